Context: an optimization exercise on an open-source flow, tuned for small area. The choices shown serve that exercise and are no tape-out recipe.
At most, simulation tests tie the RTL to the original design; equivalence was not proved.
Order is by start time. A run may have started before the one above it ended, and the first run may already hold edits.
The series may have gaps, and a smaller design here may also do less where the tests do not look.
The RTL of runs 2 and 3 was laid out without a check of its function.

**run.sh**
```bash
#!/bin/bash
# synth_recipe.tcl (not shown) runs the flow's synth.tcl, then flattens the netlist and writes it again
# the make line also repeats each setting of config.mk as NAME=value (left out here)
make -C /OpenROAD-flow-scripts/flow DESIGN_CONFIG=/design/flow/config.mk WORK_HOME=/design/flow/orfs CLKGATE_MAP_FILE= SYNTH_SCRIPT=/design/flow/synth_recipe.tcl finish
```
**config.mk**
```make
export PLATFORM = sky130hd
export DESIGN_NAME = pft
export DESIGN_NICKNAME = pft
export VERILOG_FILES = /design/flow/design.v
export SDC_FILE = /design/flow/constraint.sdc
export NUM_CORES = 8
export LEC_CHECK = 0
export CAP_MARGIN = 20
export CORE_MARGIN = 2
export CORE_UTILIZATION = 40
export SLEW_MARGIN = 20
```
**constraint.sdc**
```tcl
create_clock -name core_clock -period 20.0 [get_ports {clk}]
set_input_delay 4.0000 -clock core_clock [delete_from_list [all_inputs] [get_ports {clk}]]
set_output_delay 4.0000 -clock core_clock [all_outputs]
set_load 0.01 [all_outputs]
```
**design.v**
```verilog
module pft (
    input  wire       clk,
    input  wire       rst,           
    input  wire       bus_sel,
    input  wire       bus_we,
    input  wire [8:0] bus_addr,
    input  wire [7:0] bus_wdata,
    output reg  [7:0] bus_rdata,
    output wire       txd,
    input  wire       rxd,
    output wire       irq,
    output wire       ev_dispatch,
    output wire       ev_valid,
    output wire       ev_syncerr
);
    localparam [23:0] BITPER_RESET = 24'd4;
    localparam [31:0] QUIET_RESET  = 32'd32;
    localparam [2:0] TX_IDLE   = 3'd0;
    localparam [2:0] TX_START  = 3'd1;
    localparam [2:0] TX_DATA   = 3'd2;
    localparam [2:0] TX_STOP1  = 3'd3;
    localparam [2:0] TX_STOP2  = 3'd4;
    localparam [2:0] TX_PARITY = 3'd5;
    localparam [2:0] TX_GUARD  = 3'd6;
    localparam [2:0] RX_IDLE     = 3'd0;
    localparam [2:0] RX_BITS     = 3'd1;
    localparam [2:0] RX_STOP1    = 3'd2;
    localparam [2:0] RX_STOP2    = 3'd3;
    localparam [2:0] RX_PARITY   = 3'd4;
    localparam [2:0] RX_FINAL    = 3'd5;
    localparam [2:0] RX_RECOVERY = 3'd6;
    localparam E_TX_TOO_LARGE = 0;
    localparam E_RX_FRAMING   = 1;
    localparam E_RX_LENGTH    = 2;
    localparam E_RX_TIMEOUT   = 3;
    localparam E_RX_PARITY    = 4;
    localparam E_RX_FINAL     = 5;
    localparam E_RX_CHECKSUM  = 6;
    localparam E_RX_OVERRUN   = 7;
    integer i, b;
    reg         rx_en;
    reg  [7:0]  errflags;
    reg  [2:0]  irqen;
    reg  [3:0]  txcmd;
    reg  [6:0]  txlen;
    reg  [6:0]  txwlen;
    reg  [23:0] bitper;
    reg  [31:0] quiet;
    reg  [3:0]  rxcmd;
    reg  [5:0]  rxlen;
    reg  [15:0] rxcsr;
    reg  [15:0] rxcsc;
    reg         rx_ready;
    reg         rx_valid;
    reg  [63*8-1:0] txpayload;       
    reg  [67*8-1:0] txwire;
    reg  [64*8-1:0] rxpayload;
    reg  [67*8-1:0] rxwire;
    reg  [31:0] now;
    reg  [2:0]  tx_ph;
    reg  [6:0]  tx_idx;
    reg  [2:0]  tx_bit;
    reg  [9:0]  tx_ones;
    reg  [6:0]  tx_n;
    reg  [23:0] tx_p;
    reg  [31:0] tx_dl;
    reg         txd_r;
    reg         tx_done;
    reg  [1:0]  sync;
    reg  [2:0]  rx_state;
    reg  [6:0]  rx_idx;
    reg  [3:0]  rx_bit;
    reg  [7:0]  rx_byte;
    reg  [9:0]  rx_ones;
    reg  [6:0]  rx_len;
    reg         rx_pbit;
    reg  [23:0] rx_p;
    reg  [22:0] rx_h;
    reg  [31:0] rx_dl;
    reg  [31:0] q_start;
    reg  [31:0] rx_q;
    reg         ev_dispatch_r;
    reg         ev_valid_r;
    reg         ev_syncerr_r;
    assign txd         = txd_r;
    assign ev_dispatch = ev_dispatch_r;
    assign ev_valid    = ev_valid_r;
    assign ev_syncerr  = ev_syncerr_r;
    wire tx_busy       = (tx_ph != TX_IDLE);
    wire rx_recovering = (rx_state == RX_RECOVERY);
    wire rx_active     = (rx_state == RX_BITS)   || (rx_state == RX_STOP1) ||
                         (rx_state == RX_STOP2)  || (rx_state == RX_PARITY) ||
                         (rx_state == RX_FINAL)  ||
                         ((rx_state == RX_IDLE) && (rx_idx != 7'd0));
    wire [7:0] status  = {2'b00, tx_done, rx_recovering, rx_active, rx_valid, rx_ready, tx_busy};
    assign irq = (irqen[0] & rx_ready) | (irqen[1] & (errflags != 8'd0)) | (irqen[2] & tx_done);
    wire bus_rd = bus_sel & ~bus_we;
    wire bus_wr = bus_sel &  bus_we;
    always @* begin
        bus_rdata = 8'h00;
        if (!rst && bus_rd) begin
            case (bus_addr)
                9'h000: bus_rdata = {7'd0, rx_en};
                9'h001: bus_rdata = status;
                9'h002: bus_rdata = errflags;
                9'h003: bus_rdata = {5'd0, irqen};
                9'h004: bus_rdata = {4'd0, txcmd};
                9'h005: bus_rdata = {1'b0, txlen};
                9'h006: bus_rdata = {1'b0, txwlen};
                9'h007: bus_rdata = {5'd0, rx_state};
                9'h008: bus_rdata = bitper[7:0];
                9'h009: bus_rdata = bitper[15:8];
                9'h00A: bus_rdata = bitper[23:16];
                9'h00C: bus_rdata = quiet[7:0];
                9'h00D: bus_rdata = quiet[15:8];
                9'h00E: bus_rdata = quiet[23:16];
                9'h00F: bus_rdata = quiet[31:24];
                9'h010: bus_rdata = {4'd0, rxcmd};
                9'h011: bus_rdata = {2'd0, rxlen};
                9'h012: bus_rdata = rxcsr[15:8];
                9'h013: bus_rdata = rxcsr[7:0];
                9'h014: bus_rdata = rxcsc[15:8];
                9'h015: bus_rdata = rxcsc[7:0];
                9'h016: bus_rdata = {1'b0, rx_idx};
                default: begin
                    if (bus_addr >= 9'h040 && bus_addr <= 9'h07E)
                        bus_rdata = txpayload[8*(bus_addr - 9'h040) +: 8];
                    else if (bus_addr >= 9'h080 && bus_addr <= 9'h0C2)
                        bus_rdata = txwire[8*(bus_addr - 9'h080) +: 8];
                    else if (bus_addr >= 9'h100 && bus_addr <= 9'h13F)
                        bus_rdata = rxpayload[8*(bus_addr - 9'h100) +: 8];
                    else if (bus_addr >= 9'h180 && bus_addr <= 9'h1C2)
                        bus_rdata = rxwire[8*(bus_addr - 9'h180) +: 8];
                end
            endcase
        end
    end
    wire wr_ctrl     = bus_wr && (bus_addr == 9'h000);
    wire cmd_txstart = wr_ctrl &  bus_wdata[1];
    wire cmd_enconly = wr_ctrl & ~bus_wdata[1] & bus_wdata[2];
    wire cmd_rxack   = wr_ctrl &  bus_wdata[3];
    wire cmd_errclr  = wr_ctrl &  bus_wdata[4];
    wire cmd_txdclr  = wr_ctrl &  bus_wdata[5];
    wire rx_en_w    = wr_ctrl ? bus_wdata[0] : rx_en;
    wire rx_ready_w = rx_ready & ~cmd_rxack;
    reg [23:0] bitper_w;
    reg [31:0] quiet_w;
    always @* begin
        bitper_w = bitper;
        quiet_w  = quiet;
        if (bus_wr) begin
            case (bus_addr)
                9'h008: bitper_w[7:0]   = bus_wdata;
                9'h009: bitper_w[15:8]  = bus_wdata;
                9'h00A: bitper_w[23:16] = bus_wdata;
                9'h00C: quiet_w[7:0]    = bus_wdata;
                9'h00D: quiet_w[15:8]   = bus_wdata;
                9'h00E: quiet_w[23:16]  = bus_wdata;
                9'h00F: quiet_w[31:24]  = bus_wdata;
                default: ;
            endcase
        end
    end
    wire [23:0] p_eff = (bitper_w < 24'd2) ? 24'd2 : bitper_w;
    wire enc_req  = (cmd_txstart | cmd_enconly) & ~tx_busy;
    wire enc_ok   = enc_req & ~txlen[6];     
    wire enc_fail = enc_req &  txlen[6];     
    wire tx_begin = cmd_txstart & ~tx_busy & ~txlen[6];
    wire [7:0] enc_b0 = {2'b00, txcmd, 2'b00};
    wire [7:0] enc_b1 = {1'b0, txlen[5:0], 1'b0};
    reg [3:0] pl_ones [0:62];
    reg [9:0] enc_cs;
    always @* begin
        for (i = 0; i < 63; i = i + 1) begin
            pl_ones[i] = 4'd0;
            for (b = 0; b < 8; b = b + 1)
                pl_ones[i] = pl_ones[i] + {3'd0, txpayload[8*i + b]};
        end
        enc_cs = 10'd0;
        for (b = 0; b < 8; b = b + 1)
            enc_cs = enc_cs + {9'd0, enc_b0[b]} + {9'd0, enc_b1[b]};
        for (i = 0; i < 63; i = i + 1)
            enc_cs = enc_cs + ((i < txlen) ? {6'd0, pl_ones[i]} : 10'd0);
    end
    reg [67*8-1:0] enc_wire;
    always @* begin
        enc_wire = {67*8{1'b0}};
        enc_wire[7:0]  = enc_b0;
        enc_wire[15:8] = enc_b1;
        for (i = 0; i < 63; i = i + 1)
            if (i < txlen)
                enc_wire[8*(i+2) +: 8] = txpayload[8*i +: 8];
        for (i = 2; i < 67; i = i + 1) begin
            if (i == txlen + 2) enc_wire[8*i +: 8] = {6'd0, enc_cs[9:8]};
            if (i == txlen + 3) enc_wire[8*i +: 8] = enc_cs[7:0];
        end
    end
    wire [31:0] tx_diff = now - tx_dl;
    wire        tx_due  = ~tx_diff[31];
    wire [7:0]  tx_cur  = txwire[8*tx_idx +: 8];
    wire        line    = sync[1];
    wire [31:0] rx_diff = now - rx_dl;
    wire        rx_due  = ~rx_diff[31];
    wire [31:0] q_diff  = now - q_start;
    reg  [3:0]  rx_byte_ones;
    always @* begin
        rx_byte_ones = 4'd0;
        for (b = 0; b < 8; b = b + 1)
            rx_byte_ones = rx_byte_ones + {3'd0, rx_byte[b]};
    end
    wire [6:0] rx_k = rx_idx + 7'd1;     
    reg [3:0]  rw_ones [0:66];
    reg [9:0]  rx_csc;
    always @* begin
        for (i = 0; i < 67; i = i + 1) begin
            rw_ones[i] = 4'd0;
            for (b = 0; b < 8; b = b + 1)
                rw_ones[i] = rw_ones[i] + {3'd0, rxwire[8*i + b]};
        end
        rx_csc = 10'd0;
        for (i = 0; i < 65; i = i + 1)
            rx_csc = rx_csc + ((i < rx_len + 2) ? {6'd0, rw_ones[i]} : 10'd0);
    end
    wire [15:0] rx_csr   = {rxwire[8*(rx_len + 2) +: 8], rxwire[8*(rx_len + 3) +: 8]};
    wire        rx_match = (rx_csr == {6'd0, rx_csc});
    always @(posedge clk) begin
        if (rst) begin
            rx_en     <= 1'b0;
            errflags  <= 8'd0;
            irqen     <= 3'd0;
            txcmd     <= 4'd0;
            txlen     <= 7'd0;
            txwlen    <= 7'd0;
            bitper    <= BITPER_RESET;
            quiet     <= QUIET_RESET;
            rxcmd     <= 4'd0;
            rxlen     <= 6'd0;
            rxcsr     <= 16'd0;
            rxcsc     <= 16'd0;
            rx_ready  <= 1'b0;
            rx_valid  <= 1'b0;
            txpayload <= {63*8{1'b0}};
            txwire    <= {67*8{1'b0}};
            rxpayload <= {64*8{1'b0}};
            rxwire    <= {67*8{1'b0}};
            now       <= 32'd0;
            tx_ph     <= TX_IDLE;
            tx_idx    <= 7'd0;
            tx_bit    <= 3'd0;
            tx_ones   <= 10'd0;
            tx_n      <= 7'd0;
            tx_p      <= 24'd0;
            tx_dl     <= 32'd0;
            txd_r     <= 1'b1;
            tx_done   <= 1'b0;
            sync      <= 2'b11;
            rx_state  <= RX_IDLE;
            rx_idx    <= 7'd0;
            rx_bit    <= 4'd0;
            rx_byte   <= 8'd0;
            rx_ones   <= 10'd0;
            rx_len    <= 7'd0;
            rx_pbit   <= 1'b0;
            rx_p      <= 24'd0;
            rx_h      <= 23'd0;
            rx_dl     <= 32'd0;
            q_start   <= 32'd0;
            rx_q      <= 32'd0;
            ev_dispatch_r <= 1'b0;
            ev_valid_r    <= 1'b0;
            ev_syncerr_r  <= 1'b0;
        end else begin
            if (bus_wr) begin
                case (bus_addr)
                    9'h003: irqen  <= bus_wdata[2:0];
                    9'h004: txcmd  <= bus_wdata[3:0];
                    9'h005: txlen  <= bus_wdata[6:0];
                    default: ;
                endcase
                if (bus_addr >= 9'h040 && bus_addr <= 9'h07E)
                    txpayload[8*(bus_addr - 9'h040) +: 8] <= bus_wdata;
            end
            bitper <= bitper_w;
            quiet  <= quiet_w;
            if (wr_ctrl) rx_en <= bus_wdata[0];
            if (cmd_errclr) errflags <= 8'd0;
            if (cmd_txdclr) tx_done <= 1'b0;
            if (cmd_rxack)  rx_ready <= 1'b0;
            if (enc_fail)   errflags[E_TX_TOO_LARGE] <= 1'b1;
            if (enc_ok) begin
                txwire <= enc_wire;
                txwlen <= txlen + 7'd4;
            end
            if (tx_begin) begin
                tx_n    <= txlen + 7'd4;
                tx_p    <= p_eff;
                tx_idx  <= 7'd0;
                tx_bit  <= 3'd0;
                tx_ones <= 10'd0;
                tx_ph   <= TX_START;
                txd_r   <= 1'b0;
                tx_dl   <= now + {8'd0, p_eff};
            end else if (tx_busy && tx_due) begin
                tx_dl <= tx_dl + {8'd0, tx_p};
                case (tx_ph)
                    TX_START: begin
                        txd_r   <= tx_cur[0];
                        tx_ones <= tx_ones + {9'd0, tx_cur[0]};
                        tx_bit  <= 3'd0;
                        tx_ph   <= TX_DATA;
                    end
                    TX_DATA: begin
                        if (tx_bit != 3'd7) begin
                            tx_bit  <= tx_bit + 3'd1;
                            txd_r   <= tx_cur[tx_bit + 3'd1];
                            tx_ones <= tx_ones + {9'd0, tx_cur[tx_bit + 3'd1]};
                        end else begin
                            txd_r <= 1'b1;
                            tx_ph <= TX_STOP1;
                        end
                    end
                    TX_STOP1: begin
                        txd_r <= 1'b1;
                        tx_ph <= TX_STOP2;
                    end
                    TX_STOP2: begin
                        if (tx_idx + 7'd1 < tx_n) begin
                            tx_idx <= tx_idx + 7'd1;
                            txd_r  <= 1'b0;
                            tx_ph  <= TX_START;
                        end else begin
                            txd_r <= tx_ones[0];
                            tx_ph <= TX_PARITY;
                        end
                    end
                    TX_PARITY: begin
                        txd_r <= 1'b1;
                        tx_ph <= TX_GUARD;
                    end
                    default: begin   
                        txd_r   <= 1'b1;
                        tx_ph   <= TX_IDLE;
                        tx_done <= 1'b1;
                        tx_dl   <= tx_dl;
                    end
                endcase
            end
            ev_dispatch_r <= 1'b0;
            ev_valid_r    <= 1'b0;
            ev_syncerr_r  <= 1'b0;
            if (!rx_en_w) begin
                rx_state <= RX_IDLE;
                rx_idx   <= 7'd0;
                rx_bit   <= 4'd0;
            end else begin
                case (rx_state)
                    RX_IDLE: begin
                        if (rx_idx == 7'd0) begin
                            if (!line) begin
                                rx_p     <= p_eff;
                                rx_h     <= p_eff[23:1];
                                rxwire   <= {67*8{1'b0}};
                                rx_ones  <= 10'd0;
                                rx_len   <= 7'd0;
                                rx_pbit  <= 1'b0;
                                rx_bit   <= 4'd0;
                                rx_byte  <= 8'd0;
                                rx_dl    <= now + {9'd0, p_eff[23:1]} + {8'd0, p_eff};
                                rx_state <= RX_BITS;
                            end
                        end else begin
                            if (!line) begin
                                rx_bit   <= 4'd0;
                                rx_byte  <= 8'd0;
                                rx_dl    <= now + {9'd0, rx_h} + {8'd0, rx_p};
                                rx_state <= RX_BITS;
                            end else if (rx_due) begin
                                errflags[E_RX_TIMEOUT] <= 1'b1;
                                ev_syncerr_r <= 1'b1;
                                rx_state <= RX_RECOVERY;
                                rx_idx   <= 7'd0;
                                rx_bit   <= 4'd0;
                                q_start  <= now;
                                rx_q     <= quiet_w;
                            end
                        end
                    end
                    RX_BITS: begin
                        if (rx_due) begin
                            rx_byte[rx_bit[2:0]] <= line;
                            rx_bit <= rx_bit + 4'd1;
                            rx_dl  <= now + {8'd0, rx_p};
                            if (rx_bit == 4'd7) rx_state <= RX_STOP1;
                        end
                    end
                    RX_STOP1: begin
                        if (rx_due) begin
                            if (!line) begin
                                errflags[E_RX_FRAMING] <= 1'b1;
                                ev_syncerr_r <= 1'b1;
                                rx_state <= RX_RECOVERY;
                                rx_idx   <= 7'd0;
                                rx_bit   <= 4'd0;
                                q_start  <= now;
                                rx_q     <= quiet_w;
                            end else begin
                                rx_dl    <= now + {8'd0, rx_p};
                                rx_state <= RX_STOP2;
                            end
                        end
                    end
                    RX_STOP2: begin
                        if (rx_due) begin
                            if (!line) begin
                                errflags[E_RX_FRAMING] <= 1'b1;
                                ev_syncerr_r <= 1'b1;
                                rx_state <= RX_RECOVERY;
                                rx_idx   <= 7'd0;
                                rx_bit   <= 4'd0;
                                q_start  <= now;
                                rx_q     <= quiet_w;
                            end else begin
                                for (i = 0; i < 67; i = i + 1)
                                    if (rx_idx == i)
                                        rxwire[8*i +: 8] <= rx_byte;
                                rx_ones <= rx_ones + {6'd0, rx_byte_ones};
                                rx_idx  <= rx_k;
                                if (rx_k == 7'd2) begin
                                    rx_len <= rx_byte[7:1];
                                    if (rx_byte[7]) begin
                                        errflags[E_RX_LENGTH] <= 1'b1;
                                        ev_syncerr_r <= 1'b1;
                                        rx_state <= RX_RECOVERY;
                                        rx_idx   <= 7'd0;
                                        rx_bit   <= 4'd0;
                                        q_start  <= now;
                                        rx_q     <= quiet_w;
                                    end else begin
                                        rx_dl    <= now + {7'd0, rx_p, 1'b0};
                                        rx_state <= RX_IDLE;
                                    end
                                end else if (rx_k >= 7'd3 && rx_k == rx_len + 7'd4) begin
                                    rx_dl    <= now + {8'd0, rx_p};
                                    rx_state <= RX_PARITY;
                                end else begin
                                    rx_dl    <= now + {7'd0, rx_p, 1'b0};
                                    rx_state <= RX_IDLE;
                                end
                            end
                        end
                    end
                    RX_PARITY: begin
                        if (rx_due) begin
                            rx_pbit  <= line;
                            rx_dl    <= now + {8'd0, rx_p};
                            rx_state <= RX_FINAL;
                        end
                    end
                    RX_FINAL: begin
                        if (rx_due) begin
                            if (!line || (rx_pbit != rx_ones[0])) begin
                                if (!line) errflags[E_RX_FINAL] <= 1'b1;
                                if (rx_pbit != rx_ones[0]) errflags[E_RX_PARITY] <= 1'b1;
                                ev_syncerr_r <= 1'b1;
                                rx_state <= RX_RECOVERY;
                                rx_idx   <= 7'd0;
                                rx_bit   <= 4'd0;
                                q_start  <= now;
                                rx_q     <= quiet_w;
                            end else begin
                                if (rx_ready_w) errflags[E_RX_OVERRUN] <= 1'b1;
                                rxcmd <= rxwire[5:2];
                                rxlen <= rx_len[5:0];
                                rxcsr <= rx_csr;
                                rxcsc <= {6'd0, rx_csc};
                                for (i = 0; i < 64; i = i + 1)
                                    rxpayload[8*i +: 8] <= (i < rx_len) ? rxwire[8*(i+2) +: 8] : 8'h00;
                                rx_ready      <= 1'b1;
                                rx_valid      <= rx_match;
                                ev_dispatch_r <= 1'b1;
                                ev_valid_r    <= rx_match;
                                if (rx_match) begin
                                    rx_state <= RX_IDLE;
                                    rx_idx   <= 7'd0;
                                    rx_bit   <= 4'd0;
                                end else begin
                                    errflags[E_RX_CHECKSUM] <= 1'b1;
                                    rx_state <= RX_RECOVERY;
                                    rx_idx   <= 7'd0;
                                    rx_bit   <= 4'd0;
                                    q_start  <= now;
                                    rx_q     <= quiet_w;
                                end
                            end
                        end
                    end
                    RX_RECOVERY: begin
                        if (!line)
                            q_start <= now;
                        else if (q_diff >= rx_q)
                            rx_state <= RX_IDLE;
                    end
                    default: rx_state <= RX_IDLE;
                endcase
            end
            sync <= {sync[0], rxd};
            now  <= now + 32'd1;
        end
    end
endmodule
```
==> results.ini, run 1 <==
[outcome]
status = complete, no violations

[timing]
drv_slew = 0
maxSlewHeadroom = 0.114
clock.fmax_mhz = 68.5
fin_worst_skew_ps = 74.5
finalSetupViolCount = 0
finalHoldViolCount = 0
worst_pin_slew_ps = 1320
fin_crit_sh = 0.730
rsz0062_at_grt = false
finalWorstPathRequiredPeriod_ps = 14600
timing.setup.tns_ps = 0
timing.hold.ws_ps = 433

[logic_synthesis]
syn_nets = 21000
yosys-top-cells-count = 2,471 x dfxtp_1, 2,000 x nand2_1, 1,822 x inv_1
synth_area_leaders = dfxtp_1 28%, fa_1 13%, mux4_2 8.3%, mux2i_1 7.7%, ha_1 5.3%
ys_async_sr_fraction = 0
avgSynthCellArea_um2 = 9.19
netlist_area_um2 = 176000
synth_cell_types = 90
yosysWarnings = 3
synth_cells = 19200
synth_edf_count = 0
synth_top_cell_by_area = dfxtp_1
synth_most_common_cell = dfxtp_1
yosys_register_bits = 2471
yosysTopAreaCellShare = 0.281
yosysSeqAreaShare = 0.281
synthFlopType = dfxtp_1

[setup_path]
worstSetupStartpoint = bus_addr[0]
reg2reg_slack_ps = 6970
setup.worst_path.start_class = input port
critical_path_class = input port to primary output
setup.worst_path.end = bus_rdata[4]
crit_slowest_cell = a221oi_1
critPathMostFrequentCell = buf_4
worstReg2RegStart = rx_len[1]
crit_fanout = 41
rr_endpoint = rx_q[16]
endpoint_kind = primary output
worstPathCellList = buf_8 -> buf_4 -> buf_4 -> buf_4 -> mux4_2 -> nor2_1 -> a211o_1 -> a221oi_1 -> a21oi_1 -> nor3_1 -> nor3_1 -> o22ai_1 -> clkdlybuf4s50_1
reg2reg_depth = 34
cp_data_required_time_ps = 16000
cp.arrival_ps = 10600
slowest_delay_ps = 920

[global_route]
grt_usage = 0.369
grt_pass1_vias = 150000
overflow = 0
antenna_found_initial = 78
grt_pass1_wl_um = 1180000
grt_max_degree = 180

[floorplanning]
start_util = 0.402
die-area_um2 = 445000
core_um2 = 438000
die_w_um = 667
pin_count = 35
row_count = 243
fp.dieH_um = 667

[hold_path]
min_from = sync[0]
min-delay-path-class = register to register

[detailed_routing]
viasPerCell = 6.47
drt_iter0_drc = 23700
detail_route.wl_per_cell_um = 34.1
vias = 160000
post-route-drc-count = 0
final_antenna_net_count = 0
drt-total-wl_um = 846000
dr.pass1.iters = 10

[placed_design]
portBuffers = 34
place.gp.congestion = 1.11
dpl.hpwl_um = 626000

[cells_and_area]
syn2layout_area_growth_pct = 9.78
layout-drive-gt1-share = 0.103
nFillCells = 42400
finalNetCount = 20500

[clocking]
cts_tree = done
postCtsHoldBufs = 0
cts_sinks = 2471
clk-insertion-delay-late_ps = 1000
cts-root-buf = clkbuf_16
cts_resized = 0
post-cts-setup-buffers = 0
cts_htree_levels = 5
cts_inserted_buffers = 293
cts_buffer_depth = 4
path_clk_slew_ps = 60

[flow_run]
max_cap_viol_count = 0

==> state kept, by name (all words and copies together), names as in the netlist, 504 cells and up <==
register / cells
rxwire: 536
txpayload: 504
txwire: 528
rxpayload: 512
==> critical path, delay by kind of cell <==
kind,cells,cell delay (ps)
buf+inv,5,3090
simple gates,3,490
compound gates,4,2510
mux,1,320
==> worst min-delay path by stage <==
| stage | endpoint | slack (ps) | cells past startpoint |
|---|---|---|---|
| floorplan | sync[1] | 390 | 1 |
| global placement | sync[1] | 410 | 1 |
| detailed placement | sync[1] | 410 | 1 |
| CTS | sync[1] | 430 | 1 |
| global route | sync[1] | 440 | 1 |
| finish | sync[1] | 430 | 1 |
==> cell families after synthesis <==
kind of cell,count (synthesis),share of synthesized area
AO/OA/AOI/OAI,3917,0.153
XOR/XNOR,410,0.0204
adder cells (fa/ha/maj),1852,0.179
buffers and inverters,3150,0.0684
flip-flops,2471,0.281
multiplexers,2138,0.169
AND/OR/NAND/NOR,5216,0.129
==> area by class of cell <==
| cell class | instances | area, um^2 | share of cell area |
|---|---|---|---|
| inverter | 1830 | 6880 | 0.0356 |
| clock inverter | 119 | 1700 | 0.00882 |
| antenna | 48 | 120 | 0.000622 |
| multi-input combinational | 13500 | 115000 | 0.596 |
| timing repair buffer | 497 | 4090 | 0.0212 |
| clock buffer | 400 | 8430 | 0.0436 |
| sequential | 2471 | 49500 | 0.256 |
| tap | 5880 | 7360 | 0.0381 |
==> stage by stage <==
step	cell area, um^2	instances	utilization	setup slack (ps)
floorplan	176000	19200	-	8720
finish	193000	24800	0.441	5400
global route	193000	24700	0.441	5510
CTS	193000	24700	0.440	5780
global placement	183000	24200	0.417	5380
detailed placement	183000	24200	0.417	5800
==> placed cells by master, fill, tap and decap left out, types with 33 or more instances in the layout <==
cell / instances
dfxtp_1: 2462
nand2_1: 1989
inv_1: 1819
nor2_1: 1478
mux2i_1: 1360
fa_1: 1102
a21oi_1: 1042
ha_1: 744
mux4_2: 648
nand3_1: 545
o21ai_0: 505
a22o_1: 499
a221oi_1: 497
nor3_1: 496
buf_4: 438
clkbuf_16: 299
a211oi_1: 223
xnor2_1: 201
xor2_1: 198
a21o_1: 192
o22ai_1: 164
a22oi_1: 149
mux2_2: 129
and2_1: 107
o211ai_1: 104
nand2b_1: 96
a31oi_1: 84
nor2b_1: 79
and3_1: 72
a311oi_1: 66
nand4_1: 62
clkbuf_8: 58
diode_2: 48
o21a_1: 47
clkbuf_1: 44
nor3b_1: 37
or2_2: 36
a211o_1: 35
clkinv_2: 35
nor4_1: 33
==> metal layers <==
metal | vias up | routed length, um | track usage
li1 | 66500 | - | -
met1 | 79500 | 323000 | 0.477
met2 | 11400 | 343000 | 0.523
met3 | 2680 | 112000 | 0.124
met4 | 64 | 66800 | 0.235
met5 | - | 605 | 0.00358
Power of run 1 is not shown: the default activity estimate is doubtful for this run.
==> inputs of run 2 (changes only) <==
==> design.v (replaced) <==
module pft (
    input  wire       clk,
    input  wire       rst,           
    input  wire       bus_sel,
    input  wire       bus_we,
    input  wire [8:0] bus_addr,
    input  wire [7:0] bus_wdata,
    output reg  [7:0] bus_rdata,
    output wire       txd,
    input  wire       rxd,
    output wire       irq,
    output wire       ev_dispatch,
    output wire       ev_valid,
    output wire       ev_syncerr
);
    localparam [2:0] TX_IDLE   = 3'd0;
    localparam [2:0] TX_START  = 3'd1;
    localparam [2:0] TX_DATA   = 3'd2;
    localparam [2:0] TX_STOP1  = 3'd3;
    localparam [2:0] TX_STOP2  = 3'd4;
    localparam [2:0] TX_PARITY = 3'd5;
    localparam [2:0] TX_GUARD  = 3'd6;
    localparam [2:0] RX_IDLE     = 3'd0;
    localparam [2:0] RX_BITS     = 3'd1;
    localparam [2:0] RX_STOP1    = 3'd2;
    localparam [2:0] RX_STOP2    = 3'd3;
    localparam [2:0] RX_PARITY   = 3'd4;
    localparam [2:0] RX_FINAL    = 3'd5;
    localparam [2:0] RX_RECOVERY = 3'd6;
    localparam [2:0] RX_GAP      = 3'd7;    
    integer i;
    function [3:0] pop8(input [7:0] v);
        pop8 = {3'd0, v[0]} + {3'd0, v[1]} + {3'd0, v[2]} + {3'd0, v[3]} +
               {3'd0, v[4]} + {3'd0, v[5]} + {3'd0, v[6]} + {3'd0, v[7]};
    endfunction
    reg         rx_en;
    reg  [7:0]  errflags;
    reg  [2:0]  irqen;
    reg  [3:0]  txcmd;
    reg  [6:0]  txlen;
    reg  [23:0] bitper;
    reg  [31:0] quiet;
    reg  [3:0]  rxcmd;
    reg  [5:0]  rxlen;
    reg  [15:0] rxcsr;
    reg  [9:0]  rxcsc;
    reg         rx_ready;
    reg         rx_valid;
    reg  [63*8-1:0] txpayload;
    reg  [63*8-1:0] wpay;            
    reg  [3:0]  wcmd;
    reg  [5:0]  wl;
    reg  [9:0]  wcs;
    reg         wenc;                
    reg  [67*8-1:0] rxw;             
    reg  [6:0]  wcnt;
    reg  [63*8-1:0] rxpay;           
    reg  [2:0]  tx_ph;
    reg  [6:0]  tx_idx;
    reg  [2:0]  tx_nb;               
    reg         tx_par;
    reg  [23:0] tx_p;
    reg  [23:0] tx_cnt;
    reg         txd_r;
    reg         tx_done;
    reg  [1:0]  sync;
    reg  [2:0]  rx_st;
    reg  [3:0]  rx_bit;              
    reg  [7:0]  rx_byte;
    reg  [7:0]  rx_prev;
    reg         rx_par;
    reg  [9:0]  rx_acc;
    reg         rx_pbit;
    reg  [23:0] rx_p;
    reg  [31:0] rx_cnt;              
    reg  [31:0] rx_q;
    reg         ev_dispatch_r;
    reg         ev_valid_r;
    reg         ev_syncerr_r;
    assign txd         = txd_r;
    assign ev_dispatch = ev_dispatch_r;
    assign ev_valid    = ev_valid_r;
    assign ev_syncerr  = ev_syncerr_r;
    wire tx_busy       = (tx_ph != TX_IDLE);
    wire rx_recovering = (rx_st == RX_RECOVERY);
    wire rx_active     = (rx_st != RX_IDLE) && (rx_st != RX_RECOVERY);
    wire [6:0] rx_idx  = rx_active ? wcnt : 7'd0;
    wire [2:0] rxstate = (rx_st == RX_GAP) ? RX_IDLE : rx_st;
    wire [7:0] status  = {2'b00, tx_done, rx_recovering, rx_active, rx_valid, rx_ready, tx_busy};
    assign irq = (irqen[0] & rx_ready) | (irqen[1] & (errflags != 8'd0)) | (irqen[2] & tx_done);
    wire bus_rd = bus_sel & ~bus_we;
    wire bus_wr = bus_sel &  bus_we;
    wire [6:0] ra = bus_addr[6:0];
    reg [126:0] roh;                 
    always @* for (i = 0; i < 127; i = i + 1) roh[i] = (ra == i);
    reg [7:0] rd_tp;
    always @* begin
        rd_tp = 8'h00;
        for (i = 0; i < 63; i = i + 1)
            rd_tp = rd_tp | (txpayload[8*i +: 8] & {8{roh[64+i]}});
    end
    wire [6:0] wl2 = {1'b0, wl} + 7'd2;
    wire [6:0] wl3 = {1'b0, wl} + 7'd3;
    reg [7:0] rd_tw_pl;
    always @* begin
        rd_tw_pl = 8'h00;
        for (i = 0; i < 63; i = i + 1)
            rd_tw_pl = rd_tw_pl | (wpay[8*i +: 8] & {8{roh[i+2]}});
    end
    wire [7:0] rd_tw = (rd_tw_pl & {8{ra < wl2}})
                     | ({2'b00, wcmd, 2'b00} & {8{roh[0]}})
                     | ({1'b0, wl, 1'b0} & {8{roh[1]}})
                     | ({6'd0, wcs[9:8]} & {8{ra == wl2}})
                     | (wcs[7:0] & {8{ra == wl3}});
    reg [7:0] rd_rp;
    always @* begin
        rd_rp = 8'h00;
        for (i = 0; i < 63; i = i + 1)
            rd_rp = rd_rp | (rxpay[8*i +: 8] & {8{roh[i]}});
    end
    reg [7:0] rd_rw;
    always @* begin
        rd_rw = 8'h00;
        for (i = 0; i < 67; i = i + 1)
            rd_rw = rd_rw | (rxw[8*i +: 8] & {8{roh[i]}});
    end
    reg [7:0] rd_reg;
    always @* begin
        case (bus_addr[5:0])
            6'h00: rd_reg = {7'd0, rx_en};
            6'h01: rd_reg = status;
            6'h02: rd_reg = errflags;
            6'h03: rd_reg = {5'd0, irqen};
            6'h04: rd_reg = {4'd0, txcmd};
            6'h05: rd_reg = {1'b0, txlen};
            6'h06: rd_reg = wenc ? ({2'b00, wl} + 8'd4) : 8'd0;
            6'h07: rd_reg = {5'd0, rxstate};
            6'h08: rd_reg = bitper[7:0];
            6'h09: rd_reg = bitper[15:8];
            6'h0A: rd_reg = bitper[23:16];
            6'h0C: rd_reg = quiet[7:0];
            6'h0D: rd_reg = quiet[15:8];
            6'h0E: rd_reg = quiet[23:16];
            6'h0F: rd_reg = quiet[31:24];
            6'h10: rd_reg = {4'd0, rxcmd};
            6'h11: rd_reg = {2'd0, rxlen};
            6'h12: rd_reg = rxcsr[15:8];
            6'h13: rd_reg = rxcsr[7:0];
            6'h14: rd_reg = {6'd0, rxcsc[9:8]};
            6'h15: rd_reg = rxcsc[7:0];
            6'h16: rd_reg = {1'b0, rx_idx};
            default: rd_reg = 8'h00;
        endcase
    end
    wire rd_en = ~rst & bus_rd;
    wire [3:0] rsel = {bus_addr[8:7] == 2'b11, bus_addr[8:7] == 2'b10,
                       bus_addr[8:7] == 2'b01, bus_addr[8:7] == 2'b00};
    always @* begin
        bus_rdata = ((rd_reg & {8{rsel[0] & ~bus_addr[6]}})
                   | (rd_tp  & {8{rsel[0]}})
                   | (rd_tw  & {8{rsel[1]}})
                   | (rd_rp  & {8{rsel[2] & (ra < {1'b0, rxlen})}})
                   | (rd_rw  & {8{rsel[3] & (ra < wcnt)}})) & {8{rd_en}};
    end
    wire wr_ctrl     = bus_wr && (bus_addr == 9'h000);
    wire cmd_txstart = wr_ctrl &  bus_wdata[1];
    wire cmd_enconly = wr_ctrl & ~bus_wdata[1] & bus_wdata[2];
    wire cmd_rxack   = wr_ctrl &  bus_wdata[3];
    wire cmd_errclr  = wr_ctrl &  bus_wdata[4];
    wire cmd_txdclr  = wr_ctrl &  bus_wdata[5];
    wire rx_en_w    = wr_ctrl ? bus_wdata[0] : rx_en;
    wire rx_ready_w = rx_ready & ~cmd_rxack;
    reg [23:0] bitper_w;
    reg [31:0] quiet_w;
    always @* begin
        bitper_w = bitper;
        quiet_w  = quiet;
        if (bus_wr) begin
            case (bus_addr)
                9'h008: bitper_w[7:0]   = bus_wdata;
                9'h009: bitper_w[15:8]  = bus_wdata;
                9'h00A: bitper_w[23:16] = bus_wdata;
                9'h00C: quiet_w[7:0]    = bus_wdata;
                9'h00D: quiet_w[15:8]   = bus_wdata;
                9'h00E: quiet_w[23:16]  = bus_wdata;
                9'h00F: quiet_w[31:24]  = bus_wdata;
                default: ;
            endcase
        end
    end
    wire [23:0] p_eff = (bitper_w[23:1] == 23'd0) ? 24'd2 : bitper_w;
    wire [7:0] tp_d = bus_wdata & {8{~rst}};
    reg [62:0] tp_en;
    always @* for (i = 0; i < 63; i = i + 1)
        tp_en[i] = rst | (bus_wr & (bus_addr == 9'h040 + i));
    always @(posedge clk)
        for (i = 0; i < 63; i = i + 1)
            if (tp_en[i]) txpayload[8*i +: 8] <= tp_d;
    wire enc_req  = (cmd_txstart | cmd_enconly) & ~tx_busy;
    wire enc_ok   = enc_req & ~txlen[6];
    wire enc_fail = enc_req &  txlen[6];
    wire tx_begin = cmd_txstart & ~tx_busy & ~txlen[6];
    reg  [55:0] tp_bs;               
    wire [2:0]  enc_q = txlen[5:3];
    wire [2:0]  enc_r = txlen[2:0];
    reg  [7:0]  enc_mq;
    reg  [6:0]  enc_mr;
    reg  [55:0] enc_pb;              
    always @* begin
        for (i = 0; i < 8; i = i + 1) enc_mq[i] = (i < enc_q);
        for (i = 0; i < 7; i = i + 1) enc_mr[i] = (i < enc_r);
        enc_pb = 56'd0;
        for (i = 0; i < 8; i = i + 1)
            if (enc_q == i)
                enc_pb = enc_pb | txpayload[64*i +: 56];
    end
    wire [9:0] enc_cs;
    pft_cstree u_cs (.pb(enc_pb), .mr(enc_mr), .bs(tp_bs), .mq(enc_mq),
                     .h({txcmd, txlen[5:0]}), .cs(enc_cs));
    wire        tp_wr  = bus_wr & (bus_addr[8:6] == 3'b001) & (bus_addr[5:0] != 6'd63);
    wire [2:0]  tp_blk = bus_addr[5:3];
    wire [6:0]  bs_new = tp_bs[7*tp_blk +: 7] + {3'd0, pop8(bus_wdata)} - {3'd0, pop8(rd_tp)};
    always @(posedge clk)
        for (i = 0; i < 8; i = i + 1)
            if (rst | (tp_wr & (tp_blk == i)))
                tp_bs[7*i +: 7] <= bs_new & {7{~rst}};
    always @(posedge clk)
        if (enc_ok) wpay <= txpayload;
    wire       tx_due = (tx_cnt == 24'd1);
    reg [66:0] toh;
    always @* for (i = 0; i < 67; i = i + 1) toh[i] = (tx_idx == i);
    reg [7:0] tx_pl;
    always @* begin
        tx_pl = 8'h00;
        for (i = 0; i < 63; i = i + 1)
            tx_pl = tx_pl | (wpay[8*i +: 8] & {8{toh[i+2]}});
    end
    wire [7:0] tx_cur = (tx_pl & {8{tx_idx < wl2}})
                      | ({2'b00, wcmd, 2'b00} & {8{toh[0]}})
                      | ({1'b0, wl, 1'b0} & {8{toh[1]}})
                      | ({6'd0, wcs[9:8]} & {8{tx_idx == wl2}})
                      | (wcs[7:0] & {8{tx_idx == wl3}});
    wire       tx_bitv = tx_cur[tx_nb];
    wire       line   = sync[1];
    wire       rx_due = (rx_cnt[31:1] == 31'd0);
    wire [6:0] rx_k   = wcnt + 7'd1;
    wire [5:0] rx_len = rxw[14:9];
    wire       rx_cnt_byte = (wcnt < 7'd2) || (wcnt < {1'b0, rx_len} + 7'd2);
    wire [15:0] rx_csr = {rx_prev, rx_byte};
    wire       rx_match = (rx_csr == {6'd0, rx_acc});
    wire rx_e_timeout = (rx_st == RX_GAP)    &  line & rx_due;
    wire rx_e_stop1   = (rx_st == RX_STOP1)  & ~line & rx_due;
    wire rx_e_stop2   = (rx_st == RX_STOP2)  & ~line & rx_due;
    wire rx_commit    = (rx_st == RX_STOP2)  &  line & rx_due;
    wire rx_e_length  = rx_commit & (rx_k == 7'd2) & rx_byte[7];
    wire rx_fin       = (rx_st == RX_FINAL)  & rx_due;
    wire rx_e_final   = rx_fin & ~line;
    wire rx_e_parity  = rx_fin & (rx_pbit != rx_par);
    wire rx_dispatch  = rx_fin & line & (rx_pbit == rx_par);
    wire rx_err       = rx_e_timeout | rx_e_stop1 | rx_e_stop2 | rx_e_length |
                        rx_e_final | rx_e_parity;
    always @(posedge clk)
        if (rx_en_w && rx_commit)
            for (i = 0; i < 67; i = i + 1)
                if (wcnt == i)
                    rxw[8*i +: 8] <= rx_byte;
    always @(posedge clk)
        if (rx_en_w && rx_dispatch)
            rxpay <= rxw[65*8-1:16];
    always @(posedge clk) begin
        if (rst) begin
            rx_en     <= 1'b0;
            errflags  <= 8'd0;
            irqen     <= 3'd0;
            txcmd     <= 4'd0;
            txlen     <= 7'd0;
            bitper    <= 24'd4;
            quiet     <= 32'd32;
            rxcmd     <= 4'd0;
            rxlen     <= 6'd0;
            rxcsr     <= 16'd0;
            rxcsc     <= 10'd0;
            rx_ready  <= 1'b0;
            rx_valid  <= 1'b0;
            wcmd      <= 4'd0;
            wl        <= 6'd0;
            wcs       <= 10'd0;
            wenc      <= 1'b0;
            wcnt      <= 7'd0;
            tx_ph     <= TX_IDLE;
            txd_r     <= 1'b1;
            tx_done   <= 1'b0;
            sync      <= 2'b11;
            rx_st     <= RX_IDLE;
            ev_dispatch_r <= 1'b0;
            ev_valid_r    <= 1'b0;
            ev_syncerr_r  <= 1'b0;
        end else begin
            if (bus_wr) begin
                case (bus_addr)
                    9'h003: irqen  <= bus_wdata[2:0];
                    9'h004: txcmd  <= bus_wdata[3:0];
                    9'h005: txlen  <= bus_wdata[6:0];
                    default: ;
                endcase
            end
            bitper <= bitper_w;
            quiet  <= quiet_w;
            if (wr_ctrl) rx_en <= bus_wdata[0];
            if (cmd_errclr) errflags <= 8'd0;
            if (cmd_txdclr) tx_done <= 1'b0;
            if (cmd_rxack)  rx_ready <= 1'b0;
            if (enc_fail)   errflags[0] <= 1'b1;
            if (enc_ok) begin
                wcmd <= txcmd;
                wl   <= txlen[5:0];
                wcs  <= enc_cs;
                wenc <= 1'b1;
            end
            if (tx_begin) begin
                tx_p   <= p_eff;
                tx_cnt <= p_eff;
                tx_idx <= 7'd0;
                tx_nb  <= 3'd0;
                tx_par <= 1'b0;
                tx_ph  <= TX_START;
                txd_r  <= 1'b0;
            end else if (tx_busy && tx_due) begin
                tx_cnt <= tx_p;
                case (tx_ph)
                    TX_START: begin
                        txd_r  <= tx_bitv;
                        tx_par <= tx_par ^ tx_bitv;
                        tx_nb  <= 3'd1;
                        tx_ph  <= TX_DATA;
                    end
                    TX_DATA: begin
                        if (tx_nb != 3'd0) begin
                            txd_r  <= tx_bitv;
                            tx_par <= tx_par ^ tx_bitv;
                            tx_nb  <= tx_nb + 3'd1;
                        end else begin
                            txd_r <= 1'b1;
                            tx_ph <= TX_STOP1;
                        end
                    end
                    TX_STOP1: begin
                        txd_r <= 1'b1;
                        tx_ph <= TX_STOP2;
                    end
                    TX_STOP2: begin
                        if (tx_idx < wl3) begin
                            tx_idx <= tx_idx + 7'd1;
                            txd_r  <= 1'b0;
                            tx_ph  <= TX_START;
                        end else begin
                            txd_r <= tx_par;
                            tx_ph <= TX_PARITY;
                        end
                    end
                    TX_PARITY: begin
                        txd_r <= 1'b1;
                        tx_ph <= TX_GUARD;
                    end
                    default: begin
                        txd_r   <= 1'b1;
                        tx_ph   <= TX_IDLE;
                        tx_done <= 1'b1;
                    end
                endcase
            end else begin
                tx_cnt <= tx_cnt - 24'd1;
            end
            ev_dispatch_r <= 1'b0;
            ev_valid_r    <= 1'b0;
            ev_syncerr_r  <= 1'b0;
            rx_cnt <= rx_cnt - 32'd1;
            if (!rx_en_w) begin
                rx_st <= RX_IDLE;
            end else begin
                case (rx_st)
                    RX_IDLE: begin
                        if (!line) begin
                            rx_p   <= p_eff;
                            rx_cnt <= {9'd0, p_eff[23:1]};
                            rx_bit <= 4'hF;
                            wcnt   <= 7'd0;
                            rx_par <= 1'b0;
                            rx_acc <= 10'd0;
                            rx_st  <= RX_BITS;
                        end
                    end
                    RX_GAP: begin
                        if (!line) begin
                            rx_cnt  <= {9'd0, rx_p[23:1]};
                            rx_bit  <= 4'hF;
                            rx_prev <= rx_byte;
                            rx_st   <= RX_BITS;
                        end
                    end
                    RX_BITS: begin
                        if (rx_due) begin
                            rx_cnt <= {8'd0, rx_p};
                            rx_bit <= rx_bit + 4'd1;
                            if (!rx_bit[3]) rx_byte <= {line, rx_byte[7:1]};
                            if (rx_bit == 4'd7) rx_st <= RX_STOP1;
                        end
                    end
                    RX_STOP1: begin
                        if (rx_due) begin
                            rx_cnt <= {8'd0, rx_p};
                            rx_st  <= RX_STOP2;
                        end
                    end
                    RX_STOP2: begin
                        if (rx_commit) begin
                            wcnt   <= rx_k;
                            rx_par <= rx_par ^ (^rx_byte);
                            if (rx_cnt_byte)
                                rx_acc <= rx_acc + {6'd0, pop8(rx_byte)};
                            if (rx_k >= 7'd3 && rx_k == {1'b0, rx_len} + 7'd4) begin
                                rx_cnt <= {8'd0, rx_p};
                                rx_st  <= RX_PARITY;
                            end else begin
                                rx_cnt <= {7'd0, rx_p, 1'b0};
                                rx_st  <= RX_GAP;
                            end
                        end
                    end
                    RX_PARITY: begin
                        if (rx_due) begin
                            rx_pbit <= line;
                            rx_cnt  <= {8'd0, rx_p};
                            rx_st   <= RX_FINAL;
                        end
                    end
                    RX_FINAL: begin
                        if (rx_dispatch) begin
                            if (rx_ready_w) errflags[7] <= 1'b1;
                            rxcmd <= rxw[5:2];
                            rxlen <= rx_len;
                            rxcsr <= rx_csr;
                            rxcsc <= rx_acc;
                            rx_ready      <= 1'b1;
                            rx_valid      <= rx_match;
                            ev_dispatch_r <= 1'b1;
                            ev_valid_r    <= rx_match;
                            if (rx_match) begin
                                rx_st <= RX_IDLE;
                            end else begin
                                errflags[6] <= 1'b1;
                                rx_st  <= RX_RECOVERY;
                                rx_cnt <= quiet_w;
                                rx_q   <= quiet_w;
                            end
                        end
                    end
                    RX_RECOVERY: begin
                        if (!line)
                            rx_cnt <= rx_q;
                        else if (rx_due)
                            rx_st <= RX_IDLE;
                    end
                    default: rx_st <= RX_IDLE;
                endcase
                if (rx_err) begin
                    if (rx_e_timeout) errflags[3] <= 1'b1;
                    if (rx_e_stop1 | rx_e_stop2) errflags[1] <= 1'b1;
                    if (rx_e_length) errflags[2] <= 1'b1;
                    if (rx_e_final)  errflags[5] <= 1'b1;
                    if (rx_e_parity) errflags[4] <= 1'b1;
                    ev_syncerr_r <= 1'b1;
                    rx_st  <= RX_RECOVERY;
                    rx_cnt <= quiet_w;
                    rx_q   <= quiet_w;
                end
            end
            sync <= {sync[0], rxd};
        end
    end
endmodule
module pft_cstree(input [55:0] pb, input [6:0] mr, input [55:0] bs, input [7:0] mq,
                  input [9:0] h, output [9:0] cs);
    wire t1 = bs[0] & mq[0];
    wire t2 = bs[1] & mq[0];
    wire t3 = bs[2] & mq[0];
    wire t4 = bs[3] & mq[0];
    wire t5 = bs[4] & mq[0];
    wire t6 = bs[5] & mq[0];
    wire t7 = bs[6] & mq[0];
    wire t8 = bs[7] & mq[1];
    wire t9 = bs[8] & mq[1];
    wire t10 = bs[9] & mq[1];
    wire t11 = bs[10] & mq[1];
    wire t12 = bs[11] & mq[1];
    wire t13 = bs[12] & mq[1];
    wire t14 = bs[13] & mq[1];
    wire t15 = bs[14] & mq[2];
    wire t16 = bs[15] & mq[2];
    wire t17 = bs[16] & mq[2];
    wire t18 = bs[17] & mq[2];
    wire t19 = bs[18] & mq[2];
    wire t20 = bs[19] & mq[2];
    wire t21 = bs[20] & mq[2];
    wire t22 = bs[21] & mq[3];
    wire t23 = bs[22] & mq[3];
    wire t24 = bs[23] & mq[3];
    wire t25 = bs[24] & mq[3];
    wire t26 = bs[25] & mq[3];
    wire t27 = bs[26] & mq[3];
    wire t28 = bs[27] & mq[3];
    wire t29 = bs[28] & mq[4];
    wire t30 = bs[29] & mq[4];
    wire t31 = bs[30] & mq[4];
    wire t32 = bs[31] & mq[4];
    wire t33 = bs[32] & mq[4];
    wire t34 = bs[33] & mq[4];
    wire t35 = bs[34] & mq[4];
    wire t36 = bs[35] & mq[5];
    wire t37 = bs[36] & mq[5];
    wire t38 = bs[37] & mq[5];
    wire t39 = bs[38] & mq[5];
    wire t40 = bs[39] & mq[5];
    wire t41 = bs[40] & mq[5];
    wire t42 = bs[41] & mq[5];
    wire t43 = bs[42] & mq[6];
    wire t44 = bs[43] & mq[6];
    wire t45 = bs[44] & mq[6];
    wire t46 = bs[45] & mq[6];
    wire t47 = bs[46] & mq[6];
    wire t48 = bs[47] & mq[6];
    wire t49 = bs[48] & mq[6];
    wire t50 = bs[49] & mq[7];
    wire t51 = bs[50] & mq[7];
    wire t52 = bs[51] & mq[7];
    wire t53 = bs[52] & mq[7];
    wire t54 = bs[53] & mq[7];
    wire t55 = bs[54] & mq[7];
    wire t56 = bs[55] & mq[7];
    wire [1:0] t57_v = {1'b0,pb[0]} + {1'b0,pb[1]} + {1'b0,pb[2]};
    wire t57 = t57_v[0];
    wire t58 = t57_v[1];
    wire [1:0] t59_v = {1'b0,pb[3]} + {1'b0,pb[4]} + {1'b0,pb[5]};
    wire t59 = t59_v[0];
    wire t60 = t59_v[1];
    wire [1:0] t61_v = {1'b0,t57} + {1'b0,t59} + {1'b0,pb[6]};
    wire t61 = t61_v[0];
    wire t62 = t61_v[1];
    wire [1:0] t63_v = {1'b0,t58} + {1'b0,t60} + {1'b0,t62};
    wire t63 = t63_v[0];
    wire t64 = t63_v[1];
    wire t65 = t61 & mr[0];
    wire t66 = pb[7] & mr[0];
    wire t67 = t63 & mr[0];
    wire t68 = t64 & mr[0];
    wire [1:0] t69_v = {1'b0,pb[8]} + {1'b0,pb[9]} + {1'b0,pb[10]};
    wire t69 = t69_v[0];
    wire t70 = t69_v[1];
    wire [1:0] t71_v = {1'b0,pb[11]} + {1'b0,pb[12]} + {1'b0,pb[13]};
    wire t71 = t71_v[0];
    wire t72 = t71_v[1];
    wire [1:0] t73_v = {1'b0,t69} + {1'b0,t71} + {1'b0,pb[14]};
    wire t73 = t73_v[0];
    wire t74 = t73_v[1];
    wire [1:0] t75_v = {1'b0,t70} + {1'b0,t72} + {1'b0,t74};
    wire t75 = t75_v[0];
    wire t76 = t75_v[1];
    wire t77 = t73 & mr[1];
    wire t78 = pb[15] & mr[1];
    wire t79 = t75 & mr[1];
    wire t80 = t76 & mr[1];
    wire [1:0] t81_v = {1'b0,pb[16]} + {1'b0,pb[17]} + {1'b0,pb[18]};
    wire t81 = t81_v[0];
    wire t82 = t81_v[1];
    wire [1:0] t83_v = {1'b0,pb[19]} + {1'b0,pb[20]} + {1'b0,pb[21]};
    wire t83 = t83_v[0];
    wire t84 = t83_v[1];
    wire [1:0] t85_v = {1'b0,t81} + {1'b0,t83} + {1'b0,pb[22]};
    wire t85 = t85_v[0];
    wire t86 = t85_v[1];
    wire [1:0] t87_v = {1'b0,t82} + {1'b0,t84} + {1'b0,t86};
    wire t87 = t87_v[0];
    wire t88 = t87_v[1];
    wire t89 = t85 & mr[2];
    wire t90 = pb[23] & mr[2];
    wire t91 = t87 & mr[2];
    wire t92 = t88 & mr[2];
    wire [1:0] t93_v = {1'b0,pb[24]} + {1'b0,pb[25]} + {1'b0,pb[26]};
    wire t93 = t93_v[0];
    wire t94 = t93_v[1];
    wire [1:0] t95_v = {1'b0,pb[27]} + {1'b0,pb[28]} + {1'b0,pb[29]};
    wire t95 = t95_v[0];
    wire t96 = t95_v[1];
    wire [1:0] t97_v = {1'b0,t93} + {1'b0,t95} + {1'b0,pb[30]};
    wire t97 = t97_v[0];
    wire t98 = t97_v[1];
    wire [1:0] t99_v = {1'b0,t94} + {1'b0,t96} + {1'b0,t98};
    wire t99 = t99_v[0];
    wire t100 = t99_v[1];
    wire t101 = t97 & mr[3];
    wire t102 = pb[31] & mr[3];
    wire t103 = t99 & mr[3];
    wire t104 = t100 & mr[3];
    wire [1:0] t105_v = {1'b0,pb[32]} + {1'b0,pb[33]} + {1'b0,pb[34]};
    wire t105 = t105_v[0];
    wire t106 = t105_v[1];
    wire [1:0] t107_v = {1'b0,pb[35]} + {1'b0,pb[36]} + {1'b0,pb[37]};
    wire t107 = t107_v[0];
    wire t108 = t107_v[1];
    wire [1:0] t109_v = {1'b0,t105} + {1'b0,t107} + {1'b0,pb[38]};
    wire t109 = t109_v[0];
    wire t110 = t109_v[1];
    wire [1:0] t111_v = {1'b0,t106} + {1'b0,t108} + {1'b0,t110};
    wire t111 = t111_v[0];
    wire t112 = t111_v[1];
    wire t113 = t109 & mr[4];
    wire t114 = pb[39] & mr[4];
    wire t115 = t111 & mr[4];
    wire t116 = t112 & mr[4];
    wire [1:0] t117_v = {1'b0,pb[40]} + {1'b0,pb[41]} + {1'b0,pb[42]};
    wire t117 = t117_v[0];
    wire t118 = t117_v[1];
    wire [1:0] t119_v = {1'b0,pb[43]} + {1'b0,pb[44]} + {1'b0,pb[45]};
    wire t119 = t119_v[0];
    wire t120 = t119_v[1];
    wire [1:0] t121_v = {1'b0,t117} + {1'b0,t119} + {1'b0,pb[46]};
    wire t121 = t121_v[0];
    wire t122 = t121_v[1];
    wire [1:0] t123_v = {1'b0,t118} + {1'b0,t120} + {1'b0,t122};
    wire t123 = t123_v[0];
    wire t124 = t123_v[1];
    wire t125 = t121 & mr[5];
    wire t126 = pb[47] & mr[5];
    wire t127 = t123 & mr[5];
    wire t128 = t124 & mr[5];
    wire [1:0] t129_v = {1'b0,pb[48]} + {1'b0,pb[49]} + {1'b0,pb[50]};
    wire t129 = t129_v[0];
    wire t130 = t129_v[1];
    wire [1:0] t131_v = {1'b0,pb[51]} + {1'b0,pb[52]} + {1'b0,pb[53]};
    wire t131 = t131_v[0];
    wire t132 = t131_v[1];
    wire [1:0] t133_v = {1'b0,t129} + {1'b0,t131} + {1'b0,pb[54]};
    wire t133 = t133_v[0];
    wire t134 = t133_v[1];
    wire [1:0] t135_v = {1'b0,t130} + {1'b0,t132} + {1'b0,t134};
    wire t135 = t135_v[0];
    wire t136 = t135_v[1];
    wire t137 = t133 & mr[6];
    wire t138 = pb[55] & mr[6];
    wire t139 = t135 & mr[6];
    wire t140 = t136 & mr[6];
    wire [1:0] t141_v = {1'b0,h[0]} + {1'b0,h[1]} + {1'b0,h[2]};
    wire t141 = t141_v[0];
    wire t142 = t141_v[1];
    wire [1:0] t143_v = {1'b0,h[3]} + {1'b0,h[4]} + {1'b0,h[5]};
    wire t143 = t143_v[0];
    wire t144 = t143_v[1];
    wire [1:0] t145_v = {1'b0,h[6]} + {1'b0,h[7]} + {1'b0,h[8]};
    wire t145 = t145_v[0];
    wire t146 = t145_v[1];
    wire [1:0] t147_v = {1'b0,h[9]} + {1'b0,t1} + {1'b0,t8};
    wire t147 = t147_v[0];
    wire t148 = t147_v[1];
    wire [1:0] t149_v = {1'b0,t15} + {1'b0,t22} + {1'b0,t29};
    wire t149 = t149_v[0];
    wire t150 = t149_v[1];
    wire [1:0] t151_v = {1'b0,t36} + {1'b0,t43} + {1'b0,t50};
    wire t151 = t151_v[0];
    wire t152 = t151_v[1];
    wire [1:0] t153_v = {1'b0,t65} + {1'b0,t66} + {1'b0,t77};
    wire t153 = t153_v[0];
    wire t154 = t153_v[1];
    wire [1:0] t155_v = {1'b0,t78} + {1'b0,t89} + {1'b0,t90};
    wire t155 = t155_v[0];
    wire t156 = t155_v[1];
    wire [1:0] t157_v = {1'b0,t101} + {1'b0,t102} + {1'b0,t113};
    wire t157 = t157_v[0];
    wire t158 = t157_v[1];
    wire [1:0] t159_v = {1'b0,t114} + {1'b0,t125} + {1'b0,t126};
    wire t159 = t159_v[0];
    wire t160 = t159_v[1];
    wire [1:0] t161_v = {1'b0,t137} + {1'b0,t138} + {1'b0,t141};
    wire t161 = t161_v[0];
    wire t162 = t161_v[1];
    wire [1:0] t163_v = {1'b0,t143} + {1'b0,t145} + {1'b0,t147};
    wire t163 = t163_v[0];
    wire t164 = t163_v[1];
    wire [1:0] t165_v = {1'b0,t149} + {1'b0,t151} + {1'b0,t153};
    wire t165 = t165_v[0];
    wire t166 = t165_v[1];
    wire [1:0] t167_v = {1'b0,t155} + {1'b0,t157} + {1'b0,t159};
    wire t167 = t167_v[0];
    wire t168 = t167_v[1];
    wire [1:0] t169_v = {1'b0,t161} + {1'b0,t163} + {1'b0,t165};
    wire t169 = t169_v[0];
    wire t170 = t169_v[1];
    wire t171 = t167 ^ t169;
    wire t172 = t167 & t169;
    wire [1:0] t173_v = {1'b0,t2} + {1'b0,t9} + {1'b0,t16};
    wire t173 = t173_v[0];
    wire t174 = t173_v[1];
    wire [1:0] t175_v = {1'b0,t23} + {1'b0,t30} + {1'b0,t37};
    wire t175 = t175_v[0];
    wire t176 = t175_v[1];
    wire [1:0] t177_v = {1'b0,t44} + {1'b0,t51} + {1'b0,t67};
    wire t177 = t177_v[0];
    wire t178 = t177_v[1];
    wire [1:0] t179_v = {1'b0,t79} + {1'b0,t91} + {1'b0,t103};
    wire t179 = t179_v[0];
    wire t180 = t179_v[1];
    wire [1:0] t181_v = {1'b0,t115} + {1'b0,t127} + {1'b0,t139};
    wire t181 = t181_v[0];
    wire t182 = t181_v[1];
    wire [1:0] t183_v = {1'b0,t142} + {1'b0,t144} + {1'b0,t146};
    wire t183 = t183_v[0];
    wire t184 = t183_v[1];
    wire [1:0] t185_v = {1'b0,t148} + {1'b0,t150} + {1'b0,t152};
    wire t185 = t185_v[0];
    wire t186 = t185_v[1];
    wire [1:0] t187_v = {1'b0,t154} + {1'b0,t156} + {1'b0,t158};
    wire t187 = t187_v[0];
    wire t188 = t187_v[1];
    wire [1:0] t189_v = {1'b0,t160} + {1'b0,t162} + {1'b0,t164};
    wire t189 = t189_v[0];
    wire t190 = t189_v[1];
    wire [1:0] t191_v = {1'b0,t166} + {1'b0,t168} + {1'b0,t170};
    wire t191 = t191_v[0];
    wire t192 = t191_v[1];
    wire [1:0] t193_v = {1'b0,t172} + {1'b0,t173} + {1'b0,t175};
    wire t193 = t193_v[0];
    wire t194 = t193_v[1];
    wire [1:0] t195_v = {1'b0,t177} + {1'b0,t179} + {1'b0,t181};
    wire t195 = t195_v[0];
    wire t196 = t195_v[1];
    wire [1:0] t197_v = {1'b0,t183} + {1'b0,t185} + {1'b0,t187};
    wire t197 = t197_v[0];
    wire t198 = t197_v[1];
    wire [1:0] t199_v = {1'b0,t189} + {1'b0,t191} + {1'b0,t193};
    wire t199 = t199_v[0];
    wire t200 = t199_v[1];
    wire [1:0] t201_v = {1'b0,t195} + {1'b0,t197} + {1'b0,t199};
    wire t201 = t201_v[0];
    wire t202 = t201_v[1];
    wire [1:0] t203_v = {1'b0,t3} + {1'b0,t10} + {1'b0,t17};
    wire t203 = t203_v[0];
    wire t204 = t203_v[1];
    wire [1:0] t205_v = {1'b0,t24} + {1'b0,t31} + {1'b0,t38};
    wire t205 = t205_v[0];
    wire t206 = t205_v[1];
    wire [1:0] t207_v = {1'b0,t45} + {1'b0,t52} + {1'b0,t68};
    wire t207 = t207_v[0];
    wire t208 = t207_v[1];
    wire [1:0] t209_v = {1'b0,t80} + {1'b0,t92} + {1'b0,t104};
    wire t209 = t209_v[0];
    wire t210 = t209_v[1];
    wire [1:0] t211_v = {1'b0,t116} + {1'b0,t128} + {1'b0,t140};
    wire t211 = t211_v[0];
    wire t212 = t211_v[1];
    wire [1:0] t213_v = {1'b0,t174} + {1'b0,t176} + {1'b0,t178};
    wire t213 = t213_v[0];
    wire t214 = t213_v[1];
    wire [1:0] t215_v = {1'b0,t180} + {1'b0,t182} + {1'b0,t184};
    wire t215 = t215_v[0];
    wire t216 = t215_v[1];
    wire [1:0] t217_v = {1'b0,t186} + {1'b0,t188} + {1'b0,t190};
    wire t217 = t217_v[0];
    wire t218 = t217_v[1];
    wire [1:0] t219_v = {1'b0,t192} + {1'b0,t194} + {1'b0,t196};
    wire t219 = t219_v[0];
    wire t220 = t219_v[1];
    wire [1:0] t221_v = {1'b0,t198} + {1'b0,t200} + {1'b0,t202};
    wire t221 = t221_v[0];
    wire t222 = t221_v[1];
    wire [1:0] t223_v = {1'b0,t203} + {1'b0,t205} + {1'b0,t207};
    wire t223 = t223_v[0];
    wire t224 = t223_v[1];
    wire [1:0] t225_v = {1'b0,t209} + {1'b0,t211} + {1'b0,t213};
    wire t225 = t225_v[0];
    wire t226 = t225_v[1];
    wire [1:0] t227_v = {1'b0,t215} + {1'b0,t217} + {1'b0,t219};
    wire t227 = t227_v[0];
    wire t228 = t227_v[1];
    wire [1:0] t229_v = {1'b0,t221} + {1'b0,t223} + {1'b0,t225};
    wire t229 = t229_v[0];
    wire t230 = t229_v[1];
    wire t231 = t227 ^ t229;
    wire t232 = t227 & t229;
    wire [1:0] t233_v = {1'b0,t4} + {1'b0,t11} + {1'b0,t18};
    wire t233 = t233_v[0];
    wire t234 = t233_v[1];
    wire [1:0] t235_v = {1'b0,t25} + {1'b0,t32} + {1'b0,t39};
    wire t235 = t235_v[0];
    wire t236 = t235_v[1];
    wire [1:0] t237_v = {1'b0,t46} + {1'b0,t53} + {1'b0,t204};
    wire t237 = t237_v[0];
    wire t238 = t237_v[1];
    wire [1:0] t239_v = {1'b0,t206} + {1'b0,t208} + {1'b0,t210};
    wire t239 = t239_v[0];
    wire t240 = t239_v[1];
    wire [1:0] t241_v = {1'b0,t212} + {1'b0,t214} + {1'b0,t216};
    wire t241 = t241_v[0];
    wire t242 = t241_v[1];
    wire [1:0] t243_v = {1'b0,t218} + {1'b0,t220} + {1'b0,t222};
    wire t243 = t243_v[0];
    wire t244 = t243_v[1];
    wire [1:0] t245_v = {1'b0,t224} + {1'b0,t226} + {1'b0,t228};
    wire t245 = t245_v[0];
    wire t246 = t245_v[1];
    wire [1:0] t247_v = {1'b0,t230} + {1'b0,t232} + {1'b0,t233};
    wire t247 = t247_v[0];
    wire t248 = t247_v[1];
    wire [1:0] t249_v = {1'b0,t235} + {1'b0,t237} + {1'b0,t239};
    wire t249 = t249_v[0];
    wire t250 = t249_v[1];
    wire [1:0] t251_v = {1'b0,t241} + {1'b0,t243} + {1'b0,t245};
    wire t251 = t251_v[0];
    wire t252 = t251_v[1];
    wire [1:0] t253_v = {1'b0,t247} + {1'b0,t249} + {1'b0,t251};
    wire t253 = t253_v[0];
    wire t254 = t253_v[1];
    wire [1:0] t255_v = {1'b0,t5} + {1'b0,t12} + {1'b0,t19};
    wire t255 = t255_v[0];
    wire t256 = t255_v[1];
    wire [1:0] t257_v = {1'b0,t26} + {1'b0,t33} + {1'b0,t40};
    wire t257 = t257_v[0];
    wire t258 = t257_v[1];
    wire [1:0] t259_v = {1'b0,t47} + {1'b0,t54} + {1'b0,t234};
    wire t259 = t259_v[0];
    wire t260 = t259_v[1];
    wire [1:0] t261_v = {1'b0,t236} + {1'b0,t238} + {1'b0,t240};
    wire t261 = t261_v[0];
    wire t262 = t261_v[1];
    wire [1:0] t263_v = {1'b0,t242} + {1'b0,t244} + {1'b0,t246};
    wire t263 = t263_v[0];
    wire t264 = t263_v[1];
    wire [1:0] t265_v = {1'b0,t248} + {1'b0,t250} + {1'b0,t252};
    wire t265 = t265_v[0];
    wire t266 = t265_v[1];
    wire [1:0] t267_v = {1'b0,t254} + {1'b0,t255} + {1'b0,t257};
    wire t267 = t267_v[0];
    wire t268 = t267_v[1];
    wire [1:0] t269_v = {1'b0,t259} + {1'b0,t261} + {1'b0,t263};
    wire t269 = t269_v[0];
    wire t270 = t269_v[1];
    wire [1:0] t271_v = {1'b0,t265} + {1'b0,t267} + {1'b0,t269};
    wire t271 = t271_v[0];
    wire t272 = t271_v[1];
    wire [1:0] t273_v = {1'b0,t6} + {1'b0,t13} + {1'b0,t20};
    wire t273 = t273_v[0];
    wire t274 = t273_v[1];
    wire [1:0] t275_v = {1'b0,t27} + {1'b0,t34} + {1'b0,t41};
    wire t275 = t275_v[0];
    wire t276 = t275_v[1];
    wire [1:0] t277_v = {1'b0,t48} + {1'b0,t55} + {1'b0,t256};
    wire t277 = t277_v[0];
    wire t278 = t277_v[1];
    wire [1:0] t279_v = {1'b0,t258} + {1'b0,t260} + {1'b0,t262};
    wire t279 = t279_v[0];
    wire t280 = t279_v[1];
    wire [1:0] t281_v = {1'b0,t264} + {1'b0,t266} + {1'b0,t268};
    wire t281 = t281_v[0];
    wire t282 = t281_v[1];
    wire [1:0] t283_v = {1'b0,t270} + {1'b0,t272} + {1'b0,t273};
    wire t283 = t283_v[0];
    wire t284 = t283_v[1];
    wire [1:0] t285_v = {1'b0,t275} + {1'b0,t277} + {1'b0,t279};
    wire t285 = t285_v[0];
    wire t286 = t285_v[1];
    wire [1:0] t287_v = {1'b0,t281} + {1'b0,t283} + {1'b0,t285};
    wire t287 = t287_v[0];
    wire t288 = t287_v[1];
    wire [1:0] t289_v = {1'b0,t7} + {1'b0,t14} + {1'b0,t21};
    wire t289 = t289_v[0];
    wire t290 = t289_v[1];
    wire [1:0] t291_v = {1'b0,t28} + {1'b0,t35} + {1'b0,t42};
    wire t291 = t291_v[0];
    wire t292 = t291_v[1];
    wire [1:0] t293_v = {1'b0,t49} + {1'b0,t56} + {1'b0,t274};
    wire t293 = t293_v[0];
    wire t294 = t293_v[1];
    wire [1:0] t295_v = {1'b0,t276} + {1'b0,t278} + {1'b0,t280};
    wire t295 = t295_v[0];
    wire t296 = t295_v[1];
    wire [1:0] t297_v = {1'b0,t282} + {1'b0,t284} + {1'b0,t286};
    wire t297 = t297_v[0];
    wire t298 = t297_v[1];
    wire [1:0] t299_v = {1'b0,t288} + {1'b0,t289} + {1'b0,t291};
    wire t299 = t299_v[0];
    wire t300 = t299_v[1];
    wire [1:0] t301_v = {1'b0,t293} + {1'b0,t295} + {1'b0,t297};
    wire t301 = t301_v[0];
    wire t302 = t301_v[1];
    wire t303 = t299 ^ t301;
    wire t304 = t299 & t301;
    wire [1:0] t305_v = {1'b0,t290} + {1'b0,t292} + {1'b0,t294};
    wire t305 = t305_v[0];
    wire t306 = t305_v[1];
    wire [1:0] t307_v = {1'b0,t296} + {1'b0,t298} + {1'b0,t300};
    wire t307 = t307_v[0];
    wire t308 = t307_v[1];
    wire [1:0] t309_v = {1'b0,t302} + {1'b0,t304} + {1'b0,t305};
    wire t309 = t309_v[0];
    wire t310 = t309_v[1];
    wire t311 = t307 ^ t309;
    wire t312 = t307 & t309;
    wire [1:0] t313_v = {1'b0,t306} + {1'b0,t308} + {1'b0,t310};
    wire t313 = t313_v[0];
    wire t314 = t313_v[1];
    wire t315 = t312 ^ t313;
    wire t316 = t312 & t313;
    wire t317 = t314 ^ t316;
    wire t318 = t314 & t316;
    assign cs = {t317, t315, t311, t303, t287, t271, t253, t231, t201, t171};
endmodule
--- a/config.mk
+++ b/config.mk
@@ -7,5 +7,7 @@
 export LEC_CHECK = 0
-export CAP_MARGIN = 20
+export CAP_MARGIN = 10
 export CORE_MARGIN = 2
-export CORE_UTILIZATION = 40
-export SLEW_MARGIN = 20
+export CORE_UTILIZATION = 65
+export GPL_TIMING_DRIVEN = 0
+export PLACE_DENSITY = 0.75
+export SLEW_MARGIN = 10
==> results.ini, run 2 <==
[global_route]
grt_max_degree = 127
grt_usage = 0.895
overflow = 1653
grt_pass1_wl_um = 1020000
grt_pass1_vias = 108000

[clocking]
cts_buffer_depth = 3  ; -1
cts_htree_levels = 4  ; -1
cts-root-buf = clkbuf_16
cts_inserted_buffers = 231  ; -21%
cts_resized = 0  ; unchanged
post-cts-setup-buffers = 0  ; unchanged
postCtsHoldBufs = 0  ; unchanged
cts_sinks = 2441  ; -1.2%

[placed_design]
portBuffers = 33  ; -2.9%
placed_area_um2 = 114000  ; -37%
dpl.hpwl_um = 483000  ; -23%
place.gp.congestion = 1.48  ; +34%
pre_cts_slack_ps = 3670  ; -2130 ps
place_inst = 10200  ; -58%

[logic_synthesis]
yosys_register_bits = 2441  ; -1.2%
ys_async_sr_fraction = 0  ; unchanged
synth_area_leaders = edfxtp_1 64%, a22oi_1 5.8%, dfxtp_1 3.0%, fa_1 2.3%, nand2_1 1.7%
synth_most_common_cell = edfxtp_1
synth_cells = 7748  ; -60%
netlist_area_um2 = 107000  ; -39%
yosys-top-cells-count = 2,283 x edfxtp_1, 834 x a22oi_1, 482 x nand2_1
synthFlopType = edfxtp_1
yosysSeqAreaShare = 0.670  ; +0.389
synth_edf_count = 2283  ; +2,283
avgSynthCellArea_um2 = 13.8  ; +50%
yosysTopAreaCellShare = 0.640  ; +0.359
synth_cell_types = 101  ; +12%
synth_top_cell_by_area = edfxtp_1
yosysWarnings = 1  ; -2
syn_nets = 7980  ; -62%

[floorplanning]
fp.dieH_um = 410  ; -39%
start_util = 0.656  ; +0.255
row_count = 148  ; -39%
pin_count = 35  ; unchanged
die_w_um = 410  ; -39%

[outcome]
haltStage = global routing (5_1_grt)
firstError = [ERROR GRT-0116] Global routing finished with congestion. Check the congestion regions in the DRC Viewer.
status = stopped before the end

run 2: changes by cell type after synthesis, sizes merged, moves of 658 or more:
cell,before,now
dfxtp,2471,158
edfxtp,0,2283
a21oi,1044,273
nor2,1503,423
ha,746,88
inv,1826,188
fa,1104,122
nand2,2017,484
mux2i,1361,121
a22oi,149,834
run 2: routing by layer:
metal / overflow / global-route usage
met2: 467 / 0.956
met1: 393 / 0.908
met4: 367 / 0.833
met3: 377 / 0.856
met5: 49 / 0.730
run 2: worst max-delay path by stage:
stage	end	slack [ps]	cells after the start
floorplan	ev_valid_r	3440	9
global placement	ev_valid_r	-2590	10
detailed placement	bus_rdata[7]	3670	15
CTS	bus_rdata[7]	3540	15
run 2: through the flow:
stage	hold WS [ps]	setup TNS, ps	utilization
after floorplan	389	0	-
after CTS	416	0	0.748
after global placement	394	-1222010	0.675
after detailed placement	416	0	0.701
run 2: cell families after synthesis:
kind of cell,count (synthesis),share of synthesized area
simple gates,1831,0.0864
flops,2441,0.670
compound gates,2220,0.153
fa+ha+maj,210,0.0331
mux,191,0.0211
xor+xnor,118,0.00978
buf+inv,737,0.0269
==> inputs of run 3 (changes only) <==
==> config.mk (replaced) <==
export PLATFORM = sky130hd
export DESIGN_NAME = pft
export DESIGN_NICKNAME = pft
export VERILOG_FILES = /design/flow/design.v
export SDC_FILE = /design/flow/constraint.sdc
export NUM_CORES = 8
export LEC_CHECK = 0
export CAP_MARGIN = 20
export CORE_MARGIN = 2
export CORE_UTILIZATION = 40
export CTS_BUF_LIST = sky130_fd_sc_hd__clkbuf_4
export CTS_CLUSTER_SIZE = 20
export SLEW_MARGIN = 20
==> results.ini, run 3 <==
[floorplanning]
die_w_um = 521  ; +27%
core_um2 = 266000
fp.dieH_um = 521  ; +27%
start_util = 0.403  ; -0.253
die-area_um2 = 272000
row_count = 189  ; +28%
pin_count = 35  ; unchanged

[setup_path]
critical_path_class = input port to primary output
setup.worst_path.start_class = input port
cp.arrival_ps = 10930
endpoint_kind = primary output
reg2reg_slack_ps = 5420
cp_data_required_time_ps = 16000
crit_fanout = 42

[cells_and_area]
layout_common_cells = 2,283 x edfxtp_1, 938 x clkbuf_4, 834 x a22oi_1, 482 x nand2_1, 454 x buf_4
syn2layout_area_growth_pct = 15.2
layout-drive-gt1-share = 0.214
final_cells = 12500
nFillCells = 24000
top_register = rxw
largest_register_ffs = 536
final_common_cell = edfxtp_1
finalNetCount = 8596

[placed_design]
place.gp.congestion = 1.13  ; -24%
pre_cts_slack_ps = 5630  ; +1960 ps
portBuffers = 34  ; +3.0%
place_inst = 11200  ; +10%
dpl.hpwl_um = 479000  ; -0.90%

[logic_synthesis]
synthFlopType = edfxtp_1
synth_compound_area_frac = 0.153  ; unchanged
synth_cell_types = 101  ; unchanged
syn_nets = 7980  ; unchanged
synth_edf_count = 2283  ; unchanged
synth_most_common_cell = edfxtp_1
synth_comb_area_leader = compound AO/OA/AOI/OAI gates
yosysWarnings = 1  ; unchanged
yosysSeqAreaShare = 0.670  ; unchanged
ys_async_sr_fraction = 0  ; unchanged
synth_cells = 7748  ; unchanged
yosysTopAreaCellShare = 0.640  ; unchanged
synthAdderAreaFrac = 0.0331  ; unchanged
synthSimpleGateAreaFrac = 0.0864  ; unchanged
avgSynthCellArea_um2 = 13.8  ; unchanged
netlist_area_um2 = 107000  ; unchanged
yosys_register_bits = 2441  ; unchanged
synthMuxAreaShare = 0.0211  ; unchanged
synth_xor_area_frac = 0.00978  ; unchanged
synth_top_cell_by_area = edfxtp_1
yosys-top-cells-count = 2,283 x edfxtp_1, 834 x a22oi_1, 482 x nand2_1
synth_area_leaders = edfxtp_1 64%, a22oi_1 5.8%, dfxtp_1 3.0%, fa_1 2.3%, nand2_1 1.7%

[detailed_routing]
drt-total-wl_um = 693000
vias = 95600
dr.pass1.iters = 13
detail_route.wl_per_cell_um = 55.5
final_antenna_net_count = 0
drt_iter0_drc = 21500
post-route-drc-count = 0
viasPerCell = 7.66

[global_route]
overflow = 0
grt_max_degree = 161
antenna_found_initial = 107
grt_usage = 0.496
grt_pass1_wl_um = 876000
grt_pass1_vias = 85600

[timing]
fin_worst_skew_ps = 203
worst_pin_slew_ps = 1450
setup_ws_ps = 5070
maxSlewHeadroom = 0.0234
rsz0062_at_grt = false
clock.fmax_mhz = 67.0
fin_crit_sh = 0.746
timing.setup.tns_ps = 0
finalWorstPathRequiredPeriod_ps = 14930
finalSetupViolCount = 0
drv_slew = 0
finalHoldViolCount = 0

[clocking]
cts_tree = done
cts_resized = 0  ; unchanged
postCtsHoldBufs = 0  ; unchanged
cts-root-buf = clkbuf_4
cts_sinks = 2441  ; unchanged
cts_inserted_buffers = 661  ; +190%
cts_htree_levels = 6  ; +2
path_clk_slew_ps = 80
clk-insertion-delay-late_ps = 1790
post-cts-setup-buffers = 0  ; unchanged
cts_buffer_depth = 4  ; +1

[outcome]
status = complete, no violations

[flow_run]
max_cap_viol_count = 0

[hold_path]
min-delay-path-class = register to register

run 3: final cells by class:
cell class | instances | area [um^2] | share of cell area
Inverter | 188 | 726 | 0.00588
Antenna cell | 106 | 265 | 0.00215
Tap cell | 3533 | 4420 | 0.0358
Timing Repair Buffer | 502 | 3970 | 0.0322
Multi-Input combinational cell | 4570 | 33800 | 0.274
Clock buffer | 938 | 7040 | 0.0571
Clock inverter | 203 | 1390 | 0.0112
Sequential cell | 2441 | 71700 | 0.581
run 3: path summary, 6_finish.rpt:
path	start	end	depth (start not counted)
worst max-delay path	bus_addr[2]	bus_rdata[5]	13
worst min-delay path	rxw[68]	rxpay[52]	0
worst max register to register	txlen[3]	wcs[9]	41
worst min register to register	rxw[68]	rxpay[52]	0
run 3: worst max-delay path, cell delays in order:
cell and delay, ps:
buf_2 220, buf_4 680, or4b_2 890, buf_4 300, nor2_1 1010, buf_4 380, a22oi_1 90, a31oi_1 1030
nor4_1 180, buf_4 250, a21oi_1 670, o31a_1 460, clkdlybuf4s50_1 640
run 3: cells by family after synthesis:
family,after synthesis
buffers and inverters,737
and+or+nand+nor,1831
muxes,191
AOI/OAI and AO/OA,2220
adders and majority gates,210
xor gates and xnor gates,118
DFF,2441
run 3: through the flow:
stage	utilization	hold slack, ps	area, um^2
6_report	0.464	279	123000
4_1_cts	0.463	346	123000
2_1_floorplan	-	389	107000
3_5_place_dp	0.431	409	115000
5_1_grt	0.463	368	123000
3_3_place_gp	0.431	395	114000
run 3: metal layers:
layer  track usage  vias to the layer above  wire length, um
met1         0.596                    47900           239000
met2         0.649                    11600           267000
met4         0.367                       98            66000
li1              -                    32900                -
met3         0.285                     3132           120000
met5        0.0451                        -             2460
Power of run 3 is not shown: the default activity estimate is doubtful for this run.
==> inputs of run 4 (changes only) <==
--- a/design.v
+++ b/design.v
@@ -62,3 +62,3 @@
     reg  [23:0] tx_p;
-    reg  [23:0] tx_cnt;
+    reg  [23:0] tx_cnt;              
     reg         txd_r;
@@ -228,3 +228,3 @@
         if (enc_ok) wpay <= txpayload;
-    wire       tx_due = (tx_cnt == 24'd1);
+    wire       tx_due = (tx_cnt == tx_p);
     reg [66:0] toh;
@@ -244,3 +244,11 @@
     wire       line   = sync[1];
-    wire       rx_due = (rx_cnt[31:1] == 31'd0);
+    reg [31:0] rx_tgt;
+    always @* begin
+        if (rx_st == RX_RECOVERY)                rx_tgt = rx_q;
+        else if (rx_st == RX_GAP)                rx_tgt = {7'd0, rx_p, 1'b0};
+        else if (rx_st == RX_BITS && rx_bit[3])  rx_tgt = {9'd0, rx_p[23:1]};
+        else                                     rx_tgt = {8'd0, rx_p};
+    end
+    wire       rx_due = (rx_cnt == rx_tgt);
+    wire       q_done = rx_due || (rx_q == 32'd0);
     wire [6:0] rx_k   = wcnt + 7'd1;
@@ -321,3 +329,3 @@
                 tx_p   <= p_eff;
-                tx_cnt <= p_eff;
+                tx_cnt <= 24'd1;
                 tx_idx <= 7'd0;
@@ -328,3 +336,3 @@
             end else if (tx_busy && tx_due) begin
-                tx_cnt <= tx_p;
+                tx_cnt <= 24'd1;
                 case (tx_ph)
@@ -371,3 +379,3 @@
             end else begin
-                tx_cnt <= tx_cnt - 24'd1;
+                tx_cnt <= tx_cnt + 24'd1;
             end
@@ -376,3 +384,3 @@
             ev_syncerr_r  <= 1'b0;
-            rx_cnt <= rx_cnt - 32'd1;
+            rx_cnt <= rx_cnt + 32'd1;
             if (!rx_en_w) begin
@@ -384,3 +392,3 @@
                             rx_p   <= p_eff;
-                            rx_cnt <= {9'd0, p_eff[23:1]};
+                            rx_cnt <= 32'd1;
                             rx_bit <= 4'hF;
@@ -394,3 +402,3 @@
                         if (!line) begin
-                            rx_cnt  <= {9'd0, rx_p[23:1]};
+                            rx_cnt  <= 32'd1;
                             rx_bit  <= 4'hF;
@@ -402,3 +410,3 @@
                         if (rx_due) begin
-                            rx_cnt <= {8'd0, rx_p};
+                            rx_cnt <= 32'd1;
                             rx_bit <= rx_bit + 4'd1;
@@ -410,3 +418,3 @@
                         if (rx_due) begin
-                            rx_cnt <= {8'd0, rx_p};
+                            rx_cnt <= 32'd1;
                             rx_st  <= RX_STOP2;
@@ -420,7 +428,7 @@
                                 rx_acc <= rx_acc + {6'd0, pop8(rx_byte)};
-                            if (rx_k >= 7'd3 && rx_k == {1'b0, rx_len} + 7'd4) begin
-                                rx_cnt <= {8'd0, rx_p};
+                            if (rx_k == {1'b0, rx_len} + 7'd4) begin
+                                rx_cnt <= 32'd1;
                                 rx_st  <= RX_PARITY;
                             end else begin
-                                rx_cnt <= {7'd0, rx_p, 1'b0};
+                                rx_cnt <= 32'd1;
                                 rx_st  <= RX_GAP;
@@ -432,3 +440,3 @@
                             rx_pbit <= line;
-                            rx_cnt  <= {8'd0, rx_p};
+                            rx_cnt <= 32'd1;
                             rx_st   <= RX_FINAL;
@@ -452,3 +460,3 @@
                                 rx_st  <= RX_RECOVERY;
-                                rx_cnt <= quiet_w;
+                                rx_cnt <= 32'd1;
                                 rx_q   <= quiet_w;
@@ -459,4 +467,4 @@
                         if (!line)
-                            rx_cnt <= rx_q;
-                        else if (rx_due)
+                            rx_cnt <= 32'd1;
+                        else if (q_done)
                             rx_st <= RX_IDLE;
@@ -473,3 +481,3 @@
                     rx_st  <= RX_RECOVERY;
-                    rx_cnt <= quiet_w;
+                    rx_cnt <= 32'd1;
                     rx_q   <= quiet_w;
--- a/config.mk
+++ b/config.mk
@@ -10,3 +10,4 @@
 export CORE_UTILIZATION = 40
-export CTS_BUF_LIST = sky130_fd_sc_hd__clkbuf_4
+export CTS_BUF_LIST = sky130_fd_sc_hd__clkbuf_16
+export CTS_CLUSTER_DIAMETER = 150
 export CTS_CLUSTER_SIZE = 20
==> results.ini, run 4 <==
[timing]
worst_pin_slew_ps = 1330  ; -124 ps
maxSlewHeadroom = 0.111  ; +0.0876
timing.setup.tns_ps = 0  ; unchanged
finalWorstPathRequiredPeriod_ps = 14800  ; -126 ps
fin_worst_skew_ps = 51.7  ; -151 ps
fin_crit_sh = 0.740  ; -0.00628
rsz0062_at_grt = false
finalSetupViolCount = 0  ; unchanged
finalHoldViolCount = 0  ; unchanged
clock.fmax_mhz = 67.6  ; +0.85%
drv_slew = 0  ; unchanged

[logic_synthesis]
yosys_register_bits = 2441  ; unchanged
netlist_area_um2 = 106000  ; -0.58%
yosysTopAreaCellShare = 0.644  ; +0.00372
synth_area_leaders = edfxtp_1 64%, a22oi_1 7.0%, dfxtp_1 3.0%, fa_1 2.3%, nand2_1 1.7%
synth_comb_area_leader = compound AO/OA/AOI/OAI gates
synth_cell_types = 97  ; -4.0%
synthAdderAreaFrac = 0.0330  ; -0.0000425
synth_compound_area_frac = 0.139  ; -0.0140
synth_top_cell_by_area = edfxtp_1
avgSynthCellArea_um2 = 14.0  ; +1.1%
yosys-top-cells-count = 2,283 x edfxtp_1, 992 x a22oi_1, 477 x nand2_1
synthFlopType = edfxtp_1
ys_async_sr_fraction = 0  ; unchanged
synth_edf_count = 2283  ; unchanged
synthSimpleGateAreaFrac = 0.0960  ; +0.00961
yosysWarnings = 1  ; unchanged
synth_most_common_cell = edfxtp_1
synth_xor_area_frac = 0.0135  ; +0.00376
syn_nets = 7853  ; -1.6%
synth_cells = 7623  ; -1.6%
synthMuxAreaShare = 0.0193  ; -0.00183
yosysSeqAreaShare = 0.674  ; +0.00390

[cells_and_area]
layout_common_cells = 2,283 x edfxtp_1, 985 x a22oi_1, 476 x nand2_1, 434 x buf_4, 284 x nor2_1
layout-drive-gt1-share = 0.135  ; -0.0789
syn2layout_area_growth_pct = 11.5
largest_register_ffs = 536  ; unchanged
final_common_cell = edfxtp_1
finalNetCount = 7965  ; -7.3%
top_register = rxw
nFillCells = 23600  ; -1.6%

[setup_path]
slowest_delay_ps = 910  ; -120 ps
crit_family = simple AND/OR/NAND/NOR gates
crit_slowest_cell = nor4_2
reg2reg_depth = 44  ; +7.3%
crit_fanout = 22  ; -48%
cp.arrival_ps = 10800  ; -130 ps
critPathMostFrequentCell = buf_4
rr_endpoint = wcs[9]
reg2reg_slack_ps = 5680  ; +260 ps
endpoint_kind = primary output
worstPathCellList = buf_4 -> buf_4 -> nand3b_1 -> buf_4 -> nor2_4 -> buf_4 -> a22o_1 -> a221oi_1 -> nand4_1 -> or4_1 -> nor4_2 -> a31oi_1 -> o31a_1 -> clkdlybuf4s50_1
cp_num_buf_inv = 5  ; -1
setup.worst_path.start_class = input port
worstReg2RegStart = txlen[4]
cp_data_required_time_ps = 16000  ; about the same
critical_path_class = input port to primary output

[placed_design]
portBuffers = 34  ; unchanged
place.gp.congestion = 1.12  ; -0.88%
dpl.hpwl_um = 512000  ; +7.0%

[floorplanning]
die_w_um = 520  ; -0.29%
row_count = 189  ; unchanged
fp.dieH_um = 520  ; -0.29%
pin_count = 35  ; unchanged
core_um2 = 265000  ; -0.36%
start_util = 0.402  ; -0.000900
die-area_um2 = 270000  ; -0.57%

[outcome]
status = complete, no violations

[global_route]
grt_pass1_vias = 78600  ; -8.1%
grt_max_degree = 168  ; +4.3%
antenna_found_initial = 143  ; +34%
grt_usage = 0.509  ; +0.0128
grt_pass1_wl_um = 881000  ; +0.61%
overflow = 0  ; unchanged

[hold_path]
min_from = rxw[306]
min_path_cells = 0  ; unchanged
hold-path-endpoint = rxpay[290]
min-delay-path-class = register to register

[flow_run]
max_cap_viol_count = 0  ; unchanged

[detailed_routing]
detail_route.wl_per_cell_um = 61.6  ; +11%
dr.pass1.iters = 10  ; -3
viasPerCell = 7.78  ; +1.6%
final_antenna_net_count = 0  ; unchanged
post-route-drc-count = 0  ; unchanged
drt_iter0_drc = 20100  ; -6.4%
drt-total-wl_um = 703000  ; +1.4%
vias = 88900  ; -7.1%

[clocking]
clk-insertion-delay-late_ps = 910  ; -880 ps
cts_inserted_buffers = 140  ; -79%
postCtsHoldBufs = 0  ; unchanged
cts_resized = 0  ; unchanged
cts-root-buf = clkbuf_16
cts_sinks = 2441  ; unchanged
cts_tree = done
cts_htree_levels = 4  ; -2
post-cts-setup-buffers = 0  ; unchanged
cts_buffer_depth = 3  ; -1
path_clk_slew_ps = 90  ; about the same

run 4: changes by cell type after synthesis, moves of 29 or more:
| cell | previous run | this run |
|---|---|---|
| a22oi_1 | 834 | 992 |
| a21oi_1 | 271 | 150 |
| nand4_1 | 134 | 216 |
| o21ai_0 | 195 | 129 |
| a221oi_1 | 151 | 91 |
| a22o_1 | 145 | 97 |
| o22ai_1 | 73 | 25 |
| and3_1 | 84 | 128 |
| and2_1 | 63 | 106 |
| nand3_1 | 209 | 176 |
| nor3_1 | 115 | 83 |
| buf_2 | 53 | 24 |
run 4: worst max-delay path by stage:
stage | from | end | cells after the start
2_1_floorplan | txlen[5] | wcs[9] | 46
3_3_place_gp | bus_addr[6] | bus_rdata[6] | 14
3_5_place_dp | bus_addr[6] | bus_rdata[6] | 14
4_1_cts | bus_addr[6] | bus_rdata[6] | 14
5_1_grt | txlen[4] | wcs[9] | 42
6_report | bus_addr[6] | bus_rdata[6] | 14
run 4: metrics by stage:
stage / instance area [um^2] / instances / hold slack [ps] / util / setup WS, ps
after CTS: 118000 / 11300 / 414 / 0.446 / 5720
after global placement: 114000 / 11100 / 398 / 0.430 / 5300
final: 119000 / 11400 / 427 / 0.448 / 5200
after floorplan: 106000 / 7623 / 389 / - / 7100
after detailed placement: 114000 / 11100 / 419 / 0.431 / 5780
after global routing: 118000 / 11300 / 421 / 0.447 / 5410
run 4: cell type report:
type | instances | area [um^2] | share of cell area
antenna | 93 | 233 | 0.00196
clock buffer | 140 | 3500 | 0.0295
clock inverter | 57 | 528 | 0.00445
inverter | 179 | 694 | 0.00585
multi-input combinational | 4489 | 33800 | 0.285
sequential | 2441 | 71700 | 0.604
tap | 3533 | 4420 | 0.0372
timing repair buffer | 484 | 3780 | 0.0319
run 4: per-layer routing:
layer  vias up  routed length, um  global-route usage
li1      30700                  -                   -
met1     45400             248000               0.618
met2     10000             274000               0.673
met3      2702             114000               0.279
met4        72              66300               0.372
met5         -                950              0.0167
run 4: worst reg2reg max path, delay by kind of cell (launching register included):
family	cells	cell delay, ps
flops	1	490
compound gates	4	610
simple gates	2	1120
buf+inv	14	2320
xor+xnor	1	120
fa+ha+maj	23	9570
run 4: cells by family after synthesis:
group / after synthesis
AO/OA/AOI/OAI: 1967
AND/OR/NAND/NOR: 1973
adder cells (fa/ha/maj): 208
flip-flops: 2441
XOR/XNOR: 163
multiplexers: 178
buffers and inverters: 693
Power of run 4 is not shown: the default activity estimate is doubtful for this run.
==> inputs of run 5 (changes only) <==
==> flow/run.sh (new file) <==
#!/bin/bash
# Layout flow: the standard flow (standard.sh), with two changes after the
# standard synthesis:
#   - clock tree: clkbuf_8 leaf buffers over clusters of at most 14 sinks,
#     clkbuf_16 for the rest of the tree, and no dummy loads
#   - the placement and timing repair do not use buf_4 (the platform's
#     don't-use list plus buf_4)
# Each step's full output goes to a log file in this folder.
set -euo pipefail
cd "$(dirname "$0")/.."

# the standard synthesis, unchanged
bash standard.sh synth > log_synth.txt 2>&1

export CTS_ARGS="-sink_clustering_enable -repair_clock_nets -sink_clustering_size 14 -sink_clustering_max_diameter 80 -buf_list sky130_fd_sc_hd__clkbuf_16 -sink_clustering_buffer sky130_fd_sc_hd__clkbuf_8 -dont_use_dummy_load"
DU="sky130_fd_sc_hd__probe_p_8 sky130_fd_sc_hd__probec_p_8 sky130_fd_sc_hd__lpflow_bleeder_1 sky130_fd_sc_hd__lpflow_clkbufkapwr_1 sky130_fd_sc_hd__lpflow_clkbufkapwr_16 sky130_fd_sc_hd__lpflow_clkbufkapwr_2 sky130_fd_sc_hd__lpflow_clkbufkapwr_4 sky130_fd_sc_hd__lpflow_clkbufkapwr_8 sky130_fd_sc_hd__lpflow_clkinvkapwr_1 sky130_fd_sc_hd__lpflow_clkinvkapwr_16 sky130_fd_sc_hd__lpflow_clkinvkapwr_2 sky130_fd_sc_hd__lpflow_clkinvkapwr_4 sky130_fd_sc_hd__lpflow_clkinvkapwr_8 sky130_fd_sc_hd__lpflow_decapkapwr_12 sky130_fd_sc_hd__lpflow_decapkapwr_3 sky130_fd_sc_hd__lpflow_decapkapwr_4 sky130_fd_sc_hd__lpflow_decapkapwr_6 sky130_fd_sc_hd__lpflow_decapkapwr_8 sky130_fd_sc_hd__lpflow_inputiso0n_1 sky130_fd_sc_hd__lpflow_inputiso0p_1 sky130_fd_sc_hd__lpflow_inputiso1n_1 sky130_fd_sc_hd__lpflow_inputiso1p_1 sky130_fd_sc_hd__lpflow_inputisolatch_1 sky130_fd_sc_hd__lpflow_isobufsrc_1 sky130_fd_sc_hd__lpflow_isobufsrc_16 sky130_fd_sc_hd__lpflow_isobufsrc_2 sky130_fd_sc_hd__lpflow_isobufsrc_4 sky130_fd_sc_hd__lpflow_isobufsrc_8 sky130_fd_sc_hd__lpflow_isobufsrckapwr_16 sky130_fd_sc_hd__lpflow_lsbuf_lh_hl_isowell_tap_1 sky130_fd_sc_hd__lpflow_lsbuf_lh_hl_isowell_tap_2 sky130_fd_sc_hd__lpflow_lsbuf_lh_hl_isowell_tap_4 sky130_fd_sc_hd__lpflow_lsbuf_lh_isowell_4 sky130_fd_sc_hd__lpflow_lsbuf_lh_isowell_tap_1 sky130_fd_sc_hd__lpflow_lsbuf_lh_isowell_tap_2 sky130_fd_sc_hd__lpflow_lsbuf_lh_isowell_tap_4 sky130_fd_sc_hd__buf_4"
bash standard.sh "DONT_USE_CELLS=$DU" finish > log_layout.txt 2>&1
==> standard.sh (new file) <==
#!/bin/bash
# synth_recipe.tcl (not shown) runs the flow's synth.tcl, then flattens the netlist and writes it again
# the make line also repeats each setting of config.mk as NAME=value (left out here)
make -C /OpenROAD-flow-scripts/flow DESIGN_CONFIG=/design/flow/config.mk WORK_HOME=/design/flow/orfs CLKGATE_MAP_FILE= SYNTH_SCRIPT=/design/flow/synth_recipe.tcl "${@:-finish}"
--- a/config.mk
+++ b/config.mk
@@ -10,5 +10,2 @@
 export CORE_UTILIZATION = 40
-export CTS_BUF_LIST = sky130_fd_sc_hd__clkbuf_16
-export CTS_CLUSTER_DIAMETER = 150
-export CTS_CLUSTER_SIZE = 20
 export SLEW_MARGIN = 20
removed: run.sh
==> results.ini, run 5 <==
[logic_synthesis]
synth_top_cell_by_area = edfxtp_1
yosysWarnings = 1  ; unchanged
synth_xor_area_frac = 0.0135  ; unchanged
synth_edf_count = 2283  ; unchanged
yosys_register_bits = 2441  ; unchanged
synthMuxAreaShare = 0.0193  ; unchanged
avgSynthCellArea_um2 = 14.0  ; unchanged
yosysTopAreaCellShare = 0.644  ; unchanged
syn_nets = 7853  ; unchanged
synth_compound_area_frac = 0.139  ; unchanged
synth_cells = 7623  ; unchanged
synth_most_common_cell = edfxtp_1
netlist_area_um2 = 106000  ; unchanged
synth_cell_types = 97  ; unchanged
yosysSeqAreaShare = 0.674  ; unchanged
synth_comb_area_leader = compound AO/OA/AOI/OAI gates
ys_async_sr_fraction = 0  ; unchanged
synthSimpleGateAreaFrac = 0.0960  ; unchanged
yosys-top-cells-count = 2,283 x edfxtp_1, 992 x a22oi_1, 477 x nand2_1
synth_area_leaders = edfxtp_1 64%, a22oi_1 7.0%, dfxtp_1 3.0%, fa_1 2.3%, nand2_1 1.7%
synthFlopType = edfxtp_1
synthAdderAreaFrac = 0.0330  ; unchanged

[setup_path]
reg2reg_depth = 43  ; -2.3%
worstSetupStartpoint = txlen[5]
setup.worst_path.start_class = register
cp_data_required_time_ps = 20790  ; +4790 ps
rr_endpoint = wcs[9]
cp.arrival_ps = 15750  ; +4950 ps
crit_slowest_cell = buf_2
reg2reg_slack_ps = 5040  ; -640 ps
endpoint_kind = register
slowest_delay_ps = 700  ; -210 ps
worstReg2RegStart = txlen[5]
critPathMostFrequentCell = fa_1
crit_fanout = 30  ; +36%
critical_path_class = register to register

[detailed_routing]
viasPerCell = 7.66  ; -1.6%
post-route-drc-count = 0  ; unchanged
wirelength_met1_um = 247000  ; -0.11%
detail_route.wl_per_cell_um = 60.7  ; -1.4%
drt_iter0_drc = 19300  ; -3.9%
wl_met3_um = 111000  ; -3.0%
final_antenna_net_count = 0  ; unchanged
top_layer = met5
dr.pass1.iters = 14  ; +4
vias = 88200  ; -0.74%
wl_met2_um = 274000  ; about the same
drt-total-wl_um = 699000  ; -0.63%

[floorplanning]
die-area_um2 = 270000  ; unchanged
row_count = 189  ; unchanged
fp.dieH_um = 520  ; unchanged
die_w_um = 520  ; unchanged
core_um2 = 265000  ; unchanged
pin_count = 35  ; unchanged
start_util = 0.402  ; unchanged

[cells_and_area]
layout_common_cells = 2,283 x edfxtp_1, 986 x a22oi_1, 495 x buf_2, 476 x nand2_1, 285 x nor2_1
top_register = rxw
finalNetCount = 8109  ; +1.8%
multi_input_area_um2 = 33700  ; -0.28%
regArea_um2 = 71700  ; unchanged
largest_register_ffs = 536  ; unchanged
syn2layout_area_growth_pct = 9.99
nFillCells = 23800  ; +0.79%
final_common_cell = edfxtp_1
layout-drive-gt1-share = 0.149  ; +0.0135

[timing]
fin_crit_sh = 0.748  ; +0.00781
finalSetupViolCount = 0  ; unchanged
worst_pin_slew_ps = 1340  ; +8.61 ps
rsz0062_at_grt = false
maxSlewHeadroom = 0.0994  ; -0.0116
drv_slew = 0  ; unchanged
clock.fmax_mhz = 66.9  ; -1.0%
finalWorstPathRequiredPeriod_ps = 14960  ; +156 ps
fin_worst_skew_ps = 81.4  ; +29.7 ps
setup_ws_ps = 5040  ; -156 ps
finalHoldViolCount = 0  ; unchanged
timing.setup.tns_ps = 0  ; unchanged

[clocking]
path_clk_slew_ps = 100  ; about the same
cts_resized = 0  ; unchanged
post-cts-setup-buffers = 0  ; unchanged
cts_inserted_buffers = 211  ; +51%
clk-insertion-delay-late_ps = 920  ; about the same
postCtsHoldBufs = 0  ; unchanged
cts_sinks = 2441  ; unchanged
cts-root-buf = clkbuf_16
cts_buffer_depth = 4  ; +1
cts_htree_levels = 4  ; unchanged
cts_tree = done

[hold_path]
hold-path-endpoint = rxpay[235]
min-delay-path-class = register to register
min_from = rxw[251]
min_path_cells = 0  ; unchanged

[global_route]
overflow = 0  ; unchanged
grt_usage = 0.506  ; -0.00315
grt_pass1_vias = 78200  ; -0.50%
antenna_found_initial = 126  ; -12%
grt_pass1_wl_um = 875000  ; -0.73%
grt_max_degree = 160  ; -4.8%

[placed_design]
place.gp.congestion = 1.12  ; -0.31%
dpl.hpwl_um = 527000  ; +2.8%
portBuffers = 34  ; unchanged
pre_cts_slack_ps = 5230  ; -557 ps

[outcome]
status = complete, no violations

[flow_run]
max_cap_viol_count = 0  ; unchanged

-- run 5: metrics by stage --
| step | hold WS (ps) | cells | utilization | instance area (um^2) |
|---|---|---|---|---|
| after floorplan | 389 | 7623 | - | 106000 |
| after global placement | 392 | 11200 | 0.427 | 113000 |
| after detailed placement | 396 | 11200 | 0.428 | 113000 |
| after CTS | 412 | 11400 | 0.440 | 116000 |
| after global routing | 430 | 11400 | 0.441 | 117000 |
| final | 413 | 11500 | 0.442 | 117000 |
-- run 5: layout make-up --
cell class | count | area share
Clock buffer | 211 | 0.0268
Sequential cell | 2441 | 0.613
Tap cell | 3533 | 0.0378
Antenna cell | 100 | 0.00214
Multi-Input combinational cell | 4489 | 0.288
Timing Repair Buffer | 557 | 0.0270
Inverter | 179 | 0.00593
-- run 5: worst max-delay path: cells and delay by family (launching register included) --
family          cells  cell delay [ps]
fa+ha+maj          23             9790
buf+inv            12             2290
compound gates      4              970
simple gates        3              880
flops               1              680
xor+xnor            1              130
-- run 5: worst max path at each step --
stage / end / slack (ps) / cells past startpoint
floorplan: wcs[9] / 7100 / 46
global placement: wcs[9] / 5020 / 43
detailed placement: wcs[9] / 5230 / 43
CTS: wcs[9] / 5160 / 43
global route: wcs[9] / 4630 / 43
finish: wcs[9] / 5040 / 43
-- run 5: metal layers --
metal | up-vias | GRT usage
met3 | 2504 | 0.265
met2 | 9747 | 0.672
met1 | 45000 | 0.617
li1 | 30900 | -
met5 | - | 0.0219
met4 | 42 | 0.376
-- run 5: logic make-up after synthesis --
group,Yosys count
simple gates,1973
xor+xnor,163
flops,2441
buf+inv,693
compound gates,1967
fa+ha+maj,208
mux,178
Power of run 5 is not shown: the default activity estimate is doubtful for this run.
==> inputs of run 6 (changes only) <==
--- a/config.mk
+++ b/config.mk
@@ -9,3 +9,3 @@
 export CORE_MARGIN = 2
-export CORE_UTILIZATION = 40
+export CORE_UTILIZATION = 45
 export SLEW_MARGIN = 20
==> results.ini, run 6 <==
[detailed_routing]
final_antenna_net_count = 0  ; unchanged
drt-total-wl_um = 671000  ; -4.0%
detail_route.wl_per_cell_um = 60.2  ; -0.83%
viasPerCell = 8.27  ; +7.9%
dr.pass1.iters = 13  ; -1
drt_iter0_drc = 22500  ; +17%
vias = 92200  ; +4.5%
post-route-drc-count = 0  ; unchanged

[setup_path]
crit_fanout = 19  ; -37%
setup.worst_path.start_class = input port
endpoint_kind = primary output
reg2reg_slack_ps = 5430  ; +390 ps
crit_slowest_cell = a2111oi_0
reg2reg_depth = 43  ; unchanged
critPathMostFrequentCell = buf_2
slowest_delay_ps = 980  ; +280 ps
worstPathCellList = buf_2 -> buf_2 -> or3b_2 -> buf_2 -> buf_2 -> nor2_4 -> buf_2 -> a22oi_1 -> nand3_1 -> a2111oi_0 -> nand4_1 -> a221o_1 -> o31a_1 -> clkdlybuf4s25_1
rr_endpoint = wcs[9]
cp_num_buf_inv = 6  ; -6
cp_data_required_time_ps = 16000  ; -4790 ps
crit_family = buffers and inverters
critical_path_class = input port to primary output
worstReg2RegStart = txlen[4]
cp.arrival_ps = 10940  ; -4810 ps

[floorplanning]
fp.dieH_um = 490  ; -5.7%
die-area_um2 = 240000  ; -11%
row_count = 178  ; -5.8%
start_util = 0.453  ; +0.0507
pin_count = 35  ; unchanged
core_um2 = 235000  ; -11%
die_w_um = 490  ; -5.7%

[logic_synthesis]
synth_area_leaders = edfxtp_1 64%, a22oi_1 7.0%, dfxtp_1 3.0%, fa_1 2.3%, nand2_1 1.7%
synthFlopType = edfxtp_1
yosysSeqAreaShare = 0.674  ; unchanged
avgSynthCellArea_um2 = 14.0  ; unchanged
ys_async_sr_fraction = 0  ; unchanged
synth_top_cell_by_area = edfxtp_1
synth_most_common_cell = edfxtp_1
syn_nets = 7853  ; unchanged
yosysTopAreaCellShare = 0.644  ; unchanged
synth_cell_types = 97  ; unchanged
synth_cells = 7623  ; unchanged
yosys_register_bits = 2441  ; unchanged
yosysWarnings = 1  ; unchanged
synth_edf_count = 2283  ; unchanged
netlist_area_um2 = 106000  ; unchanged
yosys-top-cells-count = 2,283 x edfxtp_1, 992 x a22oi_1, 477 x nand2_1

[global_route]
overflow = 0  ; unchanged
grt_max_degree = 157  ; -1.9%
grt_usage = 0.547  ; +0.0409
grt_pass1_vias = 80200  ; +2.6%
grt_pass1_wl_um = 853000  ; -2.5%
antenna_found_initial = 137  ; +8.7%

[cells_and_area]
layout-drive-gt1-share = 0.143  ; -0.00562
top_register = rxw
finalNetCount = 8055  ; -0.67%
layout_common_cells = 2,283 x edfxtp_1, 981 x a22oi_1, 477 x nand2_1, 442 x buf_2, 289 x nor2_1
largest_register_ffs = 536  ; unchanged
final_common_cell = edfxtp_1
syn2layout_area_growth_pct = 9.45

[placed_design]
portBuffers = 34  ; unchanged
dpl.hpwl_um = 492000  ; -6.5%
place.gp.congestion = 1.16  ; +3.6%

[outcome]
status = failed layout checks
failed_checks = max-slew violations

[clocking]
cts_htree_levels = 4  ; unchanged
postCtsHoldBufs = 0  ; unchanged
clk-insertion-delay-late_ps = 890  ; -30 ps
post-cts-setup-buffers = 0  ; unchanged
cts_resized = 0  ; unchanged
cts_buffer_depth = 3  ; -1
cts_sinks = 2441  ; unchanged
path_clk_slew_ps = 100  ; about the same
cts_inserted_buffers = 201  ; -4.7%
cts-root-buf = clkbuf_16
cts_tree = done

[timing]
drv_slew = 2  ; +2
clock.fmax_mhz = 67.0  ; +0.14%
rsz0062_at_grt = false
worst_pin_slew_ps = 1550  ; +215 ps
finalWorstPathRequiredPeriod_ps = 14940  ; -21.4 ps
finalSetupViolCount = 0  ; unchanged
fin_worst_skew_ps = 88.2  ; +6.85 ps
finalHoldViolCount = 0  ; unchanged
timing.setup.tns_ps = 0  ; unchanged
fin_crit_sh = 0.747  ; -0.00107
maxSlewHeadroom = -0.0358  ; -0.135

[hold_path]
min-delay-path-class = register to register
min_path_cells = 1  ; +1
hold-path-endpoint = sync[1]
min_from = sync[0]

[flow_run]
max_cap_viol_count = 0  ; unchanged

==> run 6: cell count changes in the layout (fill, tap and decap cells not counted), sizes merged <==
cell | previous run | this run
buf | 518 | 473
clkbuf | 223 | 214
inv | 178 | 177
diode | 100 | 171
clkinv | 1 | 2
==> run 6: how the worst max path moves through the flow <==
stage | slack [ps] | endpoint | from | cells past startpoint
finish | 5060 | bus_rdata[1] | bus_addr[4] | 14
global route | 5120 | wcs[9] | txlen[4] | 43
CTS | 5510 | wcs[9] | txlen[4] | 43
detailed placement | 5570 | wcs[9] | txlen[4] | 43
global placement | 5090 | wcs[9] | txlen[4] | 43
floorplan | 7100 | wcs[9] | txlen[5] | 46
==> run 6: per-stage QoR <==
| stage | worst slack, ps | utilization | hold slack [ps] | cells | instance area (um^2) |
|---|---|---|---|---|---|
| after floorplan | 7100 | - | 389 | 7623 | 106000 |
| after global placement | 5090 | 0.478 | 392 | 10700 | 112000 |
| after detailed placement | 5570 | 0.479 | 401 | 10700 | 113000 |
| after CTS | 5510 | 0.491 | 424 | 10900 | 116000 |
| after global routing | 5120 | 0.494 | 440 | 11000 | 116000 |
| final | 5060 | 0.495 | 430 | 11100 | 117000 |
==> run 6: routing by layer <==
metal / up-vias / wire length, um / track usage / share of wire
li1: 30900 / - / - / -
met5: - / 1010 / 0.0343 / 0.0015
met3: 3415 / 118000 / 0.339 / 0.18
met4: 54 / 70900 / 0.426 / 0.11
met1: 45900 / 225000 / 0.644 / 0.33
met2: 11900 / 256000 / 0.703 / 0.38
==> run 6: cells by family after synthesis <==
family / share of synthesized area
flip-flops: 0.674
AND/OR/NAND/NOR: 0.0960
AO/OA/AOI/OAI: 0.139
buffers and inverters: 0.0256
adder cells (fa/ha/maj): 0.0330
multiplexers: 0.0193
XOR/XNOR: 0.0135
==> run 6: area by class of cell <==
cell class	count	area [um^2]
inverters	179	694
diodes	171	428
clock buffers	201	2960
well taps	3150	3940
multi-input cells	4489	33700
flip-flops and latches	2441	71700
repair buffers	513	3030
fillers	20300	119000
Power of run 6 is not shown: the default activity estimate is doubtful for this run.
==> inputs of run 7 (changes only) <==
--- a/design.v
+++ b/design.v
@@ -69,3 +69,2 @@
     reg  [7:0]  rx_byte;
-    reg  [7:0]  rx_prev;
     reg         rx_par;
@@ -73,5 +72,7 @@
     reg         rx_pbit;
-    reg  [23:0] rx_p;
     reg  [31:0] rx_cnt;              
-    reg  [31:0] rx_q;
+    reg  [31:0] rx_pq;
+    wire [23:0] rx_p    = rx_pq[23:0];
+    wire [7:0]  rx_prev = rx_pq[31:24];
+    wire [31:0] rx_q    = rx_pq;
     reg         ev_dispatch_r;
@@ -391,3 +392,3 @@
                         if (!line) begin
-                            rx_p   <= p_eff;
+                            rx_pq[23:0] <= p_eff;
                             rx_cnt <= 32'd1;
@@ -404,3 +405,3 @@
                             rx_bit  <= 4'hF;
-                            rx_prev <= rx_byte;
+                            rx_pq[31:24] <= rx_byte;
                             rx_st   <= RX_BITS;
@@ -461,3 +462,3 @@
                                 rx_cnt <= 32'd1;
-                                rx_q   <= quiet_w;
+                                rx_pq  <= quiet_w;
                             end
@@ -482,3 +483,3 @@
                     rx_cnt <= 32'd1;
-                    rx_q   <= quiet_w;
+                    rx_pq  <= quiet_w;
                 end
--- a/config.mk
+++ b/config.mk
@@ -9,3 +9,3 @@
 export CORE_MARGIN = 2
-export CORE_UTILIZATION = 45
+export CORE_UTILIZATION = 40
 export SLEW_MARGIN = 20
==> results.ini, run 7 <==
[logic_synthesis]
synth_cell_types = 86  ; -11%
yosysSeqAreaShare = 0.678  ; +0.00412
syn_nets = 7521  ; -4.2%
yosysWarnings = 1  ; unchanged
ys_async_sr_fraction = 0  ; unchanged
synth_most_common_cell = edfxtp_1
yosys_register_bits = 2409  ; -1.3%
synth_cells = 7291  ; -4.4%
synth_edf_count = 2251  ; -1.4%
yosysTopAreaCellShare = 0.648  ; +0.00353
synthFlopType = edfxtp_1
synth_area_leaders = edfxtp_1 65%, a22oi_1 4.6%, dfxtp_1 3.0%, a221oi_1 2.5%, fa_1 2.3%
avgSynthCellArea_um2 = 14.3  ; +2.5%
yosys-top-cells-count = 2,251 x edfxtp_1, 642 x a22oi_1, 542 x nor2_1
synth_top_cell_by_area = edfxtp_1
netlist_area_um2 = 104000  ; -1.9%

[setup_path]
crit_fanout = 41  ; +22
crit_slowest_cell = dfxtp_4
cp_data_required_time_ps = 20780  ; +4780 ps
endpoint_kind = register
setup.worst_path.start_class = register
slowest_delay_ps = 830  ; -150 ps
critPathMostFrequentCell = fa_1
cp.arrival_ps = 15990  ; +5050 ps
critical_path_class = register to register
reg2reg_slack_ps = 4790  ; -640 ps

[clocking]
postCtsHoldBufs = 0  ; unchanged
cts_htree_levels = 4  ; unchanged
clk-insertion-delay-late_ps = 860  ; -30 ps
cts_sinks = 2409  ; -1.3%
cts_tree = done
cts-root-buf = clkbuf_16
cts_inserted_buffers = 203  ; +1.0%
cts_buffer_depth = 3  ; unchanged
post-cts-setup-buffers = 0  ; unchanged
path_clk_slew_ps = 100  ; about the same
cts_resized = 0  ; unchanged

[timing]
fin_worst_skew_ps = 106  ; +17.3 ps
finalWorstPathRequiredPeriod_ps = 15210  ; +273 ps
rsz0062_at_grt = false
worst_pin_slew_ps = 1440  ; -117 ps
finalHoldViolCount = 0  ; unchanged
fin_crit_sh = 0.760  ; +0.0136
finalSetupViolCount = 0  ; unchanged
timing.setup.tns_ps = 0  ; unchanged
drv_slew = 0  ; -2
maxSlewHeadroom = 0.0389  ; +0.0747
clock.fmax_mhz = 65.8  ; -1.8%

[cells_and_area]
final_common_cell = edfxtp_1
syn2layout_area_growth_pct = 9.85
layout_common_cells = 2,251 x edfxtp_1, 642 x a22oi_1, 456 x buf_2, 370 x nor2_1, 303 x a221oi_1
largest_register_ffs = 536  ; unchanged
top_register = rxw
layout-drive-gt1-share = 0.141  ; -0.00168
finalNetCount = 7787  ; -3.3%

[global_route]
antenna_found_initial = 127  ; -7.3%
overflow = 0  ; unchanged
grt_pass1_wl_um = 827000  ; -3.0%
grt_max_degree = 173  ; +10%
grt_usage = 0.486  ; -0.0612
grt_pass1_vias = 77700  ; -3.1%

[outcome]
status = complete, no violations

[floorplanning]
die-area_um2 = 265000  ; +10%
die_w_um = 515  ; +5.0%
pin_count = 35  ; unchanged
core_um2 = 259000  ; +10%
fp.dieH_um = 515  ; +5.0%
row_count = 187  ; +5.1%
start_util = 0.402  ; -0.0503

[placed_design]
portBuffers = 34  ; unchanged
place.gp.congestion = 1.19  ; +2.6%
dpl.hpwl_um = 482000  ; -2.0%

[detailed_routing]
post-route-drc-count = 0  ; unchanged
drt-total-wl_um = 658000  ; -1.9%
drt_iter0_drc = 20300  ; -10%
vias = 85900  ; -6.8%
detail_route.wl_per_cell_um = 59.5  ; -1.1%
dr.pass1.iters = 13  ; unchanged
final_antenna_net_count = 0  ; unchanged
viasPerCell = 7.77  ; -6.0%

[flow_run]
max_cap_viol_count = 0  ; unchanged

[hold_path]
min-delay-path-class = register to register

==> run 7: layout make-up <==
| type | instances | area [um^2] |
|---|---|---|
| fill | 23200 | 145000 |
| sequential | 2409 | 70800 |
| multi-input combinational | 4251 | 32800 |
| tap | 3402 | 4260 |
| clock buffer | 203 | 2990 |
| timing repair buffer | 507 | 2930 |
| inverter | 185 | 707 |
| antenna | 95 | 238 |
==> run 7: cell families (layout without fill, tap and decap cells) <==
kind of cell / Yosys count / count (layout) / share of synthesized area
buffers and inverters: 631 / 895 / 0.0232
AOI/OAI and AO/OA: 1994 / 1994 / 0.145
DFF: 2409 / 2409 / 0.678
other: 0 / 95 / 0
adders and majority gates: 208 / 208 / 0.0337
muxes: 274 / 274 / 0.0285
xor gates and xnor gates: 177 / 177 / 0.0149
and+or+nand+nor: 1598 / 1598 / 0.0767
==> run 7: final timing paths <==
path                     end  cells past startpoint      from
setup / recovery      wcs[9]                     41  txlen[3]
hold reg to reg   rxpay[334]                      0  rxw[350]
hold / removal    rxpay[334]                      0  rxw[350]
setup reg to reg      wcs[9]                     41  txlen[3]
==> run 7: per-layer routing <==
metal	track usage	wire, um
met1	0.585	225000
met3	0.208	97700
met2	0.665	263000
met4	0.410	71100
met5	0.0153	800
==> run 7: worst max-delay path: cells and delay by family, from the launching register on <==
kind	cells	cell delay [ps]
adder cells (fa/ha/maj)	23	9840
buffers and inverters	12	2260
AND/OR/NAND/NOR	2	1030
AO/OA/AOI/OAI	3	890
flip-flops	1	830
XOR/XNOR	1	130
==> run 7: stage by stage <==
step,cells,utilization,hold WS [ps],setup WS (ps),instance area (um^2)
2_1_floorplan,7291,-,389,7160,104000
3_3_place_gp,10700,0.428,400,4700,111000
3_5_place_dp,10800,0.429,401,5080,111000
4_1_cts,11000,0.441,395,5060,114000
5_1_grt,11000,0.441,408,4650,114000
6_report,11100,0.442,418,4790,115000
Power of run 7 is not shown: the default activity estimate is doubtful for this run.
==> inputs of run 8 (changes only) <==
--- a/design.v
+++ b/design.v
@@ -69,5 +69,4 @@
     reg  [7:0]  rx_byte;
-    reg         rx_par;
+    reg         rx_par;              
     reg  [9:0]  rx_acc;
-    reg         rx_pbit;
     reg  [31:0] rx_cnt;              
@@ -94,4 +93,13 @@
     wire [6:0] ra = bus_addr[6:0];
-    reg [126:0] roh;                 
-    always @* for (i = 0; i < 127; i = i + 1) roh[i] = (ra == i);
+    reg [63:0] roh;                  
+    always @* for (i = 0; i < 64; i = i + 1) roh[i] = (ra[5:0] == i);
+    wire ra6 = ra[6];
+    wire [2:0] tp_bsel = bus_addr[6] ? bus_addr[5:3] : txlen[5:3];
+    reg [63:0] tp_blk8;               
+    always @* begin
+        tp_blk8 = 64'd0;
+        for (i = 0; i < 7; i = i + 1)
+            tp_blk8 = tp_blk8 | (txpayload[64*i +: 64] & {64{tp_bsel == i}});
+        tp_blk8 = tp_blk8 | ({8'd0, txpayload[448 +: 56]} & {64{tp_bsel == 3'd7}});
+    end
     reg [7:0] rd_tp;
@@ -99,4 +107,4 @@
         rd_tp = 8'h00;
-        for (i = 0; i < 63; i = i + 1)
-            rd_tp = rd_tp | (txpayload[8*i +: 8] & {8{roh[64+i]}});
+        for (i = 0; i < 8; i = i + 1)
+            rd_tp = rd_tp | (tp_blk8[8*i +: 8] & {8{ra[2:0] == i}});
     end
@@ -106,9 +114,9 @@
     always @* begin
-        rd_tw_pl = 8'h00;
-        for (i = 0; i < 63; i = i + 1)
-            rd_tw_pl = rd_tw_pl | (wpay[8*i +: 8] & {8{roh[i+2]}});
+        rd_tw_pl = wpay[8*62 +: 8] & {8{roh[0] & ra6}};
+        for (i = 0; i < 62; i = i + 1)
+            rd_tw_pl = rd_tw_pl | (wpay[8*i +: 8] & {8{roh[i+2] & ~ra6}});
     end
     wire [7:0] rd_tw = (rd_tw_pl & {8{ra < wl2}})
-                     | ({2'b00, wcmd, 2'b00} & {8{roh[0]}})
-                     | ({1'b0, wl, 1'b0} & {8{roh[1]}})
+                     | ({2'b00, wcmd, 2'b00} & {8{roh[0] & ~ra6}})
+                     | ({1'b0, wl, 1'b0} & {8{roh[1] & ~ra6}})
                      | ({6'd0, wcs[9:8]} & {8{ra == wl2}})
@@ -121,8 +129,12 @@
     end
-    reg [7:0] rd_rw;
+    reg [7:0] rd_rw_lo, rd_rw_hi;
     always @* begin
-        rd_rw = 8'h00;
-        for (i = 0; i < 67; i = i + 1)
-            rd_rw = rd_rw | (rxw[8*i +: 8] & {8{roh[i]}});
+        rd_rw_lo = 8'h00;
+        for (i = 0; i < 64; i = i + 1)
+            rd_rw_lo = rd_rw_lo | (rxw[8*i +: 8] & {8{roh[i]}});
+        rd_rw_hi = 8'h00;
+        for (i = 64; i < 67; i = i + 1)
+            rd_rw_hi = rd_rw_hi | (rxw[8*i +: 8] & {8{roh[i-64]}});
     end
+    wire [7:0] rd_rw = ra6 ? rd_rw_hi : rd_rw_lo;
     reg [7:0] rd_reg;
@@ -160,3 +172,3 @@
         bus_rdata = ((rd_reg & {8{rsel[0] & ~bus_addr[6]}})
-                   | (rd_tp  & {8{rsel[0]}})
+                   | (rd_tp  & {8{rsel[0] & bus_addr[6]}})
                    | (rd_tw  & {8{rsel[1]}})
@@ -203,3 +215,4 @@
     wire tx_begin = cmd_txstart & ~tx_busy & ~txlen[6];
-    reg  [55:0] tp_bs;               
+    reg  [54:0] tp_bs_r;
+    wire [55:0] tp_bs = {1'b0, tp_bs_r};
     wire [2:0]  enc_q = txlen[5:3];
@@ -208,3 +221,3 @@
     reg  [6:0]  enc_mr;
-    reg  [55:0] enc_pb;              
+    wire [55:0] enc_pb = tp_blk8[55:0];   
     always @* begin
@@ -212,6 +225,2 @@
         for (i = 0; i < 7; i = i + 1) enc_mr[i] = (i < enc_r);
-        enc_pb = 56'd0;
-        for (i = 0; i < 8; i = i + 1)
-            if (enc_q == i)
-                enc_pb = enc_pb | txpayload[64*i +: 56];
     end
@@ -221,8 +230,9 @@
     wire        tp_wr  = bus_wr & (bus_addr[8:6] == 3'b001) & (bus_addr[5:0] != 6'd63);
-    wire [2:0]  tp_blk = bus_addr[5:3];
-    wire [6:0]  bs_new = tp_bs[7*tp_blk +: 7] + {3'd0, pop8(bus_wdata)} - {3'd0, pop8(rd_tp)};
+    wire [2:0]  tp_blkb = bus_addr[5:3];
+    wire [6:0]  bs_new = tp_bs[7*tp_blkb +: 7] + {3'd0, pop8(bus_wdata)} - {3'd0, pop8(rd_tp)};
     always @(posedge clk)
         for (i = 0; i < 8; i = i + 1)
-            if (rst | (tp_wr & (tp_blk == i)))
-                tp_bs[7*i +: 7] <= bs_new & {7{~rst}};
+            if (rst | (tp_wr & (tp_blkb == i)))
+                if (i < 7) tp_bs_r[7*i +: 7] <= bs_new & {7{~rst}};
+                else       tp_bs_r[54:49]  <= bs_new[5:0] & {6{~rst}};
     always @(posedge clk)
@@ -266,4 +276,4 @@
     wire rx_e_final   = rx_fin & ~line;
-    wire rx_e_parity  = rx_fin & (rx_pbit != rx_par);
-    wire rx_dispatch  = rx_fin & line & (rx_pbit == rx_par);
+    wire rx_e_parity  = rx_fin & rx_par;
+    wire rx_dispatch  = rx_fin & line & ~rx_par;
     wire rx_err       = rx_e_timeout | rx_e_stop1 | rx_e_stop2 | rx_e_length |
@@ -440,3 +450,3 @@
                         if (rx_due) begin
-                            rx_pbit <= line;
+                            rx_par  <= rx_par ^ line;
                             rx_cnt <= 32'd1;
==> results.ini, run 8 <==
[outcome]
status = complete, no violations

[logic_synthesis]
yosys-top-cells-count = 2,249 x edfxtp_1, 831 x a22oi_1, 670 x nand2_1
synth_area_leaders = edfxtp_1 66%, a22oi_1 6.1%, dfxtp_1 3.1%, nand2_1 2.5%, fa_1 2.4%
syn_nets = 7506  ; -0.20%
synth_cells = 7277  ; -0.19%
synthFlopType = edfxtp_1
yosysSeqAreaShare = 0.690  ; +0.0118
yosysTopAreaCellShare = 0.659  ; +0.0113
synth_cell_types = 96  ; +12%
synth_top_cell_by_area = edfxtp_1
ys_async_sr_fraction = 0  ; unchanged
yosys_register_bits = 2407  ; -0.083%
netlist_area_um2 = 103000  ; -1.8%
synth_most_common_cell = edfxtp_1
avgSynthCellArea_um2 = 14.1  ; -1.6%
synth_edf_count = 2249  ; -0.089%
yosysWarnings = 1  ; unchanged

[setup_path]
crit_slowest_cell = nor2_4
cp.arrival_ps = 18410  ; +2420 ps
cp_data_required_time_ps = 20760  ; -20 ps
slowest_delay_ps = 920  ; +90 ps
critPathMostFrequentCell = fa_1
endpoint_kind = register
critical_path_class = input port to register
crit_fanout = 21  ; -49%
setup.worst_path.start_class = input port

[detailed_routing]
vias = 85600  ; -0.40%
detail_route.wl_per_cell_um = 62.7  ; +5.3%
viasPerCell = 7.71  ; -0.83%
drt_iter0_drc = 19200  ; -5.3%
final_antenna_net_count = 0  ; unchanged
drt-total-wl_um = 696000  ; +5.8%
post-route-drc-count = 0  ; unchanged
dr.pass1.iters = 9  ; -4

[timing]
drv_slew = 0  ; unchanged
maxSlewHeadroom = 0.0950  ; +0.0561
fin_worst_skew_ps = 122  ; +16.5 ps
finalHoldViolCount = 0  ; unchanged
finalSetupViolCount = 0  ; unchanged
rsz0062_at_grt = false
worst_pin_slew_ps = 1360  ; -78.9 ps
clock.fmax_mhz = 56.7  ; -14%
timing.hold.ws_ps = 369  ; -49.5 ps
timing.setup.tns_ps = 0  ; unchanged
fin_crit_sh = 0.883  ; +0.122
finalWorstPathRequiredPeriod_ps = 17650  ; +2440 ps

[cells_and_area]
top_register = rxw
syn2layout_area_growth_pct = 9.64
final_common_cell = edfxtp_1
largest_register_ffs = 536  ; unchanged
finalNetCount = 7820  ; +0.42%
layout-drive-gt1-share = 0.131  ; -0.0105
layout_common_cells = 2,249 x edfxtp_1, 831 x a22oi_1, 665 x nand2_1, 526 x buf_2, 298 x nor2_1

[floorplanning]
core_um2 = 254000  ; -2.0%
die_w_um = 510  ; -0.90%
pin_count = 35  ; unchanged
die-area_um2 = 260000  ; -1.8%
start_util = 0.403  ; +0.000672
fp.dieH_um = 510  ; -0.90%
row_count = 185  ; -1.1%

[flow_run]
max_cap_viol_count = 0  ; unchanged

[placed_design]
dpl.hpwl_um = 522000  ; +8.3%
portBuffers = 34  ; unchanged
place.gp.congestion = 1.14  ; -4.0%

[global_route]
grt_pass1_wl_um = 859000  ; +3.8%
grt_use_met1 = 0.617  ; +0.0320
top_usage_layer = met2
grtUsageMet3 = 0.288  ; +0.0796
overflow = 0  ; unchanged
grt_usage = 0.525  ; +0.0389
grt_pass1_vias = 74900  ; -3.7%
antenna_found_initial = 169  ; +33%
globalRouteMet2Util = 0.690  ; +0.0251
grt_max_degree = 165  ; -4.6%

[clocking]
cts_tree = done
path_clk_slew_ps = 90  ; about the same
cts_sinks = 2407  ; -0.083%
cts_htree_levels = 4  ; unchanged
post-cts-setup-buffers = 0  ; unchanged
cts_inserted_buffers = 205  ; +0.99%
cts_buffer_depth = 3  ; unchanged
postCtsHoldBufs = 0  ; unchanged
cts_resized = 0  ; unchanged
cts-root-buf = clkbuf_16
clk-insertion-delay-late_ps = 940  ; +80 ps

[hold_path]
min-delay-path-class = register to register

## run 8: worst max-delay path, delay by kind of cell
family | cells | cell delay (ps)
adders and majority gates | 23 | 10000
and+or+nand+nor | 4 | 1960
buffers and inverters | 10 | 1000
muxes | 1 | 700
AOI/OAI and AO/OA | 2 | 510
xor gates and xnor gates | 1 | 130
## run 8: final cells by class
type | count | area, um^2
Multi-Input combinational cell | 4224 | 30200
Clock buffer | 205 | 3010
Fill cell | 22700 | 142000
Tap cell | 3366 | 4210
Inverter | 180 | 701
Timing Repair Buffer | 573 | 3180
Antenna cell | 144 | 360
Sequential cell | 2407 | 70700
## run 8: through the flow
step	worst slack (ps)	utilization	std cells	area [um^2]
6_report	2350	0.442	11100	112000
5_1_grt	2210	0.441	11000	112000
4_1_cts	2670	0.440	11000	112000
3_5_place_dp	1850	0.428	10700	109000
3_3_place_gp	1560	0.428	10700	109000
2_1_floorplan	1140	-	7277	103000
## run 8: per-layer routing
| layer | up-vias | wire length [um] |
|---|---|---|
| met5 | - | 1140 |
| met4 | 61 | 74200 |
| met3 | 2849 | 113000 |
| met2 | 9979 | 269000 |
| met1 | 43500 | 239000 |
| li1 | 29200 | - |
## run 8: kinds of logic (layout without fill, tap and decap cells)
kind of cell | Yosys count | in the layout | share of synthesized area
AOI/OAI and AO/OA | 1654 | 1654 | 0.120
xor gates and xnor gates | 168 | 168 | 0.0145
and+or+nand+nor | 2008 | 2008 | 0.0958
adders and majority gates | 208 | 208 | 0.0343
other | 0 | 144 | 0
DFF | 2407 | 2407 | 0.690
muxes | 186 | 186 | 0.0211
buffers and inverters | 646 | 958 | 0.0251
## run 8: worst paths after layout
path / from / to / slack (ps) / depth (start not counted)
setup / recovery: bus_addr[6] / wcs[9] / 2350 / 41
hold / removal: rxw[63] / rxpay[47] / 370 / 0
setup reg to reg: txlen[5] / wcs[9] / 5350 / 41
hold reg to reg: rxw[63] / rxpay[47] / 370 / 0
Power of run 8 is not shown: the default activity estimate is doubtful for this run.
==> inputs of run 9 (changes only) <==
--- a/design.v
+++ b/design.v
@@ -217,2 +217,4 @@
     wire [55:0] tp_bs = {1'b0, tp_bs_r};
+    wire        tp_wr  = bus_wr & (bus_addr[8:6] == 3'b001) & (bus_addr[5:0] != 6'd63);
+    wire [2:0]  tp_blkb = bus_addr[5:3];
     wire [2:0]  enc_q = txlen[5:3];
@@ -221,6 +223,8 @@
     reg  [6:0]  enc_mr;
-    wire [55:0] enc_pb = tp_blk8[55:0];   
+    wire [55:0] enc_pb = tp_wr ? {tp_blk8[55:16], ~rd_tp, bus_wdata} : tp_blk8[55:0];
     always @* begin
-        for (i = 0; i < 8; i = i + 1) enc_mq[i] = (i < enc_q);
-        for (i = 0; i < 7; i = i + 1) enc_mr[i] = (i < enc_r);
+        for (i = 0; i < 8; i = i + 1)
+            enc_mq[i] = tp_wr ? (i == tp_blkb) : (i < enc_q);
+        for (i = 0; i < 7; i = i + 1)
+            enc_mr[i] = tp_wr ? (i < 2) : (i < enc_r);
     end
@@ -228,6 +232,4 @@
     pft_cstree u_cs (.pb(enc_pb), .mr(enc_mr), .bs(tp_bs), .mq(enc_mq),
-                     .h({txcmd, txlen[5:0]}), .cs(enc_cs));
-    wire        tp_wr  = bus_wr & (bus_addr[8:6] == 3'b001) & (bus_addr[5:0] != 6'd63);
-    wire [2:0]  tp_blkb = bus_addr[5:3];
-    wire [6:0]  bs_new = tp_bs[7*tp_blkb +: 7] + {3'd0, pop8(bus_wdata)} - {3'd0, pop8(rd_tp)};
+                     .h({txcmd, txlen[5:0]} & {10{~tp_wr}}), .cs(enc_cs));
+    wire [6:0]  bs_new = enc_cs[6:0] - 7'd8;
     always @(posedge clk)
==> results.ini, run 9 <==
[floorplanning]
die_w_um = 508  ; -0.48%
start_util = 0.403  ; about the same
core_um2 = 252000  ; -0.99%
pin_count = 35  ; unchanged
die-area_um2 = 258000  ; -0.96%
row_count = 184  ; -0.54%
fp.dieH_um = 508  ; -0.48%

[logic_synthesis]
synth_cells = 7216  ; -0.84%
yosys_register_bits = 2407  ; unchanged
yosysTopAreaCellShare = 0.665  ; +0.00641
yosysWarnings = 1  ; unchanged
syn_nets = 7425  ; -1.1%
ys_async_sr_fraction = 0  ; unchanged
synth_most_common_cell = edfxtp_1
synth_top_cell_by_area = edfxtp_1
yosysSeqAreaShare = 0.696  ; +0.00671
synth_edf_count = 2249  ; unchanged
yosys-top-cells-count = 2,249 x edfxtp_1, 998 x a22oi_1, 702 x nand2_1
synth_area_leaders = edfxtp_1 67%, a22oi_1 7.4%, dfxtp_1 3.1%, nand2_1 2.6%, fa_1 2.3%
netlist_area_um2 = 102000  ; -0.96%
synth_cell_types = 84  ; -13%
synthFlopType = edfxtp_1
avgSynthCellArea_um2 = 14.1  ; -0.13%

[setup_path]
slowest_delay_ps = 770  ; -150 ps
critPathMostFrequentCell = fa_1
critical_path_class = input port to register
cp_data_required_time_ps = 20740  ; -20 ps
worstSetupStartpoint = bus_addr[5]
setup.worst_path.start_class = input port
crit_slowest_cell = clkdlybuf4s25_1
cp.arrival_ps = 19360  ; +950 ps
crit_fanout = 30  ; +43%
endpoint_kind = register
worstReg2RegStart = txlen[5]

[hold_path]
min-delay-path-class = register to register
min_from = rxw[73]

[timing]
worst_pin_slew_ps = 1450  ; +92.4 ps
timing.setup.tns_ps = 0  ; unchanged
drv_slew = 0  ; unchanged
clock.fmax_mhz = 53.7  ; -5.2%
setup_ws_ps = 1380  ; -970 ps
finalSetupViolCount = 0  ; unchanged
finalWorstPathRequiredPeriod_ps = 18620  ; +970 ps
maxSlewHeadroom = 0.0334  ; -0.0616
fin_crit_sh = 0.931  ; +0.0485
fin_worst_skew_ps = 117  ; -5.23 ps
finalHoldViolCount = 0  ; unchanged
rsz0062_at_grt = false

[cells_and_area]
final_cells = 11000  ; -0.68%
final_common_cell = edfxtp_1
top_register = rxw
nFillCells = 22500  ; -0.98%
largest_register_ffs = 536  ; unchanged
finalNetCount = 7803  ; -0.22%
syn2layout_area_growth_pct = 10.4
layout_common_cells = 2,249 x edfxtp_1, 998 x a22oi_1, 701 x nand2_1, 515 x buf_2, 337 x nor2_1
layout-drive-gt1-share = 0.133  ; +0.00232

[detailed_routing]
drt_iter0_drc = 18200  ; -5.4%
detail_route.wl_per_cell_um = 59.7  ; -4.8%
viasPerCell = 7.47  ; -3.1%
drt-total-wl_um = 658000  ; -5.5%
final_antenna_net_count = 0  ; unchanged
dr.pass1.iters = 10  ; +1
vias = 82300  ; -3.8%
post-route-drc-count = 0  ; unchanged

[clocking]
cts_inserted_buffers = 205  ; unchanged
cts_buffer_depth = 3  ; unchanged
cts_sinks = 2407  ; unchanged
cts-root-buf = clkbuf_16
cts_tree = done
cts_resized = 0  ; unchanged
path_clk_slew_ps = 100  ; about the same
postCtsHoldBufs = 0  ; unchanged
post-cts-setup-buffers = 0  ; unchanged
clk-insertion-delay-late_ps = 930  ; about the same
cts_htree_levels = 4  ; unchanged

[outcome]
status = complete, no violations

[placed_design]
place.gp.congestion = 1.10  ; -3.2%
portBuffers = 34  ; unchanged
place_inst = 10700  ; -0.15%
pre_cts_slack_ps = 749  ; -1100 ps
dpl.hpwl_um = 485000  ; -7.2%

[global_route]
grt_max_degree = 158  ; -4.2%
grt_pass1_vias = 73300  ; -2.0%
grt_pass1_wl_um = 818000  ; -4.8%
antenna_found_initial = 137  ; -19%
grt_usage = 0.501  ; -0.0236
overflow = 0  ; unchanged

[flow_run]
max_cap_viol_count = 0  ; unchanged

[run 9: cell count changes after synthesis, moves of 51 or more]
cell	delta
a22oi_1	+167
nand3_1	-105
nor2_1	+92
a32oi_1	-83
buf_2	-62
and3_1	-51
[run 9: final cells by class]
type | instances | area [um^2] | area share
Clock buffer | 205 | 3010 | 0.0269
Multi-Input combinational cell | 4251 | 29900 | 0.266
Sequential cell | 2407 | 70700 | 0.631
Tap cell | 3348 | 4190 | 0.0374
Timing Repair Buffer | 582 | 3520 | 0.0314
Antenna cell | 83 | 208 | 0.00185
Inverter | 147 | 572 | 0.00510
[run 9: cells by family (layout without fill, tap and decap cells)]
logic type               Yosys count  count (layout)  synth area share
AO/OA/AOI/OAI                   1796            1796             0.129
XOR/XNOR                         169             169            0.0146
adder cells (fa/ha/maj)          187             187            0.0315
buffers and inverters            558             934            0.0211
flip-flops                      2407            2407             0.696
multiplexers                     162             162            0.0166
other                              0              83                 0
AND/OR/NAND/NOR                 1937            1937            0.0905
[run 9: layer usage]
layer	routed length [um]	up-vias	track usage
li1	-	29000	-
met1	218000	41800	0.584
met2	271000	8857	0.705
met3	86500	2551	0.178
met4	82600	52	0.497
met5	581	-	0.00185
[run 9: worst max-delay path, delay by kind of cell]
kind                       cells  cell delay [ps]
adders and majority gates     23            10040
and+or+nand+nor                2              370
xor gates and xnor gates       1              120
AOI/OAI and AO/OA              6             2000
muxes                          1              770
buffers and inverters         10             1980
[run 9: per-stage QoR]
step | utilization | area, um^2 | hold slack (ps)
6_report | 0.445 | 112000 | 402
3_5_place_dp | 0.432 | 109000 | 417
4_1_cts | 0.444 | 112000 | 392
3_3_place_gp | 0.431 | 109000 | 406
2_1_floorplan | - | 102000 | 389
5_1_grt | 0.444 | 112000 | 405
[run 9: path summary, 6_finish.rpt]
kind | end | slack, ps | depth (start not counted)
worst max-delay path | wcs[9] | 1380 | 43
worst min-delay path | rxpay[57] | 400 | 0
worst max register to register | wcs[9] | 4550 | 43
worst min register to register | rxpay[57] | 400 | 0
Power of run 9 is not shown: the default activity estimate is doubtful for this run.
==> inputs of run 10 (changes only) <==
--- a/config.mk
+++ b/config.mk
@@ -10,2 +10,3 @@
 export CORE_UTILIZATION = 40
+export GPL_ROUTABILITY_DRIVEN = 0
 export SLEW_MARGIN = 20
==> results.ini, run 10 <==
[outcome]
status = stopped before the end
haltStage = global routing (5_1_grt)
firstError = [ERROR GRT-0116] Global routing finished with congestion. Check the congestion regions in the DRC Viewer.

[clocking]
post-cts-setup-buffers = 0  ; unchanged
cts_htree_levels = 4  ; unchanged
cts_resized = 0  ; unchanged
cts-root-buf = clkbuf_16
cts_buffer_depth = 3  ; unchanged
cts_inserted_buffers = 194  ; -5.4%
cts_sinks = 2407  ; unchanged
postCtsHoldBufs = 0  ; unchanged

[logic_synthesis]
yosysWarnings = 1  ; unchanged
netlist_area_um2 = 102000  ; unchanged
avgSynthCellArea_um2 = 14.1  ; unchanged
yosys-top-cells-count = 2,249 x edfxtp_1, 998 x a22oi_1, 702 x nand2_1
synth_top_cell_by_area = edfxtp_1
synth_cells = 7216  ; unchanged
synth_cell_types = 84  ; unchanged
synthFlopType = edfxtp_1
synth_area_leaders = edfxtp_1 67%, a22oi_1 7.4%, dfxtp_1 3.1%, nand2_1 2.6%, fa_1 2.3%
yosysSeqAreaShare = 0.696  ; unchanged
synth_edf_count = 2249  ; unchanged
synth_most_common_cell = edfxtp_1
yosys_register_bits = 2407  ; unchanged
syn_nets = 7425  ; unchanged
ys_async_sr_fraction = 0  ; unchanged
yosysTopAreaCellShare = 0.665  ; unchanged

[global_route]
grt_max_degree = 183
grt_usage = 0.469
overflow = 95
grt_pass1_wl_um = 799000
grt_pass1_vias = 81400

[placed_design]
portBuffers = 34  ; unchanged
dpl.hpwl_um = 357000  ; -26%

[floorplanning]
pin_count = 35  ; unchanged
start_util = 0.403  ; unchanged
row_count = 184  ; unchanged
die_w_um = 508  ; unchanged
fp.dieH_um = 508  ; unchanged

==> run 10: cell counts after synthesis <==
Identical to the previous run, type by type.
==> run 10: routing by layer <==
layer	GRT usage	GRT overflow
met1	0.500	11
met2	0.591	34
met3	0.381	22
met4	0.334	23
met5	0.199	5
==> run 10: kinds of logic after synthesis <==
group | Yosys count | synth area share
AOI/OAI and AO/OA | 1796 | 0.129
xor gates and xnor gates | 169 | 0.0146
adders and majority gates | 187 | 0.0315
buffers and inverters | 558 | 0.0211
DFF | 2407 | 0.696
muxes | 162 | 0.0166
and+or+nand+nor | 1937 | 0.0905
==> run 10: worst min-delay path by stage <==
stage               cells after the start    endpoint  slack (ps)  startpoint
floorplan                               1     sync[1]         390     sync[0]
global placement                        1     sync[1]         400     sync[0]
detailed placement                      1     sync[1]         400     sync[0]
CTS                                     0  rxpay[129]         360    rxw[145]
==> run 10: through the flow <==
stage | area, um^2 | util | setup slack (ps) | hold WS [ps] | cells
4_1_cts | 110000 | 0.438 | 1950 | 361 | 10800
3_5_place_dp | 107000 | 0.426 | 1040 | 398 | 10600
3_3_place_gp | 107000 | 0.426 | 1240 | 401 | 10600
2_1_floorplan | 102000 | - | 1190 | 389 | 7216

[what the ideal ports hide]
The flow's constraints put no driver on any port. The routed layouts listed below were extracted and timed again, unchanged, in two steps.
Step 1, drivers: a clkbuf_16 drives clk and a buf_2 each remaining input, both assumed.
Step 2 times the ports against the registers' clock, not the clock port: input delays grow and output delays shrink by t, the midpoint of the rising clock arrivals with the driver on.
Three values: ideal ports, drivers, drivers and shift; two values: the first two.
| run | t, ns | setup slack, ns | worst hold slack (ns) | worst register clock-pin slew, ns | cell pins on the clock port's net |
|---|---|---|---|---|---|
| run 1 | 1.081 | 5.399 / 5.348 / 5.348 | 0.433 / 0.433 / 0.433 | 0.07 / 0.07 | 1 |
| run 3 | 1.796 | 5.074 / 4.966 / 4.966 | 0.279 / 0.279 / 0.279 | 0.09 / 0.09 | 1 |
| run 4 | 1.004 | 5.200 / 5.170 / 5.170 | 0.427 / 0.427 / 0.427 | 0.11 / 0.11 | 1 |
| run 5 | 0.986 | 5.044 / 5.044 / 5.044 | 0.413 / 0.413 / 0.413 | 0.12 / 0.12 | 1 |
| run 6 | 0.942 | 5.065 / 5.032 / 5.032 | 0.430 / 0.430 / 0.430 | 0.12 / 0.12 | 1 |
| run 7 | 0.948 | 4.792 / 4.792 / 4.792 | 0.418 / 0.418 / 0.418 | 0.12 / 0.12 | 1 |
| run 8 | 0.970 | 2.349 / 2.410 / 1.440 | 0.369 / 0.369 / 0.369 | 0.12 / 0.12 | 1 |
| run 9 | 0.958 | 1.379 / 1.450 / 0.492 | 0.402 / 0.402 / 0.402 | 0.11 / 0.11 | 1 |
The setup slack of run 8, which loses most, moves by +0.061 ns with the drivers and by -0.909 ns with both steps.
